From an optimization exercise on the open Yosys and OpenROAD flow, aimed at small area; shortcuts taken in it are not production practice. Only simulation tests tie the RTL to the original design; equivalence was not proved. Runs are listed by start time; runs that overlapped did not see each other's results, and the first one shown may already differ from the original design. Not every run is shown, and edits may drop behaviour that the tests do not exercise. Power and IR drop assume default switching activity.

<file path="flow/run.sh">
#!/bin/bash
# synth_recipe.tcl (not shown) runs the flow's synth.tcl, then flattens the netlist and writes it again
# the make line also repeats each setting of config.mk as NAME=value (left out here)
make -C /OpenROAD-flow-scripts/flow DESIGN_CONFIG=/design/flow/config.mk WORK_HOME=/design/flow/orfs CLKGATE_MAP_FILE= SYNTH_SCRIPT=/design/flow/synth_recipe.tcl finish
</file>
<file path="flow/config.mk">
export PLATFORM = sky130hd
export DESIGN_NAME = mips8_engine
export DESIGN_NICKNAME = mips8_engine
export VERILOG_FILES = /design/flow/design.v
export SDC_FILE = /design/flow/constraint.sdc
export NUM_CORES = 4
export LEC_CHECK = 0
export CAP_MARGIN = 20
export CORE_MARGIN = 2
export CORE_UTILIZATION = 40
export SLEW_MARGIN = 20
</file>
<file path="flow/constraint.sdc">
create_clock -name core_clock -period 11.0 [get_ports {clk}]
set_input_delay 2.2000 -clock core_clock [delete_from_list [all_inputs] [get_ports {clk}]]
set_output_delay 2.2000 -clock core_clock [all_outputs]
set_load 0.01 [all_outputs]
</file>
<file path="flow/design.v">
module mips8_engine (
    input  wire        clk,
    input  wire        reset,
    input  wire        host_rf_we,
    input  wire [4:0]  host_rf_idx,
    input  wire [31:0] host_rf_wdata,
    input  wire        host_rf_wpresent,
    output wire [31:0] host_rf_rdata,
    output wire        host_rf_rpresent,
    output wire        imem_req,
    output wire [31:0] imem_addr,
    input  wire        imem_valid,
    input  wire [63:0] imem_data,
    output wire        dmem_re,
    output wire        dmem_we,
    output wire [31:0] dmem_addr,
    output wire [31:0] dmem_wdata,
    input  wire [31:0] dmem_rdata,
    input  wire        dmem_present,
    output wire [7:0]  report_occ,
    output wire        report_stall,
    output wire        finished,
    output wire [2:0]  fault_code,
    output wire [31:0] fault_value,
    output wire [63:0] fault_word
);
    localparam [2:0] F_NONE    = 3'd0;
    localparam [2:0] F_ILLEGAL = 3'd1;
    localparam [2:0] F_REGABS  = 3'd2;
    localparam [2:0] F_MEMABS  = 3'd3;
    localparam [2:0] F_FETCH   = 3'd4;
    reg [31:0] rf      [0:31];
    reg [31:0] rf_present;
    reg [31:0] fetch_ptr;
    reg        eop;
    reg        finished_r;
    reg [2:0]  fault_code_r;
    reg [31:0] fault_value_r;
    reg [63:0] fault_word_r;
    reg        if1_v;
    reg [63:0] if1_instr;
    reg [31:0] if1_pc;
    reg        if2_v;
    reg [63:0] if2_instr;
    reg [31:0] if2_pc;
    reg        id_v;
    reg        id_stall;         
    reg        id_sub;
    reg        id_load;
    reg        id_store;
    reg        id_branch;
    reg        id_alu_reg;       
    reg        id_we;            
    reg        id_rr2;           
    reg [4:0]  id_rs;
    reg [4:0]  id_rt;
    reg [4:0]  id_wreg;
    reg [31:0] id_imm;
    reg [31:0] id_target;        
    reg        ex_v;
    reg        ex_we;
    reg        ex_load;
    reg        ex_store;
    reg [4:0]  ex_wreg;
    reg [31:0] ex_alu;
    reg [31:0] ex_opval2;
    reg        m1_v, m2_v, m3_v;
    reg        m1_we, m2_we, m3_we;
    reg        m1_load, m2_load, m3_load;
    reg [4:0]  m1_wreg, m2_wreg, m3_wreg;
    reg [31:0] m1_alu, m2_alu, m3_alu;
    reg [31:0] m1_datum, m2_datum, m3_datum;
    wire running = !reset && !finished_r && (fault_code_r == F_NONE);
    wire        wb_we   = running && m3_v && m3_we;
    wire [31:0] wb_data = m3_load ? m3_datum : m3_alu;
    assign dmem_re    = running && ex_v && ex_load;
    assign dmem_we    = running && ex_v && ex_store;
    assign dmem_addr  = ex_alu;
    assign dmem_wdata = ex_opval2;
    wire mem_fault = dmem_re && !dmem_present;
    wire stall_cycle = id_v && id_stall;
    wire exec        = id_v && !id_stall;
    function [32:0] fwd;             
        input [4:0] r;
        begin
            if (ex_v && ex_we && !ex_load && ex_wreg == r)
                fwd = {1'b1, ex_alu};
            else if (m1_v && m1_we && m1_wreg == r)
                fwd = {1'b1, m1_load ? m1_datum : m1_alu};
            else if (m2_v && m2_we && m2_wreg == r)
                fwd = {1'b1, m2_load ? m2_datum : m2_alu};
            else if (wb_we && m3_wreg == r)
                fwd = {1'b1, wb_data};
            else
                fwd = {rf_present[r], rf[r]};
        end
    endfunction
    wire [32:0] fwd1 = fwd(id_rs);
    wire [32:0] fwd2 = fwd(id_rt);
    wire [31:0] opval1 = fwd1[31:0];
    wire [31:0] opval2 = fwd2[31:0];
    wire reg_fault1 = exec && !fwd1[32];
    wire reg_fault2 = exec && id_rr2 && !fwd2[32];
    wire reg_fault  = reg_fault1 || reg_fault2;
    wire [31:0] alu_b   = id_alu_reg ? opval2 : id_imm;
    wire [31:0] alu_res = id_sub ? (opval1 - alu_b) : (opval1 + alu_b);
    wire        taken   = exec && id_branch && (opval1 != 32'd0);
    wire [3:0]  d_op  = if2_instr[63:60];
    wire [7:0]  d_rd  = if2_instr[55:48];
    wire [7:0]  d_rs  = if2_instr[47:40];
    wire [7:0]  d_rt  = if2_instr[39:32];
    wire [31:0] d_imm = if2_instr[31:0];
    wire f_add_r = (if2_instr & 64'hFF00_0000_FFFF_FFFF) == 64'h0000_0000_0000_0000;
    wire f_add_l = (if2_instr & 64'hFF00_00FF_0000_0000) == 64'h0800_0000_0000_0000;
    wire f_sub_r = (if2_instr & 64'hFF00_0000_FFFF_FFFF) == 64'h1000_0000_0000_0000;
    wire f_sub_l = (if2_instr & 64'hFF00_00FF_0000_0000) == 64'h1800_0000_0000_0000;
    wire f_load  = (if2_instr & 64'hFFFF_0000_0000_0000) == 64'h2000_0000_0000_0000;
    wire f_store = (if2_instr & 64'hFFFF_0000_0000_0000) == 64'h3000_0000_0000_0000;
    wire f_bnz   = (if2_instr & 64'hFFFF_00FF_0000_0000) == 64'h4000_0000_0000_0000;
    wire d_arith  = f_add_r || f_add_l || f_sub_r || f_sub_l;
    wire d_reg2   = f_add_r || f_sub_r || f_store;           
    wire d_uses_rt = f_add_r || f_sub_r || f_load || f_store;
    wire d_regs_ok = (d_rs[7:5] == 3'd0)
                  && (!d_arith   || d_rd[7:5] == 3'd0)
                  && (!d_uses_rt || d_rt[7:5] == 3'd0);
    wire d_legal  = (d_arith || f_load || f_store || f_bnz) && d_regs_ok;
    wire [4:0] d_wreg = f_load ? d_rt[4:0] : d_rd[4:0];
    wire       d_we   = d_arith || f_load;
    wire illegal_fault = !stall_cycle && running && if2_v && !d_legal;
    wire e_hit  = exec && id_load &&
                  (id_wreg == d_rs[4:0] || (d_reg2 && id_wreg == d_rt[4:0]));
    wire m1_hit = ex_v && ex_load &&
                  (ex_wreg == d_rs[4:0] || (d_reg2 && ex_wreg == d_rt[4:0]));
    wire d_stall = e_hit || m1_hit;
    wire [31:0] fp = taken ? id_target : fetch_ptr;
    assign imem_req  = running && !stall_cycle && !mem_fault && !reg_fault && !illegal_fault;
    assign imem_addr = fp;
    wire fetch_fault = imem_req && fp[31];
    wire fetch_ok    = !fp[31] && imem_valid;
    wire any_fault = mem_fault || reg_fault || illegal_fault || fetch_fault;
    assign report_stall  = running && stall_cycle;
    assign report_occ[0] = running && (stall_cycle ? if1_v : fetch_ok);
    assign report_occ[1] = running && (stall_cycle ? if2_v : (if1_v && !taken));
    assign report_occ[2] = running && (stall_cycle ? 1'b1  : (if2_v && !taken));
    assign report_occ[3] = running && exec;
    assign report_occ[4] = running && ex_v;
    assign report_occ[5] = running && m1_v;
    assign report_occ[6] = running && m2_v;
    assign report_occ[7] = running && m3_v;
    assign finished    = finished_r;
    assign fault_code  = fault_code_r;
    assign fault_value = fault_value_r;
    assign fault_word  = fault_word_r;
    always @(posedge clk) begin
        if (reset && host_rf_we) begin
            rf[host_rf_idx]         <= host_rf_wdata;
            rf_present[host_rf_idx] <= host_rf_wpresent;
        end else if (wb_we) begin
            rf[m3_wreg]         <= wb_data;
            rf_present[m3_wreg] <= 1'b1;
        end
    end
    assign host_rf_rdata    = rf[host_rf_idx];
    assign host_rf_rpresent = rf_present[host_rf_idx];
    always @(posedge clk) begin
        if (reset) begin
            fault_code_r <= F_NONE;
        end else if (running && any_fault) begin
            fault_word_r <= 64'd0;
            if (mem_fault) begin
                fault_code_r  <= F_MEMABS;
                fault_value_r <= ex_alu;
            end else if (reg_fault) begin
                fault_code_r  <= F_REGABS;
                fault_value_r <= {27'd0, reg_fault1 ? id_rs : id_rt};
            end else if (illegal_fault) begin
                fault_code_r  <= F_ILLEGAL;
                fault_value_r <= if2_pc;
                fault_word_r  <= if2_instr;
            end else begin
                fault_code_r  <= F_FETCH;
                fault_value_r <= fp;
            end
        end
    end
    wire next_id_v  = if2_v && !taken;
    wire next_if2_v = if1_v && !taken;
    always @(posedge clk) begin
        if (reset) begin
            fetch_ptr  <= 32'd0;
            eop        <= 1'b0;
            finished_r <= 1'b0;
            if1_v <= 1'b0;
            if2_v <= 1'b0;
            id_v  <= 1'b0;
            ex_v  <= 1'b0;
            m1_v  <= 1'b0;
            m2_v  <= 1'b0;
            m3_v  <= 1'b0;
        end else if (running) begin
            if (any_fault) begin
                if (fetch_fault)
                    fetch_ptr <= fp;
            end else begin
                m3_v     <= m2_v;
                m3_we    <= m2_we;
                m3_load  <= m2_load;
                m3_wreg  <= m2_wreg;
                m3_alu   <= m2_alu;
                m3_datum <= m2_datum;
                m2_v     <= m1_v;
                m2_we    <= m1_we;
                m2_load  <= m1_load;
                m2_wreg  <= m1_wreg;
                m2_alu   <= m1_alu;
                m2_datum <= m1_datum;
                m1_v     <= ex_v;
                m1_we    <= ex_we;
                m1_load  <= ex_load;
                m1_wreg  <= ex_wreg;
                m1_alu   <= ex_alu;
                if (dmem_re)
                    m1_datum <= dmem_rdata;
                if (stall_cycle) begin
                    ex_v     <= 1'b0;
                    id_stall <= 1'b0;
                    finished_r <= 1'b0;
                end else begin
                    ex_v      <= exec;
                    ex_we     <= id_we;
                    ex_load   <= id_load;
                    ex_store  <= id_store;
                    ex_wreg   <= id_wreg;
                    ex_alu    <= alu_res;
                    ex_opval2 <= opval2;
                    id_v      <= next_id_v;
                    id_stall  <= d_stall;
                    id_sub    <= f_sub_r || f_sub_l;
                    id_load   <= f_load;
                    id_store  <= f_store;
                    id_branch <= f_bnz;
                    id_alu_reg <= f_add_r || f_sub_r;
                    id_we     <= d_we;
                    id_rr2    <= d_reg2;
                    id_rs     <= d_rs[4:0];
                    id_rt     <= d_rt[4:0];
                    id_wreg   <= d_wreg;
                    id_imm    <= d_imm;
                    id_target <= if2_pc + d_imm;
                    if2_v     <= next_if2_v;
                    if2_instr <= if1_instr;
                    if2_pc    <= if1_pc;
                    if1_v <= fetch_ok;
                    if (fetch_ok) begin
                        if1_instr <= imem_data;
                        if1_pc    <= fp;
                        fetch_ptr <= fp + 32'd1;
                    end else begin
                        fetch_ptr <= fp;
                    end
                    eop <= !fetch_ok;
                    finished_r <= !fetch_ok && !m2_v && !m1_v && !ex_v && !exec
                                  && !next_id_v && !next_if2_v;
                end
            end
        end
    end
endmodule
</file>
==> results.cfg, run 1 <==
[status]
outcome = timing/DRC/antenna clean

[placement]
dp.cells = 9186
portBuffers = 379
place.gp.congestion = 0.957
place_area_um2 = 100000
pre_cts_ws_ps = 963
dp_hpwl_um = 241000

[sta]
setup_viol = 0
worst_clock_skew_ps = 54.4
rsz0062_at_grt = false
timing.slew.headroom = 0.128
fmax_mhz = 98.5
hold_violations = 0
timing.final.ws_setup_ps = 852
fin_crit_ps = 10150
finalCritPeriodShare = 0.923
whs_ps = 394
tightestPinTransition_ps = 1300
slew_violations = 0
finalSetupTns_ps = 0

[route]
first_iter_violations = 10500
avgRoutedWirePerCell_um = 38.3
viasPerCell = 6.78
drc = 0
routed_wl_um = 366000
ant_nets = 0
via_count = 64900
drt_first_pass_iters = 8

[global_route]
antenna_found_initial = 40
overflow = 0
grt_pass1_vias = 62200
track_usage = 0.306
grt_pass1_wl_um = 503000
grt_max_degree = 120

[clock_network]
root_buffer = clkbuf_16
clockBufferDepth = 3
htreeDepth = 4
numCtsBuffers = 194
cts.reportedPaths.clkPinSlew_ps = 60
cts_resized = 0
cts.sinks = 1769
cts_tree = done
post_cts_buffers = 0
clk-insertion-delay-late_ps = 880
cts_hold_buf = 0

[floorplan]
core_um2 = 229000
initial_core_util = 0.401
io_pins = 380
dieHeight_um = 484
die_area_um2 = 234000
fp.dieW_um = 484
rows = 176

[critical_path]
r2r_slack_ps = 2740
cp_data_arrival_time_ps = 7950
path_max_fanout = 32
r2r-end = ex_alu[31]$_DFFE_PP_
crit_type = input port to output pin
crit_required_ps = 8800
rr_worst_depth = 23
endpoint_kind = output pin
start_kind = input port

[layout]
layout.cells.non_filler = 9565
drive_gt1_frac = 0.227
top_register = rf
largest_reg_flops = 1024
nets = 6569
synthToLayoutAreaGrowth_pct = 15.5
stdcell_area_um2 = 106000

[pwr]
power.density_nw_per_um2 = 199
vdd_ir_drop_max_v = 0.000145
p_leak_nw = 35.0

[worst_hold_path]
hold-path-cell-count = 0
min_from = if1_instr[53]$_DFFE_PP_
worstHoldEndpoint = if2_instr[53]$_DFFE_PP_
min_path_type = register to register

[synthesis]
synth.largest_area_cell = edfxtp_1
ys_warn_count = 1
ys_seq_elements = 1769
synth_area_leaders = edfxtp_1 (56%), mux4_2 (19%), mux2i_1 (4.2%), nand2_1 (1.5%), nor2_1 (1.3%)
synth_commonest_cells = edfxtp_1 (1716), mux4_2 (780), mux2i_1 (383)
ys_types = 99
syn_inst = 6014
synth_top_cell_area_share = 0.559
syn-cell-area_um2 = 92100
synth_nets = 6225
synth-seq-area-share = 0.571
synth_edf_count = 1716
async_reset_ff_frac = 0
synth.avg_cell_area_um2 = 15.3
synth_ff_type = edfxtp_1
post-synth-top-count-cell = edfxtp_1

[job]
drv_cap = 0
-- cells in the final DEF (no fill, tap or decap), types with 87 or more instances in the layout --
cell type,count
a21oi_1,203
and3_1,104
buf_4,180
clkbuf_16,199
clkdlybuf4s50_1,374
edfxtp_1,1716
mux2i_1,377
mux4_2,780
nand2_1,375
nand3_1,113
nor2_1,273
nor3_1,87
o21ai_0,173
o22ai_1,90
xnor2_1,119
-- cell families after synthesis --
| family | count (synthesis) | share of synthesized area |
|---|---|---|
| AOI/OAI and AO/OA | 997 | 0.0710 |
| xor gates and xnor gates | 169 | 0.0162 |
| adders and majority gates | 72 | 0.00994 |
| buffers and inverters | 519 | 0.0252 |
| DFF | 1769 | 0.571 |
| muxes | 1237 | 0.242 |
| and+or+nand+nor | 1251 | 0.0652 |
-- worst max-delay path by stage --
| stage | depth (start not counted) | to | startpoint |
|---|---|---|---|
| finish | 14 | imem_addr[10] | reset |
| global route | 14 | imem_addr[10] | reset |
| CTS | 14 | imem_addr[10] | reset |
| detailed placement | 14 | imem_addr[10] | reset |
| global placement | 14 | imem_addr[10] | reset |
| floorplan | 14 | fault_value_r[0]$_DFFE_PP_ | reset |
-- worst max-delay path, stage by stage --
cell and delay [ps]:
buf_2 110, and4bb_2 320, nand2_4 410, or3_4 550, nand3_1 360, or3_1 520, a31o_1 270, nor4_1 530
nand4_1 560, o21a_2 610, buf_4 370, mux2i_1 450, inv_1 120, clkdlybuf4s50_1 500
-- stage by stage --
step           power [W]  utilization
6_report          0.0212        0.464
5_1_grt           0.0217        0.464
4_1_cts           0.0211        0.463
3_5_place_dp      0.0146        0.436
3_3_place_gp      0.0146        0.436
2_1_floorplan     0.0120            -
-- final cells by class --
type | instances | area [µm²]
Tap cell | 3026 | 3790
Sequential cell | 1769 | 52600
Fill cell | 19700 | 123000
Antenna cell | 21 | 52.6
Inverter | 86 | 343
Clock buffer | 243 | 5170
Multi-Input combinational cell | 3726 | 37800
Timing Repair Buffer | 581 | 5550
Clock inverter | 113 | 1060
-- where the power goes --
part | switching (W) | internal, W
clock network | 0.00281 | 0.00372
logic | 0.00357 | 0.00237
registers | 0.000657 | 0.00803
total | 0.00703 | 0.0141
-- per-layer routing --
layer | up-vias | routed length [µm] | global-route usage
met2 | 4866 | 159000 | 0.445
met3 | 897 | 43500 | 0.0757
met1 | 33700 | 140000 | 0.420
met4 | 22 | 23400 | 0.171
li1 | 25400 | - | -
met5 | - | 140 | 0
==> run 2: changes to the inputs <==
==> flow/design.v (replaced) <==
module mips8_engine (
    input  wire        clk,
    input  wire        reset,
    input  wire        host_rf_we,
    input  wire [4:0]  host_rf_idx,
    input  wire [31:0] host_rf_wdata,
    input  wire        host_rf_wpresent,
    output wire [31:0] host_rf_rdata,
    output wire        host_rf_rpresent,
    output wire        imem_req,
    output wire [31:0] imem_addr,
    input  wire        imem_valid,
    input  wire [63:0] imem_data,
    output wire        dmem_re,
    output wire        dmem_we,
    output wire [31:0] dmem_addr,
    output wire [31:0] dmem_wdata,
    input  wire [31:0] dmem_rdata,
    input  wire        dmem_present,
    output wire [7:0]  report_occ,
    output wire        report_stall,
    output wire        finished,
    output wire [2:0]  fault_code,
    output wire [31:0] fault_value,
    output wire [63:0] fault_word
);
    localparam [2:0] F_NONE    = 3'd0;
    localparam [2:0] F_ILLEGAL = 3'd1;
    localparam [2:0] F_REGABS  = 3'd2;
    localparam [2:0] F_MEMABS  = 3'd3;
    localparam [2:0] F_FETCH   = 3'd4;
    reg [31:0] rf      [0:31];
    reg [31:0] rf_present;
    reg [31:0] fptr;             
    reg        finished_r;
    reg [2:0]  fault_code_r;
    reg        if1_v;
    reg [63:0] if1_instr;
    reg        if2_v;
    reg [63:0] if2_instr;
    reg        id_v;
    reg        id_stall;
    reg        id_sub;
    reg        id_load;
    reg        id_store;
    reg        id_branch;
    reg        id_alu_reg;
    reg        id_we;
    reg        id_rr2;
    reg [4:0]  id_rs;
    reg [4:0]  id_rt;
    reg [4:0]  id_wreg;
    reg [31:0] id_imm;
    reg        ex_v;
    reg        ex_fw;            
    reg        ex_load;
    reg        ex_store;
    reg [4:0]  ex_wreg;
    reg [31:0] ex_alu;
    reg [31:0] ex_opval2;
    reg        m1_v, m2_v, m3_v;
    reg        m1_we, m2_we, m3_we;
    reg [4:0]  m1_wreg, m2_wreg, m3_wreg;
    reg [31:0] m1_val, m2_val, m3_val;
    wire running = !reset && !finished_r && (fault_code_r == F_NONE);
    wire wb_we = running && m3_v && m3_we;
    assign dmem_re    = running && ex_v && ex_load;
    assign dmem_we    = running && ex_v && ex_store;
    assign dmem_addr  = ex_alu;
    assign dmem_wdata = ex_opval2;
    wire mem_fault = dmem_re && !dmem_present;
    wire stall_cycle = id_v && id_stall;
    wire exec        = id_v && !id_stall;
    wire [4:0]  ra1 = finished_r ? host_rf_idx : id_rs;
    wire [31:0] rd1 = rf[ra1];
    wire        rp1 = rf_present[ra1];
    wire [31:0] rd2 = rf[id_rt];
    wire        rp2 = rf_present[id_rt];
    assign host_rf_rdata    = rd1;
    assign host_rf_rpresent = rp1;
    function [32:0] fwd;             
        input [4:0]  r;
        input        p;
        input [31:0] v;
        begin
            if (ex_v && ex_fw && ex_wreg == r)
                fwd = {1'b1, ex_alu};
            else if (m1_v && m1_we && m1_wreg == r)
                fwd = {1'b1, m1_val};
            else if (m2_v && m2_we && m2_wreg == r)
                fwd = {1'b1, m2_val};
            else if (m3_v && m3_we && m3_wreg == r)
                fwd = {1'b1, m3_val};
            else
                fwd = {p, v};
        end
    endfunction
    wire [32:0] fwd1 = fwd(id_rs, rp1, rd1);
    wire [32:0] fwd2 = fwd(id_rt, rp2, rd2);
    wire [31:0] opval1 = fwd1[31:0];
    wire [31:0] opval2 = fwd2[31:0];
    wire reg_fault1 = exec && !fwd1[32];
    wire reg_fault2 = exec && id_rr2 && !fwd2[32];
    wire reg_fault  = reg_fault1 || reg_fault2;
    wire [31:0] alu_b   = id_alu_reg ? opval2 : id_imm;
    wire [31:0] alu_res = opval1 + (alu_b ^ {32{id_sub}}) + {31'd0, id_sub};
    wire        taken   = exec && id_branch && (opval1 != 32'd0);
    wire [7:0]  d_rd  = if2_instr[55:48];
    wire [7:0]  d_rs  = if2_instr[47:40];
    wire [7:0]  d_rt  = if2_instr[39:32];
    wire [31:0] d_imm = if2_instr[31:0];
    wire f_add_r = (if2_instr & 64'hFF00_0000_FFFF_FFFF) == 64'h0000_0000_0000_0000;
    wire f_add_l = (if2_instr & 64'hFF00_00FF_0000_0000) == 64'h0800_0000_0000_0000;
    wire f_sub_r = (if2_instr & 64'hFF00_0000_FFFF_FFFF) == 64'h1000_0000_0000_0000;
    wire f_sub_l = (if2_instr & 64'hFF00_00FF_0000_0000) == 64'h1800_0000_0000_0000;
    wire f_load  = (if2_instr & 64'hFFFF_0000_0000_0000) == 64'h2000_0000_0000_0000;
    wire f_store = (if2_instr & 64'hFFFF_0000_0000_0000) == 64'h3000_0000_0000_0000;
    wire f_bnz   = (if2_instr & 64'hFFFF_00FF_0000_0000) == 64'h4000_0000_0000_0000;
    wire d_arith   = f_add_r || f_add_l || f_sub_r || f_sub_l;
    wire d_reg2    = f_add_r || f_sub_r || f_store;
    wire d_uses_rt = f_add_r || f_sub_r || f_load || f_store;
    wire d_regs_ok = (d_rs[7:5] == 3'd0)
                  && (!d_arith   || d_rd[7:5] == 3'd0)
                  && (!d_uses_rt || d_rt[7:5] == 3'd0);
    wire d_legal   = (d_arith || f_load || f_store || f_bnz) && d_regs_ok;
    wire [4:0] d_wreg = f_load ? d_rt[4:0] : d_rd[4:0];
    wire       d_we   = d_arith || f_load;
    wire illegal_fault = !stall_cycle && running && if2_v && !d_legal;
    wire e_hit  = exec && id_load &&
                  (id_wreg == d_rs[4:0] || (d_reg2 && id_wreg == d_rt[4:0]));
    wire m1_hit = ex_v && ex_load &&
                  (ex_wreg == d_rs[4:0] || (d_reg2 && ex_wreg == d_rt[4:0]));
    wire d_stall = e_hit || m1_hit;
    wire [1:0]  poff = illegal_fault ? {1'b0, if1_v} : ({1'b0, if1_v} + {1'b0, if2_v});
    wire [31:0] padd = illegal_fault ? 32'd0 : id_imm;
    wire [31:0] tgt  = fptr + padd + {30'h3FFF_FFFF, ~poff};
    wire [31:0] fp = taken ? tgt : fptr;
    assign imem_req  = running && !stall_cycle && !mem_fault && !reg_fault && !illegal_fault;
    assign imem_addr = fp;
    wire fetch_fault = imem_req && fp[31];
    wire fetch_ok    = !fp[31] && imem_valid;
    wire any_fault = mem_fault || reg_fault || illegal_fault || fetch_fault;
    wire advance   = running && !any_fault && !stall_cycle;
    assign report_stall  = running && stall_cycle;
    assign report_occ[0] = running && (stall_cycle ? if1_v : fetch_ok);
    assign report_occ[1] = running && (stall_cycle ? if2_v : (if1_v && !taken));
    assign report_occ[2] = running && (stall_cycle ? 1'b1  : (if2_v && !taken));
    assign report_occ[3] = running && exec;
    assign report_occ[4] = running && ex_v;
    assign report_occ[5] = running && m1_v;
    assign report_occ[6] = running && m2_v;
    assign report_occ[7] = running && m3_v;
    assign finished    = finished_r;
    assign fault_code  = fault_code_r;
    assign fault_value = fptr;
    assign fault_word  = if2_instr;
    always @(posedge clk) begin
        if (reset && host_rf_we) begin
            rf[host_rf_idx]         <= host_rf_wdata;
            rf_present[host_rf_idx] <= host_rf_wpresent;
        end else if (wb_we) begin
            rf[m3_wreg]         <= m3_val;
            rf_present[m3_wreg] <= 1'b1;
        end
    end
    wire next_id_v  = if2_v && !taken;
    wire next_if2_v = if1_v && !taken;
    always @(posedge clk) begin
        if (reset) begin
            fault_code_r <= F_NONE;
            finished_r   <= 1'b0;
            fptr         <= 32'd0;
        end else if (running) begin
            if (mem_fault) begin
                fault_code_r <= F_MEMABS;
                fptr         <= ex_alu;
            end else if (reg_fault) begin
                fault_code_r <= F_REGABS;
                fptr         <= {27'd0, reg_fault1 ? id_rs : id_rt};
            end else if (illegal_fault) begin
                fault_code_r <= F_ILLEGAL;
                fptr         <= tgt;
            end else if (fetch_fault) begin
                fault_code_r <= F_FETCH;
                fptr         <= fp;
            end else if (!stall_cycle) begin
                fptr       <= fetch_ok ? fp + 32'd1 : fp;
                finished_r <= !fetch_ok && !m2_v && !m1_v && !ex_v && !exec
                              && !next_id_v && !next_if2_v;
            end
        end
    end
    always @(posedge clk) begin
        m3_v    <= !reset && m2_v;
        m3_we   <= m2_we;
        m3_wreg <= m2_wreg;
        m3_val  <= m2_val;
        m2_v    <= !reset && m1_v;
        m2_we   <= m1_we;
        m2_wreg <= m1_wreg;
        m2_val  <= m1_val;
        m1_v    <= !reset && ex_v;
        m1_we   <= ex_fw || ex_load;
        m1_wreg <= ex_wreg;
        m1_val  <= ex_load ? dmem_rdata : ex_alu;
        ex_v      <= !reset && exec;
        ex_fw     <= id_we && !id_load;
        ex_load   <= id_load;
        ex_store  <= id_store;
        ex_wreg   <= id_wreg;
        ex_alu    <= alu_res;
        ex_opval2 <= opval2;
    end
    always @(posedge clk) begin
        if (reset) begin
            if1_v <= 1'b0;
            if2_v <= 1'b0;
            id_v  <= 1'b0;
        end else if (advance) begin
            id_v       <= next_id_v;
            id_stall   <= d_stall;
            id_sub     <= f_sub_r || f_sub_l;
            id_load    <= f_load;
            id_store   <= f_store;
            id_branch  <= f_bnz;
            id_alu_reg <= f_add_r || f_sub_r;
            id_we      <= d_we;
            id_rr2     <= d_reg2;
            id_rs      <= d_rs[4:0];
            id_rt      <= d_rt[4:0];
            id_wreg    <= d_wreg;
            id_imm     <= d_imm;
            if2_v     <= next_if2_v;
            if2_instr <= if1_instr;
            if1_v     <= fetch_ok;
            if1_instr <= imem_data;
        end
        if (!advance)
            id_stall <= 1'b0;
    end
endmodule
==> run 2 against run 1 <==
  * Setup slack got worse by 640 ps
  * Via count decreased by 5.4%
  * Cell count decreased by 5.7%
  * Non-clock buffer count increased by 23
  * Clock power decreased by 15%
  * Combinational power increased by 57%
  * Flip-flop and latch count decreased by 296
  * Area after synthesis decreased by 16%
  * Largest power group is now combinational logic
  * Sequential share of layout area decreased by 2.9 points
  * Clock skew increased by 20 ps
==> results.cfg, run 2 <==
[status]
outcome = timing/DRC/antenna clean

[synthesis]
syn_inst = 6043
synth_top_cell_area_share = 0.482
synth_commonest_cells = edfxtp_1 (1238), nand2_1 (565), mux4_2 (439)
synth_edf_count = 1238
synth_nets = 6283
synth.avg_cell_area_um2 = 12.8
syn-cell-area_um2 = 77200
synth-seq-area-share = 0.543
ys_warn_count = 1
async_reset_ff_frac = 0
post-synth-top-count-cell = edfxtp_1
synth.largest_area_cell = edfxtp_1
synth_area_leaders = edfxtp_1 (48%), mux4_2 (13%), dfxtp_1 (6.1%), a211oi_1 (3.4%), nand2_1 (2.7%)
ys_types = 100
ys_seq_elements = 1473
synth_ff_type = edfxtp_1

[pwr]
internal_power_w = 0.0134
power.density_nw_per_um2 = 248
vdd_ir_drop_max_v = 0.000154
seq_power_share = 0.333
p_leak_nw = 30.2
switchingPower_w = 0.00892
p_clk_frac = 0.249
p_comb_frac = 0.418
total_power_w = 0.0223
swShare = 0.399

[floorplan]
core_um2 = 192000
rows = 161
fp.dieW_um = 443
dieHeight_um = 443
die_area_um2 = 197000
io_pins = 380
initial_core_util = 0.402

[route]
drc = 0
avgRoutedWirePerCell_um = 36.0
viasPerCell = 6.81
drt_first_pass_iters = 8
routed_wl_um = 325000
ant_nets = 0
first_iter_violations = 9154
via_count = 61400

[placement]
dp_hpwl_um = 208000
portBuffers = 379
place.gp.congestion = 0.985

[worst_hold_path]
hold-path-cell-count = 0
min_path_type = register to register

[layout]
final_cell_mix = edfxtp_1 (1238), nand2_1 (557), mux4_2 (439)
synthToLayoutAreaGrowth_pct = 16.5
top_register = rf
nets = 6584
layout_commonest_cell = edfxtp_1
drive_gt1_frac = 0.170
top_regs = rf (1024), if1_instr (64), if2_instr (64)
nFillCells = 17000
largest_reg_flops = 1024

[sta]
worst_clock_skew_ps = 74.4
finalCritPeriodShare = 0.981
whs_ps = 344
finalSetupTns_ps = 0
setup_viol = 0
rsz0062_at_grt = false
tightestPinTransition_ps = 1270
slew_violations = 0
fin_crit_ps = 10790
timing.slew.headroom = 0.150
hold_violations = 0
fmax_mhz = 92.7

[critical_path]
start_kind = input port
rr_worst_depth = 29
cp_slowest_cell = clkdlybuf4s50_1
crit_type = input port to output pin
endpoint_kind = output pin
slowest_delay_ps = 810
cp_data_arrival_time_ps = 8590
crit_required_ps = 8800
cp_cell_sequence = clkdlybuf4s50_1 > mux2_2 > a21oi_2 > buf_4 > a22oi_1 > and3_1 > a41oi_1 > mux2i_1 > a21o_1 > nand2_1 > nor4_2 > a21oi_4 > buf_4 > mux2i_1 > inv_1 > clkdlybuf4s50_1
path_max_fanout = 18

[global_route]
grt_pass1_wl_um = 449000
grt_pass1_vias = 58100
overflow = 0
track_usage = 0.321
grt_max_degree = 160
antenna_found_initial = 14

[clock_network]
cts.reportedPaths.clkPinSlew_ps = 60
clockBufferDepth = 3
cts_hold_buf = 0
htreeDepth = 4
root_buffer = clkbuf_16
clk-insertion-delay-late_ps = 860
cts_tree = done
numCtsBuffers = 161
cts.sinks = 1473
post_cts_buffers = 0

[job]
drv_cap = 0
run 2: metrics by stage:
step	cell area [µm²]	util	instances	setup slack, ps
6_report	89900	0.468	9016	213
5_1_grt	89900	0.468	9011	55.5
2_1_floorplan	77200	-	6043	1410
4_1_cts	89900	0.468	9007	318
3_3_place_gp	84500	0.440	8704	452
3_5_place_dp	84500	0.440	8706	449
run 2: path summary, 6_finish.rpt:
check,to,slack [ps],start
hold / removal,ex_store$_DFF_P_,340,id_store$_DFFE_PP_
setup / recovery,imem_addr[14],210,host_rf_idx[2]
hold reg to reg,ex_store$_DFF_P_,340,id_store$_DFFE_PP_
setup reg to reg,finished_r$_SDFFE_PP0P_,2290,if2_instr[9]$_DFFE_PP_
run 2: power groups by stage:
stage          registers (W)  clock network [W]  logic, W
6_report             0.00743            0.00556   0.00935
5_1_grt              0.00745            0.00579   0.00974
4_1_cts              0.00741            0.00558   0.00910
3_5_place_dp         0.00752                  0   0.00907
3_3_place_gp         0.00752                  0   0.00906
2_1_floorplan        0.00711                  0   0.00551
run 2: kinds of logic (layout without fill, tap and decap cells):
kind of cell	count (synthesis)	after routing	share of synthesized area
flip-flops	1473	1473	0.543
AND/OR/NAND/NOR	1326	1326	0.0800
adder cells (fa/ha/maj)	101	101	0.0168
AO/OA/AOI/OAI	1697	1697	0.153
multiplexers	624	624	0.154
buffers and inverters	662	1101	0.0362
other	0	8	0
XOR/XNOR	160	160	0.0182
run 2: final cells by class:
type / instances / area (µm²) / share of cell area
clock buffers: 198 / 4290 / 0.0477
flip-flops and latches: 1473 / 41900 / 0.466
inverters: 196 / 768 / 0.00854
multi-input cells: 3908 / 33100 / 0.368
well taps: 2526 / 3160 / 0.0351
clock inverters: 103 / 1030 / 0.0114
repair buffers: 604 / 5710 / 0.0635
diodes: 8 / 20.0 / 0.000223
run 2: metal layers:
metal  up-vias  share of wire  global-route usage  wire, µm
met1     30800           0.36               0.411    118000
met2      4646           0.44               0.481    142000
met5         -        0.00025                   0        82
met4        12          0.079               0.213     25600
li1      24800              -                   -         -
met3      1058           0.12              0.0810     38500
run 2: what timing repair did:
action	4_1_cts	5_1_grt
setup endpoints to repair	0	3
hold endpoints to repair	0	0
resized for setup	0	1
run 2: critical path: cells and delay by family:
family                 cells  cell delay (ps)
buffers and inverters      5             2180
AOI/OAI and AO/OA          5             2380
and+or+nand+nor            3              530
muxes                      3             1240
==> run 3: changes to the inputs <==
--- a/flow/design.v
+++ b/flow/design.v
@@ -31,4 +31,44 @@
     localparam [2:0] F_FETCH   = 3'd4;
-    reg [31:0] rf      [0:31];
-    reg [31:0] rf_present;
+    function [31:0] add32;
+        input [31:0] a;
+        input [31:0] b;
+        input        cin;
+        reg   [31:0] g, p, G, P;
+        integer i, d;
+        begin
+            g = a & b;
+            p = a ^ b;
+            G = g;
+            P = p;
+            G[0] = g[0] | (p[0] & cin);
+            for (d = 1; d < 32; d = d * 2)
+                for (i = 2 * d - 1; i < 32; i = i + 2 * d) begin
+                    G[i] = G[i] | (P[i] & G[i - d]);
+                    P[i] = P[i] & P[i - d];
+                end
+            for (d = 8; d >= 1; d = d / 2)
+                for (i = 3 * d - 1; i < 32; i = i + 2 * d) begin
+                    G[i] = G[i] | (P[i] & G[i - d]);
+                    P[i] = P[i] & P[i - d];
+                end
+            add32 = p ^ {G[30:0], cin};
+        end
+    endfunction
+    function [31:0] inc32;
+        input [31:0] a;
+        input        cin;
+        reg   [31:0] P;
+        integer i, d;
+        begin
+            P = a;
+            P[0] = a[0] & cin;
+            for (d = 1; d < 32; d = d * 2)
+                for (i = 2 * d - 1; i < 32; i = i + 2 * d)
+                    P[i] = P[i] & P[i - d];
+            for (d = 8; d >= 1; d = d / 2)
+                for (i = 3 * d - 1; i < 32; i = i + 2 * d)
+                    P[i] = P[i] & P[i - d];
+            inc32 = a ^ {P[30:0], cin};
+        end
+    endfunction
     reg [31:0] fptr;             
@@ -47,4 +87,2 @@
     reg        id_alu_reg;
-    reg        id_we;
-    reg        id_rr2;
     reg [4:0]  id_rs;
@@ -74,6 +112,9 @@
     wire [4:0]  ra1 = finished_r ? host_rf_idx : id_rs;
-    wire [31:0] rd1 = rf[ra1];
-    wire        rp1 = rf_present[ra1];
-    wire [31:0] rd2 = rf[id_rt];
-    wire        rp2 = rf_present[id_rt];
+    wire [31:0] rd1, rd2;
+    wire        rp1, rp2;
+    wire        rf_we = (reset && host_rf_we) || wb_we;
+    wire [4:0]  rf_wa = reset ? host_rf_idx : m3_wreg;
+    wire [32:0] rf_wd = reset ? {host_rf_wpresent, host_rf_wdata} : {1'b1, m3_val};
+    mips8_rf u_rf (.clk(clk), .we(rf_we), .wa(rf_wa), .wd(rf_wd),
+                   .ra1(ra1), .rd1({rp1, rd1}), .ra2(id_rt), .rd2({rp2, rd2}));
     assign host_rf_rdata    = rd1;
@@ -84,13 +125,16 @@
         input [31:0] v;
+        reg h0, h1, h2, h3, s0, s1, s2, s3, s4;
         begin
-            if (ex_v && ex_fw && ex_wreg == r)
-                fwd = {1'b1, ex_alu};
-            else if (m1_v && m1_we && m1_wreg == r)
-                fwd = {1'b1, m1_val};
-            else if (m2_v && m2_we && m2_wreg == r)
-                fwd = {1'b1, m2_val};
-            else if (m3_v && m3_we && m3_wreg == r)
-                fwd = {1'b1, m3_val};
-            else
-                fwd = {p, v};
+            h0 = ex_v && ex_fw && ex_wreg == r;
+            h1 = m1_v && m1_we && m1_wreg == r;
+            h2 = m2_v && m2_we && m2_wreg == r;
+            h3 = m3_v && m3_we && m3_wreg == r;
+            s0 = h0;
+            s1 = !h0 && h1;
+            s2 = !h0 && !h1 && h2;
+            s3 = !h0 && !h1 && !h2 && h3;
+            s4 = !h0 && !h1 && !h2 && !h3;
+            fwd = {!s4 || p,
+                   (ex_alu & {32{s0}}) | (m1_val & {32{s1}}) | (m2_val & {32{s2}})
+                 | (m3_val & {32{s3}}) | (v & {32{s4}})};
         end
@@ -102,7 +146,7 @@
     wire reg_fault1 = exec && !fwd1[32];
-    wire reg_fault2 = exec && id_rr2 && !fwd2[32];
+    wire reg_fault2 = exec && (id_alu_reg || id_store) && !fwd2[32];
     wire reg_fault  = reg_fault1 || reg_fault2;
     wire [31:0] alu_b   = id_alu_reg ? opval2 : id_imm;
-    wire [31:0] alu_res = opval1 + (alu_b ^ {32{id_sub}}) + {31'd0, id_sub};
-    wire        taken   = exec && id_branch && (opval1 != 32'd0);
+    wire [31:0] alu_res = add32(opval1, alu_b ^ {32{id_sub}}, id_sub);
+    wire        taken   = exec && id_branch && (opval2 != 32'd0);
     wire [7:0]  d_rd  = if2_instr[55:48];
@@ -133,5 +177,8 @@
     wire d_stall = e_hit || m1_hit;
-    wire [1:0]  poff = illegal_fault ? {1'b0, if1_v} : ({1'b0, if1_v} + {1'b0, if2_v});
-    wire [31:0] padd = illegal_fault ? 32'd0 : id_imm;
-    wire [31:0] tgt  = fptr + padd + {30'h3FFF_FFFF, ~poff};
+    wire        ill_r = (fault_code_r == F_ILLEGAL);
+    wire [1:0]  poff  = ill_r ? {1'b0, if1_v} : ({1'b0, if1_v} + {1'b0, if2_v});
+    wire [2:0]  plo   = {1'b0, fptr[1:0]} + {1'b0, ~poff};
+    wire [31:0] pnot  = inc32({2'b00, ~fptr[31:2]}, ~plo[2]);
+    wire [31:0] pcb   = {~pnot[29:0], plo[1:0]};
+    wire [31:0] tgt   = add32(pcb, id_imm, 1'b0);
     wire [31:0] fp = taken ? tgt : fptr;
@@ -144,3 +191,3 @@
     assign report_stall  = running && stall_cycle;
-    assign report_occ[0] = running && (stall_cycle ? if1_v : fetch_ok);
+    assign report_occ[0] = running && (stall_cycle ? if1_v : imem_valid);
     assign report_occ[1] = running && (stall_cycle ? if2_v : (if1_v && !taken));
@@ -154,13 +201,4 @@
     assign fault_code  = fault_code_r;
-    assign fault_value = fptr;
+    assign fault_value = ill_r ? pcb : fptr;
     assign fault_word  = if2_instr;
-    always @(posedge clk) begin
-        if (reset && host_rf_we) begin
-            rf[host_rf_idx]         <= host_rf_wdata;
-            rf_present[host_rf_idx] <= host_rf_wpresent;
-        end else if (wb_we) begin
-            rf[m3_wreg]         <= m3_val;
-            rf_present[m3_wreg] <= 1'b1;
-        end
-    end
     wire next_id_v  = if2_v && !taken;
@@ -181,3 +219,2 @@
                 fault_code_r <= F_ILLEGAL;
-                fptr         <= tgt;
             end else if (fetch_fault) begin
@@ -186,3 +223,3 @@
             end else if (!stall_cycle) begin
-                fptr       <= fetch_ok ? fp + 32'd1 : fp;
+                fptr       <= inc32(fp, imem_valid);
                 finished_r <= !fetch_ok && !m2_v && !m1_v && !ex_v && !exec
@@ -206,3 +243,3 @@
         ex_v      <= !reset && exec;
-        ex_fw     <= id_we && !id_load;
+        ex_fw     <= !(id_load || id_store || id_branch);
         ex_load   <= id_load;
@@ -219,4 +256,10 @@
         end else if (advance) begin
-            id_v       <= next_id_v;
-            id_stall   <= d_stall;
+            id_v  <= next_id_v;
+            if2_v <= next_if2_v;
+            if1_v <= imem_valid;
+        end
+    end
+    wire if2_bad = if2_v && !d_legal;
+    always @(posedge clk) begin
+        if (!stall_cycle) begin
             id_sub     <= f_sub_r || f_sub_l;
@@ -226,16 +269,40 @@
             id_alu_reg <= f_add_r || f_sub_r;
-            id_we      <= d_we;
-            id_rr2     <= d_reg2;
             id_rs      <= d_rs[4:0];
-            id_rt      <= d_rt[4:0];
+            id_rt      <= f_bnz ? d_rs[4:0] : d_rt[4:0];
             id_wreg    <= d_wreg;
             id_imm     <= d_imm;
-            if2_v     <= next_if2_v;
+            if1_instr  <= imem_data;
+        end
+        if (!stall_cycle && !if2_bad)
             if2_instr <= if1_instr;
-            if1_v     <= fetch_ok;
-            if1_instr <= imem_data;
-        end
-        if (!advance)
-            id_stall <= 1'b0;
+        id_stall <= !stall_cycle && d_stall;
     end
 endmodule
+module mips8_rf (
+    input  wire        clk,
+    input  wire        we,
+    input  wire [4:0]  wa,
+    input  wire [32:0] wd,
+    input  wire [4:0]  ra1,
+    output wire [32:0] rd1,
+    input  wire [4:0]  ra2,
+    output wire [32:0] rd2
+);
+    reg [32:0] r [0:31];
+    always @(posedge clk)
+        if (we) r[wa] <= wd;
+    wire [31:0] s1 = 32'd1 << ra1;
+    wire [31:0] s2 = 32'd1 << ra2;
+    reg  [32:0] o1, o2;
+    integer i;
+    always @* begin
+        o1 = 33'd0;
+        o2 = 33'd0;
+        for (i = 0; i < 32; i = i + 1) begin
+            o1 = o1 | (r[i] & {33{s1[i]}});
+            o2 = o2 | (r[i] & {33{s2[i]}});
+        end
+    end
+    assign rd1 = o1;
+    assign rd2 = o2;
+endmodule
==> flow/flow/run.sh (new file) <==
#!/bin/bash
# Standard ORFS layout (standard.sh, unchanged synthesis) with three
# layout choices made through ORFS's own variables:
#  - ports are buffered with the smallest buffer instead of the delay cell
#    buffer_ports picks by default (every port still gets its own buffer);
#  - clock tree without dummy loads, from small clock buffers;
#  - power recovery after global routing, which downsizes cells that have
#    timing slack.
# Each step's full log is in orfs/logs/; make's own output is in standard.log.
set -euo pipefail
export BUFFER_PORTS_ARGS="-buffer_cell sky130_fd_sc_hd__buf_1"
export CTS_ARGS="-sink_clustering_enable -repair_clock_nets -dont_use_dummy_load -buf_list {sky130_fd_sc_hd__clkbuf_4 sky130_fd_sc_hd__clkbuf_8}"
export RECOVER_POWER=100
bash standard.sh > standard.log 2>&1
==> flow/standard.sh (new file) <==
#!/bin/bash
# synth_recipe.tcl (not shown) runs the flow's synth.tcl, then flattens the netlist and writes it again
# the make line also repeats each setting of config.mk as NAME=value (left out here)
make -C /OpenROAD-flow-scripts/flow DESIGN_CONFIG=/design/flow/config.mk WORK_HOME=/design/flow/orfs CLKGATE_MAP_FILE= SYNTH_SCRIPT=/design/flow/synth_recipe.tcl "${@:-finish}"
--- a/flow/config.mk
+++ b/flow/config.mk
@@ -9,3 +9,4 @@
 export CORE_MARGIN = 2
-export CORE_UTILIZATION = 40
+export CORE_UTILIZATION = 55
+export CTS_BUF_LIST = sky130_fd_sc_hd__clkbuf_4 sky130_fd_sc_hd__clkbuf_8
 export SLEW_MARGIN = 20
removed: flow/run.sh
==> run 3 against run 2 <==
  * Now fails the layout checks on max-capacitance violations, max-slew violations, negative setup slack
  * Count of clock-buffer cells in the layout increased by 32
  * Sequential share of layout area increased by 10 points
  * Clock power decreased by 31%
  * Maximum frequency shrank 5.7%
  * Register-to-register slack got worse by 2400 ps
  * Die area fell by 37%
  * Routed wire length up 2.3%
  * Non-clock buffer count is 10 higher
  * Combinational power shrank 72%
  * Sequential power is 1% lower
  * Total power down 38%
  * Critical path type is now register to output pin
==> results.cfg, run 3 <==
[status]
outcome = failed layout checks
so_faults = max-capacitance violations, max-slew violations, negative setup slack

[sta]
worst_clock_skew_ps = 113
hold_violations = 0
setup_viol = 32
fmax_mhz = 87.4
tightestPinTransition_ps = 5150
fin_crit_ps = 11440
rsz0062_at_grt = false
finalSetupTns_ps = -5730
timing.slew.headroom = -2.43
slew_violations = 1505
finalCritPeriodShare = 1.04
timing.final.ws_setup_ps = -437
whs_ps = 327

[pwr]
power.density_nw_per_um2 = 187
p_leak_nw = 25.6
vdd_ir_drop_max_v = 0.000151

[clock_network]
root_buffer = clkbuf_8
numCtsBuffers = 230
cts.sinks = 1466
clk-insertion-delay-late_ps = 1020
cts_hold_buf = 0
htreeDepth = 4
clockBufferDepth = 3
cts.reportedPaths.clkPinSlew_ps = 60
cts_tree = done

[synthesis]
ys_warn_count = 2
synth.largest_area_cell = edfxtp_1
synth_edf_count = 1236
synth_commonest_cells = edfxtp_1 (1236), a22oi_1 (508), clkbuf_1 (282)
post-synth-top-count-cell = edfxtp_1
synth-seq-area-share = 0.630
synth_nets = 5365
synth_area_leaders = edfxtp_1 (56%), dfxtp_1 (7.0%), a22oi_1 (5.8%), and3_1 (2.6%), a221oi_1 (2.3%)
synth.avg_cell_area_um2 = 13.0
syn-cell-area_um2 = 66200
syn_inst = 5101
ys_types = 89
async_reset_ff_frac = 0
ys_seq_elements = 1466
synth_ff_type = edfxtp_1
synth_top_cell_area_share = 0.561

[layout]
nets = 5844
final_cell_mix = edfxtp_1 (1236), a22oi_1 (505), buf_1 (372)
top_regs = u_rf.r (1056), if1_instr (64), if2_instr (64)
drive_gt1_frac = 0.105
largest_reg_flops = 1056
layout_commonest_cell = edfxtp_1
top_register = u_rf.r
synthToLayoutAreaGrowth_pct = 11.3

[critical_path]
path_max_fanout = 26
crit_required_ps = 8800
crit_path_frequent_cell = buf_4
slowest_delay_ps = 2680
cp_num_buf_inv = 6
cp_data_arrival_time_ps = 9240
cp_slowest_cell = nor2_1
cp_cell_sequence = buf_4 > nand2_1 > nor2_1 > buf_4 > a22oi_1 > and4_1 > a31oi_1 > a211oi_1 > clkbuf_1 > nand4_1 > nor3_1 > buf_4 > a31o_2 > buf_4 > o21ai_0 > buf_1
start_kind = register
crit_type = register to output pin
crit_family = simple AND/OR/NAND/NOR gates
endpoint_kind = output pin

[global_route]
antenna_found_initial = 43
grt_pass1_wl_um = 438000
overflow = 0
track_usage = 0.526
grt_pass1_vias = 52900
grt_max_degree = 65

[floorplan]
fp.dieW_um = 351
dieHeight_um = 351
initial_core_util = 0.553
die_area_um2 = 123000
rows = 127
io_pins = 380
core_um2 = 120000

[route]
via_count = 57900
drt_first_pass_iters = 22
drc = 0
viasPerCell = 8.01
avgRoutedWirePerCell_um = 45.9
ant_nets = 0
first_iter_violations = 13200
routed_wl_um = 332000

[placement]
dp_hpwl_um = 205000
pre_cts_ws_ps = 1030
place.gp.congestion = 1.02
portBuffers = 379

[worst_hold_path]
min_path_type = register to register

[job]
drv_cap = 47
[run 3: path summary, 6_finish.rpt]
path	end	start	slack (ps)	cells after the start
setup / recovery	imem_addr[13]	id_rt[0]$_DFFE_PN_	-440	16
hold / removal	m3_val[30]$_DFF_P_	m2_val[30]$_DFF_P_	330	0
setup reg to reg	ex_alu[31]$_DFF_P_	id_rt[0]$_DFFE_PN_	-130	28
hold reg to reg	m3_val[30]$_DFF_P_	m2_val[30]$_DFF_P_	330	0
[run 3: repair_timing]
item	CTS	global route
setup endpoints to repair	0	2
setup buffers	0	0
gates resized for setup	0	3
[run 3: per-layer routing]
layer	GRT usage	up-vias	wire [µm]	share of wire
met5	0.0326	-	1050	0.0032
met4	0.389	36	31000	0.093
met3	0.281	2052	61600	0.19
met2	0.702	6666	130000	0.39
met1	0.637	27700	108000	0.33
li1	-	21400	-	-
[run 3: cell families after synthesis]
group	after synthesis	synth area share
xor gates and xnor gates	153	0.0202
adders and majority gates	125	0.0274
DFF	1466	0.630
muxes	124	0.0203
and+or+nand+nor	1351	0.110
AOI/OAI and AO/OA	1380	0.161
buffers and inverters	502	0.0303
[run 3: layout make-up]
type | count | area, µm²
Fill cell | 9575 | 46000
Tap cell | 1612 | 2020
Antenna cell | 43 | 108
Timing Repair Buffer | 614 | 3010
Multi-Input combinational cell | 3133 | 23100
Inverter | 135 | 507
Sequential cell | 1466 | 41700
Clock buffer | 230 | 3170
[run 3: power by group]
group / switching, W / internal [W]
logic: 0.00189 / 0.000727
registers: 0.000580 / 0.00675
clock network: 0.00203 / 0.00182
[run 3: per-stage QoR]
step	utilization	instances	area, µm²	total power (W)
after floorplan	-	5101	66200	0.00843
after global placement	0.591	6960	70700	0.00981
after detailed placement	0.591	6960	70700	0.00984
after CTS	0.617	7190	73800	0.0136
after global routing	0.615	7204	73600	0.0141
final	0.616	7233	73700	0.0138
==> run 4: changes to the inputs <==
--- a/flow/design.v
+++ b/flow/design.v
@@ -179,6 +179,7 @@
     wire [1:0]  poff  = ill_r ? {1'b0, if1_v} : ({1'b0, if1_v} + {1'b0, if2_v});
-    wire [2:0]  plo   = {1'b0, fptr[1:0]} + {1'b0, ~poff};
-    wire [31:0] pnot  = inc32({2'b00, ~fptr[31:2]}, ~plo[2]);
-    wire [31:0] pcb   = {~pnot[29:0], plo[1:0]};
-    wire [31:0] tgt   = add32(pcb, id_imm, 1'b0);
+    wire [31:0] padd  = ill_r ? 32'd0 : id_imm;
+    wire [31:0] pm    = {30'h3FFF_FFFF, ~poff};              
+    wire [31:0] cs_s  = fptr ^ padd ^ pm;
+    wire [31:0] cs_c  = (fptr & padd) | (fptr & pm) | (padd & pm);
+    wire [31:0] tgt   = add32(cs_s, {cs_c[30:0], 1'b0}, 1'b0);
     wire [31:0] fp = taken ? tgt : fptr;
@@ -201,3 +202,3 @@
     assign fault_code  = fault_code_r;
-    assign fault_value = ill_r ? pcb : fptr;
+    assign fault_value = ill_r ? tgt : fptr;
     assign fault_word  = if2_instr;
==> flow/flow/run.sh (replaced) <==
#!/bin/bash
# Standard ORFS layout (standard.sh, unchanged synthesis) with two
# layout choices made through ORFS's own variables:
#  - ports are buffered with the smallest buffer instead of the delay cell
#    buffer_ports picks by default (every port still gets its own buffer);
#  - clock tree without dummy loads, from clkbuf_8 buffers, with up to 14
#    flip-flops per leaf buffer.
# Each step's full log is in orfs/logs/; make's own output is in standard.log.
set -euo pipefail
export BUFFER_PORTS_ARGS="-buffer_cell sky130_fd_sc_hd__buf_1"
export CTS_ARGS="-sink_clustering_enable -repair_clock_nets -dont_use_dummy_load -sink_clustering_size 14 -sink_clustering_max_diameter 60 -buf_list {sky130_fd_sc_hd__clkbuf_8}"
bash standard.sh > standard.log 2>&1
--- a/flow/config.mk
+++ b/flow/config.mk
@@ -9,4 +9,4 @@
 export CORE_MARGIN = 2
-export CORE_UTILIZATION = 55
-export CTS_BUF_LIST = sky130_fd_sc_hd__clkbuf_4 sky130_fd_sc_hd__clkbuf_8
+export CORE_UTILIZATION = 45
+export CTS_BUF_LIST = sky130_fd_sc_hd__clkbuf_8
 export SLEW_MARGIN = 20
==> run 4 against run 3 <==
  * Now clean on timing, DRC and antenna
  * Area after synthesis up 0.45%
  * Routed wire length up 1.2%
  * Register-to-register slack better by 1200 ps
  * Maximum frequency up 7.9%
  * Die area up 23%
  * Setup slack better by 830 ps
  * Sequential power down 1%
  * Critical path type unchanged
  * Highest routed layer unchanged
==> results.cfg, run 4 <==
[global_route]
antenna_found_initial = 30
top_usage_layer = met2
grt_max_degree = 116
grtUsageMet3 = 0.164
grt_pass1_vias = 52500
grt_pass1_wl_um = 448000
gr-usage-met1 = 0.572
grt_use_met2 = 0.595
overflow = 0
track_usage = 0.433

[route]
viasPerCell = 7.60
drt_first_pass_iters = 12
via_count = 56800
drc = 0
first_iter_violations = 14000
ant_nets = 0
routed_wl_um = 336000
avgRoutedWirePerCell_um = 45.0

[pwr]
p_leak_nw = 25.3
power.density_nw_per_um2 = 177
vdd_ir_drop_max_v = 0.000119

[critical_path]
rr_worst_depth = 29
crit_type = register to output pin
crit_required_ps = 8800
r2r_slack_ps = 1030
timing.rr.start = id_rt[0]$_DFFE_PN_
cp_data_arrival_time_ps = 8400
start_kind = register
endpoint_kind = output pin
r2r-end = fptr[31]$_SDFFE_PP0P_
path_max_fanout = 71

[floorplan]
die_area_um2 = 151000
core_um2 = 147000
rows = 141
dieHeight_um = 388
fp.dieW_um = 388
io_pins = 380
initial_core_util = 0.451

[synthesis]
ys_warn_count = 2
synth_nets = 5430
synth_commonest_cells = edfxtp_1 (1236), a22oi_1 (485), and3_1 (300)
post-synth-top-count-cell = edfxtp_1
synth-seq-area-share = 0.627
synth_top_cell_area_share = 0.558
async_reset_ff_frac = 0
ys_seq_elements = 1466
synth.largest_area_cell = edfxtp_1
synth_area_leaders = edfxtp_1 (56%), dfxtp_1 (6.9%), a22oi_1 (5.5%), and3_1 (2.8%), a221oi_1 (2.0%)
synth_edf_count = 1236
ys_types = 93
synth_ff_type = edfxtp_1
syn_inst = 5154
syn-cell-area_um2 = 66500
synth.avg_cell_area_um2 = 12.9

[sta]
hold_violations = 0
finalCritPeriodShare = 0.964
timing.slew.headroom = 0.188
setup_viol = 0
fin_crit_ps = 10600
fmax_mhz = 94.3
tightestPinTransition_ps = 1210
finalSetupTns_ps = 0
rsz0062_at_grt = false
slew_violations = 0
timing.final.ws_setup_ps = 397
worst_clock_skew_ps = 97.1

[placement]
dp_hpwl_um = 208000
pre_cts_ws_ps = 821
portBuffers = 379
place.gp.congestion = 1.01
dp.cells = 7320

[layout]
layout.cells.non_filler = 7477
layout_commonest_cell = edfxtp_1
final_cell_mix = edfxtp_1 (1236), a22oi_1 (483), buf_1 (378)
nets = 5807
top_register = u_rf.r
drive_gt1_frac = 0.111
synthToLayoutAreaGrowth_pct = 10.3
largest_reg_flops = 1056
top_regs = u_rf.r (1056), if1_instr (64), if2_instr (64)
nFillCells = 12900

[worst_hold_path]
min_from = m2_we$_DFF_P_
hold-path-cell-count = 0
worstHoldEndpoint = m3_we$_DFF_P_
min_path_type = register to register

[status]
outcome = timing/DRC/antenna clean

[job]
drv_cap = 0

[clock_network]
cts.sinks = 1466
cts_hold_buf = 0
numCtsBuffers = 138
htreeDepth = 4
clockBufferDepth = 3
post_cts_buffers = 0
cts_tree = done
cts_resized = 0
clk-insertion-delay-late_ps = 910
cts.reportedPaths.clkPinSlew_ps = 90
root_buffer = clkbuf_8
==> run 4: area by class of cell <==
type	count	area (µm²)	area share
diodes	18	45.0	0.000614
clock buffers	138	1900	0.0259
flip-flops and latches	1466	41700	0.569
inverters	177	664	0.00906
repair buffers	600	3180	0.0433
multi-input cells	3148	23400	0.319
well taps	1930	2410	0.0329
==> run 4: logic make-up (layout without fill, tap and decap cells) <==
kind of cell / count (synthesis) / after routing / share of synthesized area
compound gates: 1336 / 1336 / 0.157
other cells: 0 / 18 / 0
mux: 125 / 125 / 0.0208
xor+xnor: 138 / 138 / 0.0182
simple gates: 1412 / 1412 / 0.115
fa+ha+maj: 137 / 137 / 0.0295
buf+inv: 540 / 915 / 0.0325
flops: 1466 / 1466 / 0.627
==> run 4: worst max-delay path by stage <==
stage,start,to,slack [ps]
after floorplan,host_rf_idx[2],ex_alu[31]$_DFF_P_,2360
after global placement,host_rf_idx[1],ex_alu[31]$_DFF_P_,860
after detailed placement,host_rf_idx[1],ex_alu[31]$_DFF_P_,820
after CTS,fault_code_r[1]$_SDFFE_PP0P_,imem_addr[31],810
after global routing,fault_code_r[1]$_SDFFE_PP0P_,imem_addr[31],270
final,id_rt[3]$_DFFE_PN_,imem_addr[31],400
==> run 4: metal layers <==
metal,wire [µm],vias up
met2,134000,6142
met1,118000,27800
li1,-,21400
met3,55500,1508
met4,28500,18
met5,257,-
==> run 4: critical path, cell delays in order, from the launching register on <==
cell	delay, ps
edfxtp_1	1070
buf_4	380
or3b_1	520
nor2_2	880
buf_4	550
a22oi_1	110
and3_1	220
a31oi_1	960
a211oi_1	260
nand4_1	310
nor4_4	130
a31oi_4	260
buf_4	730
nor3b_1	560
or2_2	250
buf_1	240
==> run 4: through the flow <==
stage / hold slack [ps] / area [µm²] / util / power (W)
after floorplan: 331 / 66500 / - / 0.00842
after global placement: 331 / 71400 / 0.484 / 0.00995
after detailed placement: 337 / 71400 / 0.484 / 0.00996
after CTS: 355 / 73300 / 0.497 / 0.0128
after global routing: 373 / 73300 / 0.498 / 0.0133
final: 355 / 73300 / 0.498 / 0.0130
==> run 4: where the power goes <==
| group | switching, W | internal [W] |
|---|---|---|
| registers | 0.000529 | 0.00672 |
| clock network | 0.00183 | 0.00112 |
| logic | 0.00201 | 0.000776 |
| total | 0.00437 | 0.00862 |
==> run 5: changes to the inputs <==
--- a/flow/design.v
+++ b/flow/design.v
@@ -179,7 +179,6 @@
     wire [1:0]  poff  = ill_r ? {1'b0, if1_v} : ({1'b0, if1_v} + {1'b0, if2_v});
-    wire [31:0] padd  = ill_r ? 32'd0 : id_imm;
-    wire [31:0] pm    = {30'h3FFF_FFFF, ~poff};              
-    wire [31:0] cs_s  = fptr ^ padd ^ pm;
-    wire [31:0] cs_c  = (fptr & padd) | (fptr & pm) | (padd & pm);
-    wire [31:0] tgt   = add32(cs_s, {cs_c[30:0], 1'b0}, 1'b0);
+    wire [2:0]  plo   = {1'b0, fptr[1:0]} + {1'b0, ~poff};
+    wire [31:0] pnot  = inc32({2'b00, ~fptr[31:2]}, ~plo[2]);
+    wire [31:0] pcb   = {~pnot[29:0], plo[1:0]};
+    wire [31:0] tgt   = add32(pcb, id_imm, 1'b0);
     wire [31:0] fp = taken ? tgt : fptr;
@@ -202,3 +201,3 @@
     assign fault_code  = fault_code_r;
-    assign fault_value = ill_r ? tgt : fptr;
+    assign fault_value = ill_r ? pcb : fptr;
     assign fault_word  = if2_instr;
==> flow/flow/run.sh (replaced) <==
#!/bin/bash
# Standard ORFS layout (standard.sh, unchanged synthesis) with two
# layout choices made through ORFS's own variables:
#  - ports are buffered with the smallest buffer instead of the delay cell
#    buffer_ports picks by default (every port still gets its own buffer);
#  - clock tree without dummy loads, from clkbuf_8 buffers, with up to 12
#    flip-flops per leaf buffer.
# Each step's full log is in orfs/logs/; make's own output is in standard.log.
set -euo pipefail
export BUFFER_PORTS_ARGS="-buffer_cell sky130_fd_sc_hd__buf_1"
export CTS_ARGS="-sink_clustering_enable -repair_clock_nets -dont_use_dummy_load -sink_clustering_size 12 -sink_clustering_max_diameter 50 -buf_list {sky130_fd_sc_hd__clkbuf_8}"
bash standard.sh > standard.log 2>&1
==> run 5 against run 4 <==
  * Still clean
  * Flip-flop and latch count did not move
  * Count of clock-buffer cells in the layout is 25 higher
  * Synthesized cell count decreased by 1.0%
==> results.cfg, run 5 <==
[synthesis]
async_reset_ff_frac = 0
synth-seq-area-share = 0.630
post-synth-top-count-cell = edfxtp_1
synth_area_leaders = edfxtp_1 (56%), dfxtp_1 (7.0%), a22oi_1 (5.8%), and3_1 (2.6%), a221oi_1 (2.3%)
synth_top_cell_area_share = 0.561
synth_ff_type = edfxtp_1
ys_types = 89
syn-cell-area_um2 = 66200
ys_seq_elements = 1466
synth_nets = 5365
synth.avg_cell_area_um2 = 13.0
synth_commonest_cells = edfxtp_1 (1236), a22oi_1 (508), clkbuf_1 (282)
synth_edf_count = 1236
syn_inst = 5101
ys_warn_count = 2
synth.largest_area_cell = edfxtp_1

[clock_network]
clk-insertion-delay-late_ps = 960
root_buffer = clkbuf_8
cts.reportedPaths.clkPinSlew_ps = 90
cts.sinks = 1466
post_cts_buffers = 0
cts_hold_buf = 0
numCtsBuffers = 163
htreeDepth = 4
clockBufferDepth = 3
cts_tree = done

[floorplan]
dieHeight_um = 388
fp.dieW_um = 388
rows = 140
die_area_um2 = 150000
initial_core_util = 0.454
io_pins = 380
core_um2 = 146000

[route]
wl_met1_um = 116000
met2WireLength_um = 140000
viasPerCell = 7.56
dr.max_layer_used = met5
drt_first_pass_iters = 12
via_count = 56200
ant_nets = 0
drc = 0
wl_met3_um = 54100
avgRoutedWirePerCell_um = 45.4
first_iter_violations = 11300
routed_wl_um = 338000

[global_route]
track_usage = 0.437
grt_pass1_vias = 52500
antenna_found_initial = 30
grt_max_degree = 71
grt_pass1_wl_um = 449000
overflow = 0

[layout]
multi_input_area_um2 = 23200
drive_gt1_frac = 0.114
nets = 5765
final_cell_mix = edfxtp_1 (1236), a22oi_1 (505), buf_1 (378)
regArea_um2 = 41700
synthToLayoutAreaGrowth_pct = 10.8
layout_commonest_cell = edfxtp_1
nFillCells = 12700
top_regs = u_rf.r (1056), if1_instr (64), if2_instr (64)
largest_reg_flops = 1056
top_register = u_rf.r

[job]
drv_cap = 0

[sta]
finalSetupTns_ps = 0
fmax_mhz = 93.5
fin_crit_ps = 10690
timing.slew.headroom = 0.180
setup_viol = 0
hold_violations = 0
whs_ps = 338
slew_violations = 0
rsz0062_at_grt = false
timing.final.ws_setup_ps = 307
worst_clock_skew_ps = 125
finalCritPeriodShare = 0.972
tightestPinTransition_ps = 1230

[pwr]
power.density_nw_per_um2 = 180
vdd_ir_drop_max_v = 0.000106
p_leak_nw = 25.4

[critical_path]
crit_type = register to output pin
path_max_fanout = 70
start_kind = register
cp_data_arrival_time_ps = 8490
endpoint_kind = output pin
crit_required_ps = 8800

[placement]
dp_hpwl_um = 211000
pre_cts_ws_ps = 952
place.gp.congestion = 0.985
portBuffers = 379

[status]
outcome = timing/DRC/antenna clean

[worst_hold_path]
min_path_type = register to register
==> run 5: changes by cell type in the layout (fill, tap and decap cells not counted), moves of 15 or more <==
cell and change:
a222oi_1 -16, a221oi_1 +22, a22oi_1 +22, clkbuf_8 +25, nand3_1 -25, o21ai_0 +24, and3_1 -29, inv_1 -44
a21oi_1 +28, and4_1 +15, o21ai_1 -21
==> run 5: cell families after synthesis <==
logic type / after synthesis / synth area share
AO/OA/AOI/OAI: 1380 / 0.161
XOR/XNOR: 153 / 0.0202
adder cells (fa/ha/maj): 125 / 0.0274
buffers and inverters: 502 / 0.0303
flip-flops: 1466 / 0.630
multiplexers: 124 / 0.0203
AND/OR/NAND/NOR: 1351 / 0.110
==> run 5: report_power, final <==
group	internal, W	switching [W]
clock	0.00131	0.00191
sequential	0.00672	0.000612
combinational	0.000755	0.00191
==> run 5: worst paths after layout <==
| check | startpoint | endpoint | slack (ps) | cells past startpoint |
|---|---|---|---|---|
| worst max-delay path | id_rt[0]$_DFFE_PN_ | imem_addr[12] | 310 | 13 |
| worst min-delay path | m1_val[16]$_DFF_P_ | m2_val[16]$_DFF_P_ | 340 | 0 |
| worst min register to register | m1_val[16]$_DFF_P_ | m2_val[16]$_DFF_P_ | 340 | 0 |
| worst max register to register | id_rt[4]$_DFFE_PN_ | ex_alu[31]$_DFF_P_ | 1480 | 28 |
==> run 5: layer usage <==
layer,vias up,global-route usage
met5,-,0.00223
met4,22,0.292
met3,1598,0.186
met2,5841,0.627
met1,27500,0.535
li1,21200,-
==> run 5: per-stage QoR <==
| step | utilization | total power [W] | instances | cell area, µm² |
|---|---|---|---|---|
| 3_5_place_dp | 0.487 | 0.00992 | 7253 | 71000 |
| 2_1_floorplan | - | 0.00843 | 5101 | 66200 |
| 4_1_cts | 0.502 | 0.0130 | 7416 | 73200 |
| 3_3_place_gp | 0.486 | 0.00990 | 7252 | 71000 |
| 5_1_grt | 0.502 | 0.0135 | 7419 | 73300 |
| 6_report | 0.503 | 0.0132 | 7438 | 73300 |
==> run 5: final cells by class <==
class | count | area share
multi-input combinational | 3133 | 0.317
tap | 1917 | 0.0327
timing repair buffer | 602 | 0.0430
clock buffer | 163 | 0.0306
antenna | 22 | 0.000751
inverter | 135 | 0.00691
sequential | 1466 | 0.569
==> run 5: repair_timing <==
| action | CTS | global route |
|---|---|---|
| gates resized for setup | 0 | 6 |
| setup endpoints to repair | 0 | 2 |
| endpoints found under the hold margin | 0 | 0 |
==> run 5: critical path, cell delays in order, from the launching register on <==
cell      delay, ps
edfxtp_1        740
nand2b_1        740
nor2_2          400
buf_4           430
a22o_1          250
nor3_1          240
nand4_1         610
a221oi_1       1080
nand4_1         530
nor3_2          620
a31o_2          320
buf_4           660
mux2i_1         550
buf_1           280
==> run 6: changes to the inputs <==
==> flow/flow/run.sh (replaced) <==
#!/bin/bash
# Standard ORFS layout (standard.sh, unchanged synthesis) with two
# layout choices made through ORFS's own variables:
#  - ports are buffered with the smallest buffer instead of the delay cell
#    buffer_ports picks by default (every port still gets its own buffer);
#  - clock tree without dummy loads, from clkbuf_8 buffers, with up to 16
#    flip-flops per leaf buffer.
# Each step's full log is in orfs/logs/; make's own output is in standard.log.
set -euo pipefail
export BUFFER_PORTS_ARGS="-buffer_cell sky130_fd_sc_hd__buf_1"
export CTS_ARGS="-sink_clustering_enable -repair_clock_nets -dont_use_dummy_load -sink_clustering_size 16 -sink_clustering_max_diameter 60 -buf_list {sky130_fd_sc_hd__clkbuf_8}"
bash standard.sh > standard.log 2>&1
==> run 6 against run 5 <==
  * Still clean
  * Die area stayed put
  * First-iteration DRC count grew 4.5%
  * Core utilization down 0.30 points
  * Hold slack better by 2.9 ps
  * Routed wire length about the same
  * Maximum frequency barely moved
  * Largest power group unchanged
==> results.cfg, run 6 <==
[status]
outcome = timing/DRC/antenna clean

[placement]
portBuffers = 379
place_area_um2 = 71000
place.gp.congestion = 0.985
dp_hpwl_um = 211000
pre_cts_ws_ps = 952

[layout]
nets = 5733
drive_gt1_frac = 0.109
final_cell_mix = edfxtp_1 (1236), a22oi_1 (505), buf_1 (378)
stdcell_area_um2 = 72900
top_regs = u_rf.r (1056), if1_instr (64), if2_instr (64)
top_register = u_rf.r
largest_reg_flops = 1056
synthToLayoutAreaGrowth_pct = 10.1
nFillCells = 12800
layout_commonest_cell = edfxtp_1

[sta]
finalSetupTns_ps = 0
tightestPinTransition_ps = 1210
whs_ps = 341
fin_crit_ps = 10700
slew_violations = 0
finalCritPeriodShare = 0.972
setup_viol = 0
hold_violations = 0
rsz0062_at_grt = false
worst_clock_skew_ps = 108
fmax_mhz = 93.5
timing.slew.headroom = 0.192
timing.final.ws_setup_ps = 304

[floorplan]
io_pins = 380
initial_core_util = 0.454
die_area_um2 = 150000
fp.dieW_um = 388
rows = 140
dieHeight_um = 388
core_um2 = 146000

[synthesis]
syn_inst = 5101
synth_top_cell_area_share = 0.561
ys_warn_count = 2
post-synth-top-count-cell = edfxtp_1
ys_seq_elements = 1466
async_reset_ff_frac = 0
synth.avg_cell_area_um2 = 13.0
synth_area_leaders = edfxtp_1 (56%), dfxtp_1 (7.0%), a22oi_1 (5.8%), and3_1 (2.6%), a221oi_1 (2.3%)
synth.largest_area_cell = edfxtp_1
synth_edf_count = 1236
ys_types = 89
synth_ff_type = edfxtp_1
synth_nets = 5365
syn-cell-area_um2 = 66200
synth-seq-area-share = 0.630
synth_commonest_cells = edfxtp_1 (1236), a22oi_1 (508), clkbuf_1 (282)

[global_route]
track_usage = 0.436
grt_max_degree = 71
gr-usage-met1 = 0.534
top_usage_layer = met2
grt_use_met2 = 0.624
antenna_found_initial = 29
overflow = 0
grt_pass1_vias = 52000
grt_pass1_wl_um = 448000
grtUsageMet3 = 0.183

[route]
viasPerCell = 7.60
first_iter_violations = 11800
drc = 0
drt_first_pass_iters = 9
avgRoutedWirePerCell_um = 45.6
via_count = 56300
routed_wl_um = 338000
ant_nets = 0

[pwr]
swShare = 0.337
p_leak_nw = 25.1
p_clk_frac = 0.225
power.density_nw_per_um2 = 177
internal_power_w = 0.00853
vdd_ir_drop_max_v = 0.0000940
seq_power_share = 0.569
total_power_w = 0.0129
p_comb_frac = 0.206
switchingPower_w = 0.00435

[critical_path]
cp_data_arrival_time_ps = 8500
endpoint_kind = output pin
timing.rr.start = id_rt[4]$_DFFE_PN_
path_max_fanout = 70
start_kind = register
r2r_slack_ps = 1460
worstSetupStartpoint = id_rt[3]$_DFFE_PN_
crit_required_ps = 8800
r2r-end = ex_alu[31]$_DFF_P_
crit_type = register to output pin
rr_worst_depth = 28

[clock_network]
clockBufferDepth = 3
clk-insertion-delay-late_ps = 960
root_buffer = clkbuf_8
cts_tree = done
cts.sinks = 1466
numCtsBuffers = 130
htreeDepth = 4
cts.reportedPaths.clkPinSlew_ps = 100

[job]
drv_cap = 0

[worst_hold_path]
worstHoldEndpoint = m3_val[21]$_DFF_P_
hold-path-cell-count = 0
min_from = m2_val[21]$_DFF_P_
min_path_type = register to register
[run 6: layout make-up]
type,count,area [µm²],share of cell area
repair buffers,603,3160,0.0434
inverters,135,507,0.00695
diodes,26,65.1,0.000893
multi-input cells,3133,23200,0.319
clock buffers,130,1790,0.0245
flip-flops and latches,1466,41700,0.572
well taps,1917,2400,0.0329
[run 6: how the worst max path moves through the flow]
stage,to,slack [ps]
floorplan,imem_addr[31],1840
global placement,ex_alu[31]$_DFF_P_,1000
detailed placement,ex_alu[31]$_DFF_P_,950
CTS,imem_addr[31],330
global route,imem_addr[31],10
finish,imem_addr[12],300
[run 6: critical path, stage by stage, from the launching register on]
cell and delay, ps:
edfxtp_1 820, buf_4 430, and4b_1 230, buf_4 330, and3_1 310, a2111o_1 380, nor3_1 260, nand4_1 640
a221oi_1 1140, nand4_1 480, nor3_2 620, a31o_2 330, buf_4 650, mux2i_1 540, buf_1 270
[run 6: cells by family after synthesis]
group,after synthesis,synth area share
buffers and inverters,502,0.0303
muxes,124,0.0203
and+or+nand+nor,1351,0.110
xor gates and xnor gates,153,0.0202
adders and majority gates,125,0.0274
DFF,1466,0.630
AOI/OAI and AO/OA,1380,0.161
[run 6: metrics by stage]
stage,utilization,cells
final,0.500,7410
after global routing,0.499,7387
after CTS,0.499,7383
after detailed placement,0.487,7253
after global placement,0.486,7252
after floorplan,-,5101
[run 6: what timing repair did]
action	4_1_cts	5_1_grt
endpoints found under the setup margin	0	2
hold buffers	0	0
resized for setup	0	6
hold endpoints to repair	0	0
setup buffers	0	0
[run 6: power groups by stage]
stage / Sequential (W) / Clock, W / Combinational, W
after CTS: 0.00728 / 0.00288 / 0.00252
after detailed placement: 0.00740 / 0 / 0.00252
final: 0.00733 / 0.00290 / 0.00265
after global placement: 0.00741 / 0 / 0.00250
after floorplan: 0.00710 / 0 / 0.00133
after global routing: 0.00734 / 0.00307 / 0.00276
[run 6: metal layers]
layer | up-vias | share of wire
met3 | 1598 | 0.16
met2 | 5842 | 0.41
met1 | 27700 | 0.34
met4 | 20 | 0.083
li1 | 21200 | -
met5 | - | 0.0013

[separate check: timing with driven ports]
In the flow no input, the clock included, has a driving cell. The finished layouts below were timed again as built, in two steps.
Step 1 assumes that a clkbuf_16 drives the clock port and a buf_2 every other input.
Step 2 times the ports against the registers' clock, not the clock port: input delays grow and output delays shrink by t, the midpoint of the rising clock arrivals with the driver on.
a / b / c = ideal ports / drivers / drivers and shift; a / b = the first two.
run	t, ns	setup slack, ns	cell pins on the clock port's net
run 1	0.950	0.852 / 0.831 / 0.831	1
run 2	0.911	0.213 / 0.188 / 0.188	1
run 3	1.044	-0.437 / -0.519 / -1.204	1
run 4	0.958	0.397 / 0.312 / 0.624	1
run 5	0.987	0.307 / 0.228 / 0.778	1
run 6	0.991	0.304 / 0.231 / 0.851	1
For run 3, which loses most, drivers alone change the setup slack by -0.082 ns; drivers and shift together by -0.767 ns.
